Background: an optimization exercise with open tools, aiming at small area. Do not read the settings as production practice.
Only simulation tests tie the RTL to the original design; equivalence was not proved.
Runs are listed by start time; runs that overlapped did not see each other's results, and the first one shown may already differ from the original design.
Not every run is shown, and edits may drop behaviour that the tests do not exercise.

==> design.v <==
module tac_exec_unit (
    input  wire        clk,
    input  wire        rst,
    input  wire        flush,
    input  wire        claim,       
    input  wire [4:0]  c_op,
    input  wire [31:0] c_vj,
    input  wire [31:0] c_vk,
    input  wire [1:0]  c_slot,
    input  wire [7:0]  c_rob,
    output wire        idle,        
    output reg         pub_valid,   
    output reg  [1:0]  pub_slot,
    output reg  [7:0]  pub_rob,
    output reg  [31:0] pub_value
);
    localparam [4:0] OP_ADD   = 5'd1,  OP_ADDI  = 5'd2,  OP_SUB  = 5'd3,
                     OP_MUL   = 5'd4,  OP_DIV   = 5'd5,  OP_AND  = 5'd6,
                     OP_ANDI  = 5'd7,  OP_OR    = 5'd8,  OP_ORI  = 5'd9,
                     OP_XOR   = 5'd10, OP_SLL   = 5'd11, OP_SLLV = 5'd12,
                     OP_SRL   = 5'd13, OP_SRLV  = 5'd14, OP_CMP  = 5'd15,
                     OP_CMPLT = 5'd16, OP_LC    = 5'd17, OP_MV   = 5'd18;
    reg        busy;
    reg [3:0]  remaining;
    reg [4:0]  op_r;
    reg [31:0] a_r, b_r;
    reg [1:0]  slot_r;
    reg [7:0]  rob_r;
    reg [32:0] div_num;
    reg [32:0] div_rem;
    reg [31:0] div_den;
    reg        div_neg;
    reg        div_zero;
    assign idle = !busy;
    wire [4:0] shamt = c_vk[4:0];
    reg  [31:0] single_result;
    always @* begin
        case (c_op)
            OP_AND, OP_ANDI: single_result = c_vj & c_vk;
            OP_OR,  OP_ORI:  single_result = c_vj | c_vk;
            OP_XOR:          single_result = c_vj ^ c_vk;
            OP_SLL, OP_SLLV: single_result = c_vj << shamt;
            OP_SRL, OP_SRLV: single_result = $signed(c_vj) >>> shamt;
            OP_CMP:          single_result = {31'd0, c_vj == c_vk};
            OP_CMPLT:        single_result = {31'd0, $signed(c_vj) < $signed(c_vk)};
            OP_LC,  OP_MV:   single_result = c_vj;
            default:         single_result = 32'd0;
        endcase
    end
    reg [3:0] latency;
    always @* begin
        case (c_op)
            OP_ADD, OP_ADDI, OP_SUB: latency = 4'd2;
            OP_MUL:                  latency = 4'd4;
            OP_DIV:                  latency = 4'd14;
            default:                 latency = 4'd1;
        endcase
    end
    reg [32:0] step_rem [0:3];
    reg [32:0] step_num [0:3];
    reg [32:0] trial;
    integer i;
    always @* begin
        step_rem[0] = div_rem;
        step_num[0] = div_num;
        for (i = 0; i < 3; i = i + 1) begin
            trial = {step_rem[i][31:0], step_num[i][32]} - {1'b0, div_den};
            if (trial[32]) begin
                step_rem[i+1] = {step_rem[i][31:0], step_num[i][32]};
                step_num[i+1] = {step_num[i][31:0], 1'b0};
            end else begin
                step_rem[i+1] = trial;
                step_num[i+1] = {step_num[i][31:0], 1'b1};
            end
        end
    end
    wire [31:0] quotient = div_num[31:0];
    reg  [31:0] div_result;
    always @* begin
        if (div_zero)
            div_result = 32'd0;
        else if (div_neg)
            div_result = (div_rem != 33'd0) ? ~quotient : -quotient;
        else
            div_result = quotient;
    end
    reg [31:0] multi_result;
    always @* begin
        case (op_r)
            OP_ADD, OP_ADDI: multi_result = a_r + b_r;
            OP_SUB:          multi_result = a_r - b_r;
            OP_MUL:          multi_result = a_r * b_r;
            OP_DIV:          multi_result = div_result;
            default:         multi_result = 32'd0;
        endcase
    end
    wire [31:0] abs_j = c_vj[31] ? -c_vj : c_vj;
    wire [31:0] abs_k = c_vk[31] ? -c_vk : c_vk;
    always @* begin
        pub_valid = 1'b0;
        pub_slot  = slot_r;
        pub_rob   = rob_r;
        pub_value = multi_result;
        if (!flush) begin
            if (busy && remaining == 4'd1) begin
                pub_valid = 1'b1;
            end else if (!busy && claim && latency == 4'd1) begin
                pub_valid = 1'b1;
                pub_slot  = c_slot;
                pub_rob   = c_rob;
                pub_value = single_result;
            end
        end
    end
    always @(posedge clk) begin
        if (rst || flush) begin
            busy      <= 1'b0;
            remaining <= 4'd0;
        end else if (busy) begin
            remaining <= remaining - 4'd1;
            if (op_r == OP_DIV && remaining >= 4'd3) begin
                div_rem <= step_rem[3];
                div_num <= step_num[3];
            end
            if (remaining == 4'd1)
                busy <= 1'b0;
        end else if (claim && latency != 4'd1) begin
            busy      <= 1'b1;
            remaining <= latency - 4'd1;
            op_r      <= c_op;
            a_r       <= c_vj;
            b_r       <= c_vk;
            slot_r    <= c_slot;
            rob_r     <= c_rob;
            div_num   <= {1'b0, abs_j};
            div_rem   <= 33'd0;
            div_den   <= abs_k;
            div_neg   <= c_vj[31] ^ c_vk[31];
            div_zero  <= (c_vk == 32'd0);
        end
    end
endmodule
module tomasulo_alu_cluster (
    input  wire        clk,
    input  wire        rst,           
    input  wire        flush,         
    input  wire        iss_valid,
    output wire        iss_ready,     
    input  wire [4:0]  iss_op,
    input  wire        iss_j_tag,     
    input  wire [31:0] iss_j,
    input  wire        iss_k_tag,
    input  wire [31:0] iss_k,
    input  wire [7:0]  iss_rob,
    input  wire        ext_valid,
    input  wire [7:0]  ext_rob,
    input  wire [31:0] ext_value,
    output wire        wb0_valid,
    output wire [7:0]  wb0_rob,
    output wire [31:0] wb0_value,
    output wire        wb1_valid,
    output wire [7:0]  wb1_rob,
    output wire [31:0] wb1_value
);
    localparam NS = 4;
    reg        s_valid [0:NS-1];
    reg        s_inuse [0:NS-1];
    reg [4:0]  s_op    [0:NS-1];
    reg        s_jt    [0:NS-1];
    reg [31:0] s_j     [0:NS-1];
    reg        s_kt    [0:NS-1];
    reg [31:0] s_k     [0:NS-1];
    reg [7:0]  s_rob   [0:NS-1];
    reg        cdb_v   [0:2];
    reg [7:0]  cdb_rob [0:2];
    reg [31:0] cdb_val [0:2];
    reg [1:0]  cdb_slot[0:1];
    wire live = !flush;    
    assign wb0_valid = cdb_v[0] && live;
    assign wb0_rob   = cdb_rob[0];
    assign wb0_value = cdb_val[0];
    assign wb1_valid = cdb_v[1] && live;
    assign wb1_rob   = cdb_rob[1];
    assign wb1_value = cdb_val[1];
    reg        w_valid [0:NS-1];
    reg        w_jt    [0:NS-1];
    reg [31:0] w_j     [0:NS-1];
    reg        w_kt    [0:NS-1];
    reg [31:0] w_k     [0:NS-1];
    integer s, c;
    always @* begin
        for (s = 0; s < NS; s = s + 1) begin
            w_valid[s] = s_valid[s] && live;
            w_jt[s] = s_jt[s];
            w_j[s]  = s_j[s];
            w_kt[s] = s_kt[s];
            w_k[s]  = s_k[s];
            for (c = 0; c < 3; c = c + 1) begin
                if (live && cdb_v[c] && w_jt[s] && w_j[s][7:0] == cdb_rob[c]) begin
                    w_jt[s] = 1'b0;
                    w_j[s]  = cdb_val[c];
                end
                if (live && cdb_v[c] && w_kt[s] && w_k[s][7:0] == cdb_rob[c]) begin
                    w_kt[s] = 1'b0;
                    w_k[s]  = cdb_val[c];
                end
            end
            for (c = 0; c < 2; c = c + 1)
                if (live && cdb_v[c] && cdb_slot[c] == s[1:0])
                    w_valid[s] = 1'b0;
        end
    end
    wire       u0_idle, u1_idle;
    reg        u0_claim, u1_claim;
    reg [1:0]  u0_sel, u1_sel;
    always @* begin
        u0_claim = 1'b0; u0_sel = 2'd0;
        u1_claim = 1'b0; u1_sel = 2'd0;
        if (u0_idle && live) begin
            for (s = NS - 1; s >= 0; s = s - 1)
                if (w_valid[s] && !s_inuse[s] && !w_jt[s] && !w_kt[s]) begin
                    u0_claim = 1'b1;
                    u0_sel   = s[1:0];
                end
        end
        if (u1_idle && live) begin
            for (s = NS - 1; s >= 0; s = s - 1)
                if (w_valid[s] && !s_inuse[s] && !w_jt[s] && !w_kt[s] &&
                    !(u0_claim && u0_sel == s[1:0])) begin
                    u1_claim = 1'b1;
                    u1_sel   = s[1:0];
                end
        end
    end
    wire        u0_pv, u1_pv;
    wire [1:0]  u0_ps, u1_ps;
    wire [7:0]  u0_pr, u1_pr;
    wire [31:0] u0_pval, u1_pval;
    tac_exec_unit u0 (
        .clk(clk), .rst(rst), .flush(flush), .claim(u0_claim),
        .c_op(s_op[u0_sel]), .c_vj(w_j[u0_sel]), .c_vk(w_k[u0_sel]),
        .c_slot(u0_sel), .c_rob(s_rob[u0_sel]),
        .idle(u0_idle), .pub_valid(u0_pv), .pub_slot(u0_ps), .pub_rob(u0_pr), .pub_value(u0_pval));
    tac_exec_unit u1 (
        .clk(clk), .rst(rst), .flush(flush), .claim(u1_claim),
        .c_op(s_op[u1_sel]), .c_vj(w_j[u1_sel]), .c_vk(w_k[u1_sel]),
        .c_slot(u1_sel), .c_rob(s_rob[u1_sel]),
        .idle(u1_idle), .pub_valid(u1_pv), .pub_slot(u1_ps), .pub_rob(u1_pr), .pub_value(u1_pval));
    reg       free_found;
    reg [1:0] free_slot;
    always @* begin
        free_found = 1'b0;
        free_slot  = 2'd0;
        for (s = NS - 1; s >= 0; s = s - 1)
            if (!w_valid[s]) begin
                free_found = 1'b1;
                free_slot  = s[1:0];
            end
    end
    assign iss_ready = free_found;
    wire do_issue = iss_valid && free_found;
    always @(posedge clk) begin
        if (rst) begin
            for (s = 0; s < NS; s = s + 1) begin
                s_valid[s] <= 1'b0;
                s_inuse[s] <= 1'b0;
            end
            for (c = 0; c < 3; c = c + 1)
                cdb_v[c] <= 1'b0;
        end else begin
            for (s = 0; s < NS; s = s + 1) begin
                s_valid[s] <= w_valid[s];
                s_jt[s]    <= w_jt[s];
                s_j[s]     <= w_j[s];
                s_kt[s]    <= w_kt[s];
                s_k[s]     <= w_k[s];
                if ((u0_claim && u0_sel == s[1:0]) || (u1_claim && u1_sel == s[1:0]))
                    s_inuse[s] <= 1'b1;
                if (do_issue && free_slot == s[1:0]) begin
                    s_valid[s] <= 1'b1;
                    s_inuse[s] <= 1'b0;
                    s_op[s]    <= iss_op;
                    s_jt[s]    <= iss_j_tag;
                    s_j[s]     <= iss_j;
                    s_kt[s]    <= iss_k_tag;
                    s_k[s]     <= iss_k;
                    s_rob[s]   <= iss_rob;
                end
            end
            cdb_v[0]    <= u0_pv;
            cdb_rob[0]  <= u0_pr;
            cdb_val[0]  <= u0_pval;
            cdb_slot[0] <= u0_ps;
            cdb_v[1]    <= u1_pv;
            cdb_rob[1]  <= u1_pr;
            cdb_val[1]  <= u1_pval;
            cdb_slot[1] <= u1_ps;
            cdb_v[2]    <= ext_valid && live;
            cdb_rob[2]  <= ext_rob;
            cdb_val[2]  <= ext_value;
        end
    end
endmodule
==> run.sh <==
#!/bin/bash
# synth_recipe.tcl (not shown) runs the flow's synth.tcl, then flattens the netlist and writes it again
# the make line also repeats each setting of config.mk as NAME=value (left out here)
make -C /OpenROAD-flow-scripts/flow DESIGN_CONFIG=/design/flow/config.mk WORK_HOME=/design/flow/orfs CLKGATE_MAP_FILE= SYNTH_SCRIPT=/design/flow/synth_recipe.tcl finish
==> config.mk <==
export PLATFORM = sky130hd
export DESIGN_NAME = tomasulo_alu_cluster
export DESIGN_NICKNAME = tomasulo_alu_cluster
export VERILOG_FILES = /design/flow/design.v
export SDC_FILE = /design/flow/constraint.sdc
export NUM_CORES = 4
export LEC_CHECK = 0
export CAP_MARGIN = 20
export CORE_MARGIN = 2
export CORE_UTILIZATION = 40
export SLEW_MARGIN = 20
==> constraint.sdc <==
create_clock -name core_clock -period 15.0 [get_ports {clk}]
set_input_delay 3.0000 -clock core_clock [delete_from_list [all_inputs] [get_ports {clk}]]
set_output_delay 3.0000 -clock core_clock [all_outputs]
set_load 0.01 [all_outputs]
==> notes.md, run 1 <==
FF/Latch Area=0.0243 mm²; EDFF count, synth=a little under 800; Tightest Pin Transition=between 1000 and 1500 ps; gr usage total=0.341; RSZ-0062 raised after global routing=false; dpl hpwl=roughly 360000 µm; Required @ worst endpoint=between 15000 and 20000 ps; achievable frequency=0.0705 GHz; Slew HR=0.184; Synth cell types=120; vias in the first global route=between 90000 and 100k; Final min period=14180 ps; #FFs+latches synth=817; total grt overflow=0; clock sinks=817; PortBufs=slightly above 200; largest stage delay on the critical path=around 510 ps; via count=between 100k and 150k; CTS tree=done; CP Capture Type=flip-flop; largest net degree at the start of global routing=approximately 140; Final setup viols=0; deepest clock path buffer count=3; share of layout cells above drive strength 1=0.0733; multi-input logic area=approximately 0.076 mm²; Worst setup SP type=flip-flop; vias per inst=6.13; Synth Warn #=38; antenna-violating nets left=0; nets=~14000; CTS Hold Bufs=0; syn nets=14600; post-synthesis cell count=between 10000 and 15000; Ports=around 210; CORE AREA=~0.27 mm²; Hold/Removal Path Class=flip-flop to flip-flop; DRC=0; Area Overhead vs Synth=9.57%; Die H=525 µm; GPL Wtd Cong=a little over 1; crit path DAT=~15000 ps; result of the run=no timing/DRC/antenna violations; row count=191; clock transition at the registers of the reported paths=around 60 ps; Async SR Flop Fraction=0; Synth Area per Inst=8.41 µm²; Clock Skew=around 47 ps; setup TNS=0 ps; DR pass1 iterations=8; initial cell density of the core=0.402; Max-cap violations=0; initial DRC count=around 13000; Horiz. Die Dim=~520 µm; Max Fanout on Critical Path=17; final wirelength=a little under 500000 µm; Post-Syn Area=0.109 mm²; sequential area share after synthesis=0.224; initial antenna violation count=42; Final Hold Vio Count=0; clk latency of the worst-skew pair=a little under 800 ps; Avg WL per Cell=just under 30 µm; CTS H-tree lvls=3; Top FF cell, synth=edfxtp_1; WS Path Type=flip-flop to flip-flop; TritonCTS Buffers=between 100 and 150; first-pass GRT wire length=about 700000 µm; crit-path most repeated cell=a21oi_1; Die ar.=0.276 mm²; CP max-delay cell=or3b_4; Final period util=0.945; filler cell count=roughly 27000; root buffer cell=clkbuf_16; Max Slew Vio Count=0
[layer usage]
metal,vias to the layer above,routed length [µm],global-route usage
met4,16,29900,0.186
li1,44100,-,-
met3,1229,53500,0.0760
met5,-,104,0
met2,5875,202000,0.500
met1,49600,197000,0.464
[state kept, by name, summed over array words and instances, names as in the netlist, 20 cells and up]
register,flops
s_op,20
cdb_val,96
s_rob,32
u1.a_r,32
u0.a_r,32
u1.div_num,33
u0.div_num,33
u1.div_den,32
u1.b_r,31
s_k,128
u0.b_r,31
s_j,128
u0.div_rem,33
u0.div_den,32
cdb_rob,24
u1.div_rem,33
[path summary, 6_finish.rpt]
| check | start | endpoint | slack, ps | cells after the start |
|---|---|---|---|---|
| min | s_inuse[1] | s_inuse[1] | 520 | 2 |
| max | u1.div_num[32] | u1.div_rem[13] | 820 | 59 |
| max reg2reg | u1.div_num[32] | u1.div_rem[13] | 820 | 59 |
| min reg2reg | s_inuse[1] | s_inuse[1] | 520 | 2 |
[Yosys cell counts (25+ instances only)]
cell type,n,area share
a222oi_1,29,0.0027
mux2_2,178,0.018
fa_1,824,0.15
a211o_1,40,0.0032
o21bai_1,34,0.0024
a221oi_1,49,0.0040
or3_1,66,0.0038
buf_1,82,0.0028
a31oi_1,92,0.0053
o31ai_1,93,0.0064
xor2_1,241,0.019
xnor2_1,543,0.044
nor4_1,63,0.0036
or2_2,32,0.0018
or4_1,33,0.0023
o221ai_1,59,0.0048
o21ai_1,28,0.0013
mux2i_1,502,0.046
inv_1,1343,0.046
and2_1,296,0.017
nand3_1,255,0.012
edfxtp_1,796,0.22
nor3_1,220,0.010
o21ai_0,609,0.028
nor2b_1,70,0.0040
o41ai_1,25,0.0020
and3_1,101,0.0058
clkbuf_1,612,0.021
nand2b_1,98,0.0056
a21oi_1,1001,0.046
o22ai_1,76,0.0044
nand2_1,1586,0.055
o21a_1,58,0.0040
nand4_1,78,0.0045
a211oi_1,118,0.0082
o211ai_1,69,0.0048
a21o_1,91,0.0063
a22oi_1,63,0.0044
buf_2,98,0.0045
nor2_1,1062,0.037
ha_1,710,0.082
[layout by cell type, fill, tap and decap left out, types with 29 or more instances in the layout]
cell type and count:
nand2_1 1581, inv_1 1342, nor2_1 1052, a21oi_1 996, fa_1 824, edfxtp_1 796, ha_1 710, o21ai_0 603
xnor2_1 543, mux2i_1 501, buf_4 378, and2_1 296, nand3_1 246, xor2_1 239, nor3_1 214, clkdlybuf4s50_1 206
mux2_2 178, a211oi_1 117, clkbuf_16 105, and3_1 98, nand2b_1 97, a21o_1 91, a31oi_1 91, o31ai_1 90
nand4_1 78, o22ai_1 76, nor2b_1 70, o211ai_1 69, or3_1 64, a22oi_1 63, nor4_1 60, o21a_1 58
o221ai_1 57, a221oi_1 47, a211o_1 40, o21bai_1 34, or4_1 32, or2_2 32, o21ai_1 31, a222oi_1 29
[layout make-up]
cell class / count / area share
multi-input cells: 9895 / 0.640
well taps: 3570 / 0.0376
clock inverters: 74 / 0.00824
inverters: 1374 / 0.0435
repair buffers: 594 / 0.0427
diodes: 21 / 0.000442
clock buffers: 120 / 0.0227
flip-flops and latches: 817 / 0.205
[worst max-delay path, delay by kind of cell (launching register included)]
family	cells	cell delay, ps
compound gates	35	8370
fa+ha+maj	4	1300
buf+inv	5	590
flops	1	390
mux	1	330
simple gates	14	2930
[timing repair]
action / in CTS / in global routing
resized for setup: 0 / 18
setup buffers: 0 / 0
setup endpoints to repair: 0 / 66
[metrics by stage]
stage          setup slack (ps)   util  cell area, µm²  hold slack [ps]  instances
5_1_grt                    46.3  0.440          119000              556      16500
3_3_place_gp                347  0.426          115000              495      16200
3_5_place_dp                368  0.426          115000              510      16200
2_1_floorplan              1700      -          109000              469      12900
4_1_cts                     313  0.440          119000              522      16400
6_report                    819  0.440          119000              525      16500
[cells by family (layout without fill, tap and decap cells)]
| group | Yosys count | in the layout | synth area share |
|---|---|---|---|
| compound gates | 2841 | 2841 | 0.165 |
| xor+xnor | 784 | 784 | 0.0633 |
| fa+ha+maj | 1535 | 1535 | 0.234 |
| buf+inv | 2197 | 2162 | 0.0783 |
| flops | 817 | 817 | 0.224 |
| mux | 684 | 684 | 0.0654 |
| other cells | 0 | 21 | 0 |
| simple gates | 4051 | 4051 | 0.170 |
Power of run 1 is not shown: the default activity estimate is doubtful for this run.
==> run 2, diff against run 1 <==
==> design.v (replaced) <==
module tomasulo_alu_cluster (
    input  wire        clk,
    input  wire        rst,
    input  wire        flush,
    input  wire        iss_valid,
    output wire        iss_ready,
    input  wire [4:0]  iss_op,
    input  wire        iss_j_tag,
    input  wire [31:0] iss_j,
    input  wire        iss_k_tag,
    input  wire [31:0] iss_k,
    input  wire [7:0]  iss_rob,
    input  wire        ext_valid,
    input  wire [7:0]  ext_rob,
    input  wire [31:0] ext_value,
    output wire        wb0_valid,
    output wire [7:0]  wb0_rob,
    output wire [31:0] wb0_value,
    output wire        wb1_valid,
    output wire [7:0]  wb1_rob,
    output wire [31:0] wb1_value
);
    localparam [3:0] C_ZERO = 4'b0000, C_AND = 4'b0001, C_OR  = 4'b0010,
                     C_XOR  = 4'b0011, C_SLL = 4'b0100, C_SRL = 4'b0101,
                     C_CMP  = 4'b0110, C_LT  = 4'b0111, C_MV  = 4'b1100,
                     C_ADD  = 4'b1000, C_SUB = 4'b1001, C_MUL = 4'b1010,
                     C_DIV  = 4'b1011;
    reg [3:0] iss_cls;
    always @* begin
        case (iss_op)
            5'd1, 5'd2:   iss_cls = C_ADD;
            5'd3:         iss_cls = C_SUB;
            5'd4:         iss_cls = C_MUL;
            5'd5:         iss_cls = C_DIV;
            5'd6, 5'd7:   iss_cls = C_AND;
            5'd8, 5'd9:   iss_cls = C_OR;
            5'd10:        iss_cls = C_XOR;
            5'd11, 5'd12: iss_cls = C_SLL;
            5'd13, 5'd14: iss_cls = C_SRL;
            5'd15:        iss_cls = C_CMP;
            5'd16:        iss_cls = C_LT;
            5'd17, 5'd18: iss_cls = C_MV;
            default:      iss_cls = C_ZERO;
        endcase
    end
    reg [3:0]  s_valid, s_inuse, s_jt, s_kt;
    reg [3:0]  s_cls [0:3];
    reg [31:0] s_j   [0:3];
    reg [31:0] s_k   [0:3];
    reg [7:0]  s_rob [0:3];
    reg        busy   [0:1];
    reg [3:0]  cnt    [0:1];
    reg [3:0]  ucls   [0:1];
    reg [1:0]  slot_r [0:1];
    reg [32:0] R      [0:1];
    reg [30:0] Q      [0:1];
    reg        flag   [0:1];    
    reg        cdbv   [0:1];
    reg        ev;
    reg [7:0]  erob;
    reg [31:0] evalue;
    wire live = !flush;
    wire [31:0] res  [0:1];     
    wire [7:0]  urob [0:1];
    assign urob[0] = s_rob[slot_r[0]];
    assign urob[1] = s_rob[slot_r[1]];
    assign wb0_valid = cdbv[0] && live;
    assign wb0_rob   = urob[0];
    assign wb0_value = res[0];
    assign wb1_valid = cdbv[1] && live;
    assign wb1_rob   = urob[1];
    assign wb1_value = res[1];
    reg [3:0]  w_valid, w_jt, w_kt;
    reg [31:0] w_j [0:3];
    reg [31:0] w_k [0:3];
    integer s;
    always @* begin
        for (s = 0; s < 4; s = s + 1) begin
            w_jt[s] = s_jt[s];
            w_j[s]  = s_j[s];
            w_kt[s] = s_kt[s];
            w_k[s]  = s_k[s];
            if (cdbv[0] && s_jt[s] && s_j[s][7:0] == urob[0]) begin
                w_jt[s] = 1'b0; w_j[s] = res[0];
            end else if (cdbv[1] && s_jt[s] && s_j[s][7:0] == urob[1]) begin
                w_jt[s] = 1'b0; w_j[s] = res[1];
            end else if (ev && s_jt[s] && s_j[s][7:0] == erob) begin
                w_jt[s] = 1'b0; w_j[s] = evalue;
            end
            if (cdbv[0] && s_kt[s] && s_k[s][7:0] == urob[0]) begin
                w_kt[s] = 1'b0; w_k[s] = res[0];
            end else if (cdbv[1] && s_kt[s] && s_k[s][7:0] == urob[1]) begin
                w_kt[s] = 1'b0; w_k[s] = res[1];
            end else if (ev && s_kt[s] && s_k[s][7:0] == erob) begin
                w_kt[s] = 1'b0; w_k[s] = evalue;
            end
            w_valid[s] = s_valid[s] && live &&
                         !(cdbv[0] && slot_r[0] == s[1:0]) &&
                         !(cdbv[1] && slot_r[1] == s[1:0]);
        end
    end
    wire [3:0] rdy = w_valid & ~s_inuse & ~w_jt & ~w_kt;
    wire       c0 = !busy[0] && live && (|rdy);
    wire [1:0] sel0 = rdy[0] ? 2'd0 : rdy[1] ? 2'd1 : rdy[2] ? 2'd2 : 2'd3;
    wire [3:0] rdy1 = rdy & ~({3'b000, c0} << sel0);
    wire       c1 = !busy[1] && live && (|rdy1);
    wire [1:0] sel1 = rdy1[0] ? 2'd0 : rdy1[1] ? 2'd1 : rdy1[2] ? 2'd2 : 2'd3;
    wire [31:0] a0 = s_j[slot_r[0]], b0 = s_k[slot_r[0]];
    wire [31:0] a1 = s_j[slot_r[1]], b1 = s_k[slot_r[1]];
    wire pend0 = busy[0] && ucls[0] == C_MUL && !flag[0];
    wire pend1 = busy[1] && ucls[1] == C_MUL && !flag[1];
    wire g0 = pend0;
    wire g1 = pend1 && !pend0;
    wire [31:0] ma = g0 ? a0 : a1;
    wire [31:0] mb = g0 ? b0 : b1;
    wire [31:0] prod;
    tac_mul32lo mul (.a(ma), .b(mb), .p(prod));
    wire        u_claim [0:1];
    wire [1:0]  u_sel   [0:1];
    wire [31:0] u_a     [0:1];
    wire [31:0] u_b     [0:1];
    wire        u_g     [0:1];
    assign u_claim[0] = c0; assign u_claim[1] = c1;
    assign u_sel[0] = sel0; assign u_sel[1] = sel1;
    assign u_a[0] = a0;     assign u_a[1] = a1;
    assign u_b[0] = b0;     assign u_b[1] = b1;
    assign u_g[0] = g0;     assign u_g[1] = g1;
    genvar u;
    generate
        for (u = 0; u < 2; u = u + 1) begin : unit
            wire [31:0] a = u_a[u];
            wire [31:0] b = u_b[u];
            wire [3:0]  k = ucls[u];
            wire [3:0]  kc = s_cls[u_sel[u]];
            wire        lat1 = !(kc[3] && !kc[2]);
            wire        isdiv = (k == C_DIV);
            wire        sub   = (k == C_SUB) || (k == C_LT);
            wire        sa = a[31], sb = b[31];
            wire [31:0] by  = isdiv ? {32{sb}} : (b ^ {32{sub}});
            wire [31:0] sum = a + by + {31'd0, sub};
            wire        lt  = (sa != sb) ? sa : sum[31];
            wire        aneg = sa || (sb && sum[31]);
            wire [31:0] dvd = sum ^ {32{aneg}};
            wire        inv = sb ? !(sa || sum[31]) : sa;
            reg [31:0] r;
            always @* begin
                case (k)
                    C_AND:   r = a & b;
                    C_OR:    r = a | b;
                    C_XOR:   r = a ^ b;
                    C_SLL:   r = a << b[4:0];
                    C_SRL:   r = $signed(a) >>> b[4:0];
                    C_CMP:   r = {31'd0, a == b};
                    C_LT:    r = {31'd0, lt};
                    C_MV:    r = a;
                    C_ADD, C_SUB: r = sum;
                    C_MUL, C_DIV: r = R[u][31:0];
                    default: r = 32'd0;
                endcase
            end
            assign res[u] = r;
            wire [31:0] dx  = b ^ {32{!sb}};
            wire        dci = !sb;
            reg  [32:0] rr;
            reg  [30:0] qq;
            reg  [31:0] x;
            reg  [32:0] t;
            integer i;
            always @* begin
                rr = R[u];
                qq = Q[u];
                for (i = 0; i < 3; i = i + 1) begin
                    x  = {qq, rr[32]};
                    t  = {1'b0, x} + {1'b0, dx} + {32'd0, dci};
                    qq = t[32] ? t[30:0] : x[30:0];
                    rr = {rr[31:0], t[32]};
                end
            end
            wire bz = (b == 32'd0);
            always @(posedge clk) begin
                if (rst || flush) begin
                    busy[u] <= 1'b0;
                end else if (busy[u]) begin
                    cnt[u] <= cnt[u] - 4'd1;
                    if (cnt[u] == 4'd1)
                        busy[u] <= 1'b0;
                end else if (u_claim[u] && !lat1) begin
                    busy[u] <= 1'b1;
                    cnt[u]  <= (kc[1:0] == 2'b11) ? 4'd13 : (kc[1:0] == 2'b10) ? 4'd3 : 4'd1;
                    flag[u] <= 1'b0;
                end
                if (!busy[u] && u_claim[u]) begin
                    slot_r[u] <= u_sel[u];
                    ucls[u]   <= kc;
                end
                cdbv[u] <= !rst && live && ((busy[u] && cnt[u] == 4'd1) || (u_claim[u] && lat1));
                if (busy[u]) begin
                    if (k == C_MUL) begin
                        if (u_g[u]) begin
                            R[u]    <= {1'b0, prod};
                            flag[u] <= 1'b1;
                        end
                    end else if (cnt[u] == 4'd13) begin
                        R[u]    <= {1'b0, dvd};
                        Q[u]    <= 31'd0;
                        flag[u] <= inv;
                    end else if (cnt[u] == 4'd1) begin
                        R[u] <= {1'b0, (R[u][31:0] ^ {32{flag[u]}}) & {32{!bz}}};
                    end else begin
                        R[u] <= rr;
                        Q[u] <= qq;
                    end
                end
            end
        end
    endgenerate
    wire       free_found = !(&w_valid);
    wire [1:0] free_slot  = !w_valid[0] ? 2'd0 : !w_valid[1] ? 2'd1 :
                            !w_valid[2] ? 2'd2 : 2'd3;
    assign iss_ready = free_found;
    wire do_issue = iss_valid && free_found;
    always @(posedge clk) begin
        for (s = 0; s < 4; s = s + 1) begin
            s_jt[s] <= w_jt[s];
            s_j[s]  <= w_j[s];
            s_kt[s] <= w_kt[s];
            s_k[s]  <= w_k[s];
            s_valid[s] <= w_valid[s];
            if ((c0 && sel0 == s[1:0]) || (c1 && sel1 == s[1:0]))
                s_inuse[s] <= 1'b1;
            if (do_issue && free_slot == s[1:0]) begin
                s_valid[s] <= 1'b1;
                s_inuse[s] <= 1'b0;
                s_cls[s]   <= iss_cls;
                s_jt[s]    <= iss_j_tag;
                s_j[s]     <= iss_j;
                s_kt[s]    <= iss_k_tag;
                s_k[s]     <= iss_k;
                s_rob[s]   <= iss_rob;
            end
            if (rst)
                s_valid[s] <= 1'b0;
        end
        ev     <= ext_valid && live && !rst;
        erob   <= ext_rob;
        evalue <= ext_value;
    end
endmodule
module tac_mul32lo (input [31:0] a, input [31:0] b, output [31:0] p);
    wire [32:0] bb = {b, 1'b0};
    wire [31:0] pp [0:15];
    wire [15:0] ng;
    genvar i;
    generate
        for (i = 0; i < 16; i = i + 1) begin : row
            wire b0 = bb[2*i], b1 = bb[2*i+1], b2 = bb[2*i+2];
            wire one = b0 ^ b1;
            wire two = (b2 & ~b1 & ~b0) | (~b2 & b1 & b0);
            wire neg = b2 & ~(b1 & b0);
            wire [31:0] m = ({32{one}} & a) | ({32{two}} & {a[30:0], 1'b0});
            assign pp[i] = (m ^ {32{neg}}) << (2*i);
            assign ng[i] = neg;
        end
    endgenerate
    reg [31:0] nv;
    integer j;
    always @* begin
        nv = 32'd0;
        for (j = 0; j < 16; j = j + 1) nv[2*j] = ng[j];
    end
    assign p = pp[0] + pp[1] + pp[2] + pp[3] + pp[4] + pp[5] + pp[6] + pp[7] +
               pp[8] + pp[9] + pp[10] + pp[11] + pp[12] + pp[13] + pp[14] + pp[15] + nv;
endmodule
==> run 2 against run 1 <==
Net effect: wire length shrank 23%; sequential share of layout area shrank 1.9 points; still clean on timing, DRC and antenna; critical endpoint is now Q[1][9]; design area shrank 33%.
==> notes.md, run 2 <==
result of the run=no timing/DRC/antenna violations; TritonCTS Buffers=around 70; Tightest Pin Transition=~1400 ps; row count=about 160; via count=about 74000; PortBufs=around 210; Hold/Removal Path Class=flip-flop to flip-flop; most numerous cell in the Yosys netlist=nor2_1; FF-to-FF End=Q[1][9]; clk latency of the worst-skew pair=around 750 ps; DRC=0; Hold Path Stages=2; Hold Crit Endpoint=s_inuse[3]; gr usage total=0.387; initial DRC count=around 11000; cell type with the largest total area after synthesis=edfxtp_1; Async SR Flop Fraction=0; share of layout cells above drive strength 1=0.0911; total grt overflow=0; vias in the first global route=around 70000; #FFs+latches synth=slightly above 500; r2r worst-path depth=37; EDFF count, synth=about 450; clock transition at the registers of the reported paths=60 ps; initial antenna violation count=16; Ports=approximately 210; synth top area cells=edfxtp_1, ha_1, xnor2_1; Max Slew Vio Count=0; DR pass1 iterations=8; root buffer cell=clkbuf_16; CTS tree=done; achievable frequency=between 0.07 and 0.08 GHz; Horiz. Die Dim=between 400 and 500 µm; clock sinks=about 500; Synth cell types=between 100 and 150; Synth Warn #=16; initial cell density of the core=0.403; CTS H-tree lvls=3; Post-Syn Area=0.0728 mm²; Area Overhead vs Synth=10.1%; flop2flop setup slack=approximately 1100 ps; largest stage delay on the critical path=830 ps; CTS Hold Bufs=0; most frequent cells after synthesis=nor2_1, nand2_1, a21oi_1; Clock Skew=around 67 ps; Top FF cell, synth=edfxtp_1; Die H=431 µm; post-synthesis cell count=8716; dpl hpwl=around 280000 µm; Die ar.=0.185 mm²; Final setup viols=0; CP Capture Type=flip-flop; GPL Wtd Cong=~1.1; syn nets=approximately 9500; Slew HR=0.0703; Final min period=13940 ps; nets=around 9400; vias per inst=about 6.7; largest net degree at the start of global routing=81; Synth Area per Inst=8.35 µm²; Worst setup SP type=flip-flop; Regs by FF count=s_j x128, s_k x128, R x66; Final period util=0.930; sequential area share after synthesis=0.204; Required @ worst endpoint=between 15000 and 20000 ps; crit-path most repeated cell=buf_4; crit path DAT=about 14000 ps; final wirelength=roughly 370000 µm; Max-cap violations=0; CP max-delay cell=xnor2_1; post-CTS resize count=0; deepest clock path buffer count=3; setup TNS=0 ps; CORE AREA=0.181 mm²; RSZ-0062 raised after global routing=false; postcts setup bufs=0; WS Path Type=flip-flop to flip-flop; commonest non-fill, non-tap cells in the layout=nor2_1, nand2_1, a21oi_1; share of the synthesized area in the top cell type=0.186; Max Fanout on Critical Path=52; Avg WL per Cell=33.6 µm; worst r2r src=slot_r[1][0]; Final Hold Vio Count=0; min-delay src=s_inuse[3]; antenna-violating nets left=0; first-pass GRT wire length=between 500000 and 600000 µm; commonest non-fill, non-tap cell in the layout=nor2_1
## run 2: changes by cell type in the layout (fill, tap and decap cells not counted), sizes merged, moves of 215 or more
cell and change:
edfxtp -344, nand2 -816, a21oi -272, and2 -259, ha -215, fa -613
nor2 -264, inv -948
## run 2: critical path: cells and delay by family, from the launching register on
kind            cells  cell delay [ps]
compound gates     19             6910
flops               1              380
buf+inv             3             1380
fa+ha+maj           3             1240
mux                 3             1320
xor+xnor            2             1050
simple gates        7             1260
## run 2: worst max path at each step
stage                             from        to  depth (start not counted)  slack, ps
after floorplan           slot_r[1][1]  Q[1][10]                         46       2950
after global placement    slot_r[1][0]  Q[1][12]                         37       1500
after detailed placement  slot_r[1][0]  Q[1][11]                         37       1290
after CTS                 slot_r[1][0]   Q[1][9]                         37       1250
after global routing      slot_r[1][0]   Q[1][9]                         38        410
final                     slot_r[1][0]   Q[1][9]                         37       1060
## run 2: kinds of logic (layout without fill, tap and decap cells)
kind of cell	Yosys count	count (layout)	synth area share
mux	636	636	0.113
other cells	0	7	0
buf+inv	1071	1027	0.0587
compound gates	2606	2606	0.232
fa+ha+maj	709	709	0.144
simple gates	2281	2281	0.140
xor+xnor	898	898	0.109
flops	515	515	0.204
## run 2: stage by stage
stage          hold WS [ps]  std cells  utilization  area [µm²]  setup slack, ps
6_report                465      11000        0.443       80100             1060
5_1_grt                 491      11000        0.443       80100              412
4_1_cts                 460      11000        0.443       80100             1250
3_5_place_dp            452      10900        0.430       77700             1290
3_3_place_gp            440      10900        0.430       77700             1500
2_1_floorplan           432       8716            -       72800             2950
## run 2: metal layers
layer / global-route usage / part of all wire / up-vias
met2: 0.565 / 0.41 / 5119
met5: 0 / 0.00037 / -
met4: 0.274 / 0.086 / 18
met3: 0.105 / 0.12 / 1229
li1: - / - / 31600
met1: 0.493 / 0.38 / 35700
## run 2: layout make-up
type / instances / area (µm²)
repair buffers: 468 / 4040
fillers: 17900 / 101000
clock buffers: 93 / 1950
flip-flops and latches: 515 / 14800
diodes: 7 / 17.5
clock inverters: 38 / 447
multi-input cells: 7130 / 54300
inverters: 428 / 1610
well taps: 2370 / 2970
Power of run 2 is not shown: the default activity estimate is doubtful for this run.
==> run 3, diff against run 2 <==
--- a/design.v
+++ b/design.v
@@ -45,4 +45,5 @@
     end
     reg [3:0]  s_valid, s_inuse, s_jt, s_kt;
+    reg [3:0]  s_jp, s_kp;      
     reg [3:0]  s_cls [0:3];
     reg [31:0] s_j   [0:3];
@@ -57,7 +58,4 @@
     reg        flag   [0:1];    
     reg        cdbv   [0:1];
-    reg        ev;
-    reg [7:0]  erob;
-    reg [31:0] evalue;
     wire live = !flush;
     wire [31:0] res  [0:1];     
@@ -71,5 +69,5 @@
     assign wb1_rob   = urob[1];
     assign wb1_value = res[1];
-    reg [3:0]  w_valid, w_jt, w_kt;
+    reg [3:0]  w_valid, w_jt, w_kt, e_j, e_k;
     reg [31:0] w_j [0:3];
     reg [31:0] w_k [0:3];
@@ -81,17 +79,23 @@
             w_kt[s] = s_kt[s];
             w_k[s]  = s_k[s];
-            if (cdbv[0] && s_jt[s] && s_j[s][7:0] == urob[0]) begin
+            e_j[s] = 1'b0;
+            e_k[s] = 1'b0;
+            if (s_jp[s]) begin
+                w_jt[s] = 1'b0;
+            end else if (cdbv[0] && s_jt[s] && s_j[s][7:0] == urob[0]) begin
                 w_jt[s] = 1'b0; w_j[s] = res[0];
             end else if (cdbv[1] && s_jt[s] && s_j[s][7:0] == urob[1]) begin
                 w_jt[s] = 1'b0; w_j[s] = res[1];
-            end else if (ev && s_jt[s] && s_j[s][7:0] == erob) begin
-                w_jt[s] = 1'b0; w_j[s] = evalue;
+            end else if (ext_valid && s_jt[s] && s_j[s][7:0] == ext_rob) begin
+                e_j[s] = 1'b1; w_j[s] = ext_value;
             end
-            if (cdbv[0] && s_kt[s] && s_k[s][7:0] == urob[0]) begin
+            if (s_kp[s]) begin
+                w_kt[s] = 1'b0;
+            end else if (cdbv[0] && s_kt[s] && s_k[s][7:0] == urob[0]) begin
                 w_kt[s] = 1'b0; w_k[s] = res[0];
             end else if (cdbv[1] && s_kt[s] && s_k[s][7:0] == urob[1]) begin
                 w_kt[s] = 1'b0; w_k[s] = res[1];
-            end else if (ev && s_kt[s] && s_k[s][7:0] == erob) begin
-                w_kt[s] = 1'b0; w_k[s] = evalue;
+            end else if (ext_valid && s_kt[s] && s_k[s][7:0] == ext_rob) begin
+                e_k[s] = 1'b1; w_k[s] = ext_value;
             end
             w_valid[s] = s_valid[s] && live &&
@@ -135,26 +139,50 @@
             wire        lat1 = !(kc[3] && !kc[2]);
             wire        isdiv = (k == C_DIV);
+            wire        pre   = (cnt[u] == 4'd13);
+            wire        dstep = isdiv && !pre;
             wire        sub   = (k == C_SUB) || (k == C_LT);
             wire        sa = a[31], sb = b[31];
-            wire [31:0] by  = isdiv ? {32{sb}} : (b ^ {32{sub}});
-            wire [31:0] sum = a + by + {31'd0, sub};
+            wire [31:0] ax  = dstep ? {Q[u], R[u][32]} : a;
+            wire [31:0] by  = isdiv ? (pre ? {32{sb}} : (b ^ {32{!sb}})) : (b ^ {32{sub}});
+            wire        ci  = isdiv ? (!pre && !sb) : sub;
+            wire [32:0] sum33 = {1'b0, ax} + {1'b0, by} + {32'd0, ci};
+            wire [31:0] sum = sum33[31:0];
             wire        lt  = (sa != sb) ? sa : sum[31];
             wire        aneg = sa || (sb && sum[31]);
             wire [31:0] dvd = sum ^ {32{aneg}};
             wire        inv = sb ? !(sa || sum[31]) : sa;
+            wire        isl = (k == C_SLL);
+            reg  [31:0] a_rev, shr_rev;
+            integer m;
+            always @* begin
+                for (m = 0; m < 32; m = m + 1) a_rev[m] = a[31-m];
+            end
+            wire [31:0] shin = isl ? a_rev : a;
+            wire [31:0] shr  = $signed({!isl && a[31], shin}) >>> b[4:0];
+            always @* begin
+                for (m = 0; m < 32; m = m + 1) shr_rev[m] = shr[31-m];
+            end
+            reg [3:0] tt;
+            always @* begin
+                case (k)
+                    C_AND:        tt = 4'b1000;
+                    C_OR:         tt = 4'b1110;
+                    C_XOR, C_CMP: tt = 4'b0110;
+                    C_MV:         tt = 4'b1100;
+                    default:      tt = 4'b0000;
+                endcase
+            end
+            wire [31:0] lg = ({32{tt[0]}} & ~a & ~b) | ({32{tt[1]}} & ~a & b) |
+                             ({32{tt[2]}} & a & ~b)  | ({32{tt[3]}} & a & b);
             reg [31:0] r;
             always @* begin
                 case (k)
-                    C_AND:   r = a & b;
-                    C_OR:    r = a | b;
-                    C_XOR:   r = a ^ b;
-                    C_SLL:   r = a << b[4:0];
-                    C_SRL:   r = $signed(a) >>> b[4:0];
-                    C_CMP:   r = {31'd0, a == b};
+                    C_SLL:   r = shr_rev;
+                    C_SRL:   r = shr;
+                    C_CMP:   r = {31'd0, ~|lg};
                     C_LT:    r = {31'd0, lt};
-                    C_MV:    r = a;
                     C_ADD, C_SUB: r = sum;
                     C_MUL, C_DIV: r = R[u][31:0];
-                    default: r = 32'd0;
+                    default: r = lg;
                 endcase
             end
@@ -168,11 +196,12 @@
             integer i;
             always @* begin
-                rr = R[u];
-                qq = Q[u];
-                for (i = 0; i < 3; i = i + 1) begin
+                x  = {Q[u], R[u][32]};
+                qq = sum33[32] ? sum33[30:0] : x[30:0];
+                rr = {R[u][31:0], sum33[32] ^ flag[u]};
+                for (i = 1; i < 3; i = i + 1) begin
                     x  = {qq, rr[32]};
                     t  = {1'b0, x} + {1'b0, dx} + {32'd0, dci};
                     qq = t[32] ? t[30:0] : x[30:0];
-                    rr = {rr[31:0], t[32]};
+                    rr = {rr[31:0], t[32] ^ flag[u]};
                 end
             end
@@ -204,8 +233,6 @@
                         R[u]    <= {1'b0, dvd};
                         Q[u]    <= 31'd0;
-                        flag[u] <= inv;
-                    end else if (cnt[u] == 4'd1) begin
-                        R[u] <= {1'b0, (R[u][31:0] ^ {32{flag[u]}}) & {32{!bz}}};
-                    end else begin
+                        flag[u] <= inv || bz;
+                    end else if (cnt[u] != 4'd1) begin
                         R[u] <= rr;
                         Q[u] <= qq;
@@ -220,9 +247,13 @@
     assign iss_ready = free_found;
     wire do_issue = iss_valid && free_found;
+    wire iss_je = ext_valid && live && iss_j_tag && iss_j[7:0] == ext_rob;
+    wire iss_ke = ext_valid && live && iss_k_tag && iss_k[7:0] == ext_rob;
     always @(posedge clk) begin
         for (s = 0; s < 4; s = s + 1) begin
             s_jt[s] <= w_jt[s];
+            s_jp[s] <= e_j[s];
             s_j[s]  <= w_j[s];
             s_kt[s] <= w_kt[s];
+            s_kp[s] <= e_k[s];
             s_k[s]  <= w_k[s];
             s_valid[s] <= w_valid[s];
@@ -234,7 +265,9 @@
                 s_cls[s]   <= iss_cls;
                 s_jt[s]    <= iss_j_tag;
-                s_j[s]     <= iss_j;
+                s_jp[s]    <= iss_je;
+                s_j[s]     <= iss_je ? ext_value : iss_j;
                 s_kt[s]    <= iss_k_tag;
-                s_k[s]     <= iss_k;
+                s_kp[s]    <= iss_ke;
+                s_k[s]     <= iss_ke ? ext_value : iss_k;
                 s_rob[s]   <= iss_rob;
             end
@@ -242,7 +275,4 @@
                 s_valid[s] <= 1'b0;
         end
-        ev     <= ext_valid && live && !rst;
-        erob   <= ext_rob;
-        evalue <= ext_value;
     end
 endmodule
@@ -259,15 +289,475 @@
             wire neg = b2 & ~(b1 & b0);
             wire [31:0] m = ({32{one}} & a) | ({32{two}} & {a[30:0], 1'b0});
-            assign pp[i] = (m ^ {32{neg}}) << (2*i);
+            assign pp[i] = m ^ {32{neg}};
             assign ng[i] = neg;
         end
     endgenerate
-    reg [31:0] nv;
-    integer j;
-    always @* begin
-        nv = 32'd0;
-        for (j = 0; j < 16; j = j + 1) nv[2*j] = ng[j];
-    end
-    assign p = pp[0] + pp[1] + pp[2] + pp[3] + pp[4] + pp[5] + pp[6] + pp[7] +
-               pp[8] + pp[9] + pp[10] + pp[11] + pp[12] + pp[13] + pp[14] + pp[15] + nv;
+    wire t1 = pp[0][24] ^ pp[1][22];
+    wire t2 = pp[0][24] & pp[1][22];
+    wire t3 = pp[0][25] ^ pp[1][23];
+    wire t4 = pp[0][25] & pp[1][23];
+    wire t5 = pp[0][26] ^ pp[1][24] ^ pp[2][22];
+    wire t6 = (pp[0][26] & pp[1][24]) | (pp[0][26] & pp[2][22]) | (pp[1][24] & pp[2][22]);
+    wire t7 = pp[3][20] ^ pp[4][18];
+    wire t8 = pp[3][20] & pp[4][18];
+    wire t9 = pp[0][27] ^ pp[1][25] ^ pp[2][23];
+    wire t10 = (pp[0][27] & pp[1][25]) | (pp[0][27] & pp[2][23]) | (pp[1][25] & pp[2][23]);
+    wire t11 = pp[3][21] ^ pp[4][19];
+    wire t12 = pp[3][21] & pp[4][19];
+    wire t13 = pp[0][28] ^ pp[1][26] ^ pp[2][24];
+    wire t14 = (pp[0][28] & pp[1][26]) | (pp[0][28] & pp[2][24]) | (pp[1][26] & pp[2][24]);
+    wire t15 = pp[3][22] ^ pp[4][20] ^ pp[5][18];
+    wire t16 = (pp[3][22] & pp[4][20]) | (pp[3][22] & pp[5][18]) | (pp[4][20] & pp[5][18]);
+    wire t17 = pp[6][16] ^ pp[7][14];
+    wire t18 = pp[6][16] & pp[7][14];
+    wire t19 = pp[0][29] ^ pp[1][27] ^ pp[2][25];
+    wire t20 = (pp[0][29] & pp[1][27]) | (pp[0][29] & pp[2][25]) | (pp[1][27] & pp[2][25]);
+    wire t21 = pp[3][23] ^ pp[4][21] ^ pp[5][19];
+    wire t22 = (pp[3][23] & pp[4][21]) | (pp[3][23] & pp[5][19]) | (pp[4][21] & pp[5][19]);
+    wire t23 = pp[6][17] ^ pp[7][15];
+    wire t24 = pp[6][17] & pp[7][15];
+    wire t25 = pp[0][30] ^ pp[1][28] ^ pp[2][26];
+    wire t26 = (pp[0][30] & pp[1][28]) | (pp[0][30] & pp[2][26]) | (pp[1][28] & pp[2][26]);
+    wire t27 = pp[3][24] ^ pp[4][22] ^ pp[5][20];
+    wire t28 = (pp[3][24] & pp[4][22]) | (pp[3][24] & pp[5][20]) | (pp[4][22] & pp[5][20]);
+    wire t29 = pp[6][18] ^ pp[7][16] ^ pp[8][14];
+    wire t30 = (pp[6][18] & pp[7][16]) | (pp[6][18] & pp[8][14]) | (pp[7][16] & pp[8][14]);
+    wire t31 = pp[9][12] ^ pp[10][10];
+    wire t32 = pp[9][12] & pp[10][10];
+    wire t33 = pp[0][31] ^ pp[1][29] ^ pp[2][27];
+    wire t35 = pp[3][25] ^ pp[4][23] ^ pp[5][21];
+    wire t37 = pp[6][19] ^ pp[7][17] ^ pp[8][15];
+    wire t39 = pp[9][13] ^ pp[10][11];
+    wire t41 = pp[0][16] ^ pp[1][14];
+    wire t42 = pp[0][16] & pp[1][14];
+    wire t43 = pp[0][17] ^ pp[1][15];
+    wire t44 = pp[0][17] & pp[1][15];
+    wire t45 = pp[0][18] ^ pp[1][16] ^ pp[2][14];
+    wire t46 = (pp[0][18] & pp[1][16]) | (pp[0][18] & pp[2][14]) | (pp[1][16] & pp[2][14]);
+    wire t47 = pp[3][12] ^ pp[4][10];
+    wire t48 = pp[3][12] & pp[4][10];
+    wire t49 = pp[0][19] ^ pp[1][17] ^ pp[2][15];
+    wire t50 = (pp[0][19] & pp[1][17]) | (pp[0][19] & pp[2][15]) | (pp[1][17] & pp[2][15]);
+    wire t51 = pp[3][13] ^ pp[4][11];
+    wire t52 = pp[3][13] & pp[4][11];
+    wire t53 = pp[0][20] ^ pp[1][18] ^ pp[2][16];
+    wire t54 = (pp[0][20] & pp[1][18]) | (pp[0][20] & pp[2][16]) | (pp[1][18] & pp[2][16]);
+    wire t55 = pp[3][14] ^ pp[4][12] ^ pp[5][10];
+    wire t56 = (pp[3][14] & pp[4][12]) | (pp[3][14] & pp[5][10]) | (pp[4][12] & pp[5][10]);
+    wire t57 = pp[6][8] ^ pp[7][6];
+    wire t58 = pp[6][8] & pp[7][6];
+    wire t59 = pp[0][21] ^ pp[1][19] ^ pp[2][17];
+    wire t60 = (pp[0][21] & pp[1][19]) | (pp[0][21] & pp[2][17]) | (pp[1][19] & pp[2][17]);
+    wire t61 = pp[3][15] ^ pp[4][13] ^ pp[5][11];
+    wire t62 = (pp[3][15] & pp[4][13]) | (pp[3][15] & pp[5][11]) | (pp[4][13] & pp[5][11]);
+    wire t63 = pp[6][9] ^ pp[7][7];
+    wire t64 = pp[6][9] & pp[7][7];
+    wire t65 = pp[0][22] ^ pp[1][20] ^ pp[2][18];
+    wire t66 = (pp[0][22] & pp[1][20]) | (pp[0][22] & pp[2][18]) | (pp[1][20] & pp[2][18]);
+    wire t67 = pp[3][16] ^ pp[4][14] ^ pp[5][12];
+    wire t68 = (pp[3][16] & pp[4][14]) | (pp[3][16] & pp[5][12]) | (pp[4][14] & pp[5][12]);
+    wire t69 = pp[6][10] ^ pp[7][8] ^ pp[8][6];
+    wire t70 = (pp[6][10] & pp[7][8]) | (pp[6][10] & pp[8][6]) | (pp[7][8] & pp[8][6]);
+    wire t71 = pp[9][4] ^ pp[10][2];
+    wire t72 = pp[9][4] & pp[10][2];
+    wire t73 = pp[0][23] ^ pp[1][21] ^ pp[2][19];
+    wire t74 = (pp[0][23] & pp[1][21]) | (pp[0][23] & pp[2][19]) | (pp[1][21] & pp[2][19]);
+    wire t75 = pp[3][17] ^ pp[4][15] ^ pp[5][13];
+    wire t76 = (pp[3][17] & pp[4][15]) | (pp[3][17] & pp[5][13]) | (pp[4][15] & pp[5][13]);
+    wire t77 = pp[6][11] ^ pp[7][9] ^ pp[8][7];
+    wire t78 = (pp[6][11] & pp[7][9]) | (pp[6][11] & pp[8][7]) | (pp[7][9] & pp[8][7]);
+    wire t79 = pp[9][5] ^ pp[10][3];
+    wire t80 = pp[9][5] & pp[10][3];
+    wire t81 = pp[2][20] ^ pp[3][18] ^ pp[4][16];
+    wire t82 = (pp[2][20] & pp[3][18]) | (pp[2][20] & pp[4][16]) | (pp[3][18] & pp[4][16]);
+    wire t83 = pp[5][14] ^ pp[6][12] ^ pp[7][10];
+    wire t84 = (pp[5][14] & pp[6][12]) | (pp[5][14] & pp[7][10]) | (pp[6][12] & pp[7][10]);
+    wire t85 = pp[8][8] ^ pp[9][6] ^ pp[10][4];
+    wire t86 = (pp[8][8] & pp[9][6]) | (pp[8][8] & pp[10][4]) | (pp[9][6] & pp[10][4]);
+    wire t87 = pp[11][2] ^ pp[12][0] ^ ng[12];
+    wire t88 = (pp[11][2] & pp[12][0]) | (pp[11][2] & ng[12]) | (pp[12][0] & ng[12]);
+    wire t89 = pp[2][21] ^ pp[3][19] ^ pp[4][17];
+    wire t90 = (pp[2][21] & pp[3][19]) | (pp[2][21] & pp[4][17]) | (pp[3][19] & pp[4][17]);
+    wire t91 = pp[5][15] ^ pp[6][13] ^ pp[7][11];
+    wire t92 = (pp[5][15] & pp[6][13]) | (pp[5][15] & pp[7][11]) | (pp[6][13] & pp[7][11]);
+    wire t93 = pp[8][9] ^ pp[9][7] ^ pp[10][5];
+    wire t94 = (pp[8][9] & pp[9][7]) | (pp[8][9] & pp[10][5]) | (pp[9][7] & pp[10][5]);
+    wire t95 = pp[11][3] ^ pp[12][1] ^ t3;
+    wire t96 = (pp[11][3] & pp[12][1]) | (pp[11][3] & t3) | (pp[12][1] & t3);
+    wire t97 = pp[5][16] ^ pp[6][14] ^ pp[7][12];
+    wire t98 = (pp[5][16] & pp[6][14]) | (pp[5][16] & pp[7][12]) | (pp[6][14] & pp[7][12]);
+    wire t99 = pp[8][10] ^ pp[9][8] ^ pp[10][6];
+    wire t100 = (pp[8][10] & pp[9][8]) | (pp[8][10] & pp[10][6]) | (pp[9][8] & pp[10][6]);
+    wire t101 = pp[11][4] ^ pp[12][2] ^ pp[13][0];
+    wire t102 = (pp[11][4] & pp[12][2]) | (pp[11][4] & pp[13][0]) | (pp[12][2] & pp[13][0]);
+    wire t103 = ng[13] ^ t5 ^ t7;
+    wire t104 = (ng[13] & t5) | (ng[13] & t7) | (t5 & t7);
+    wire t105 = pp[5][17] ^ pp[6][15] ^ pp[7][13];
+    wire t106 = (pp[5][17] & pp[6][15]) | (pp[5][17] & pp[7][13]) | (pp[6][15] & pp[7][13]);
+    wire t107 = pp[8][11] ^ pp[9][9] ^ pp[10][7];
+    wire t108 = (pp[8][11] & pp[9][9]) | (pp[8][11] & pp[10][7]) | (pp[9][9] & pp[10][7]);
+    wire t109 = pp[11][5] ^ pp[12][3] ^ pp[13][1];
+    wire t110 = (pp[11][5] & pp[12][3]) | (pp[11][5] & pp[13][1]) | (pp[12][3] & pp[13][1]);
+    wire t111 = t9 ^ t11 ^ t6;
+    wire t112 = (t9 & t11) | (t9 & t6) | (t11 & t6);
+    wire t113 = pp[8][12] ^ pp[9][10] ^ pp[10][8];
+    wire t114 = (pp[8][12] & pp[9][10]) | (pp[8][12] & pp[10][8]) | (pp[9][10] & pp[10][8]);
+    wire t115 = pp[11][6] ^ pp[12][4] ^ pp[13][2];
+    wire t116 = (pp[11][6] & pp[12][4]) | (pp[11][6] & pp[13][2]) | (pp[12][4] & pp[13][2]);
+    wire t117 = pp[14][0] ^ ng[14] ^ t13;
+    wire t118 = (pp[14][0] & ng[14]) | (pp[14][0] & t13) | (ng[14] & t13);
+    wire t119 = t15 ^ t17 ^ t10;
+    wire t120 = (t15 & t17) | (t15 & t10) | (t17 & t10);
+    wire t121 = pp[8][13] ^ pp[9][11] ^ pp[10][9];
+    wire t122 = (pp[8][13] & pp[9][11]) | (pp[8][13] & pp[10][9]) | (pp[9][11] & pp[10][9]);
+    wire t123 = pp[11][7] ^ pp[12][5] ^ pp[13][3];
+    wire t124 = (pp[11][7] & pp[12][5]) | (pp[11][7] & pp[13][3]) | (pp[12][5] & pp[13][3]);
+    wire t125 = pp[14][1] ^ t19 ^ t21;
+    wire t126 = (pp[14][1] & t19) | (pp[14][1] & t21) | (t19 & t21);
+    wire t127 = t23 ^ t14 ^ t16;
+    wire t128 = (t23 & t14) | (t23 & t16) | (t14 & t16);
+    wire t129 = pp[11][8] ^ pp[12][6] ^ pp[13][4];
+    wire t130 = (pp[11][8] & pp[12][6]) | (pp[11][8] & pp[13][4]) | (pp[12][6] & pp[13][4]);
+    wire t131 = pp[14][2] ^ pp[15][0] ^ ng[15];
+    wire t132 = (pp[14][2] & pp[15][0]) | (pp[14][2] & ng[15]) | (pp[15][0] & ng[15]);
+    wire t133 = t25 ^ t27 ^ t29;
+    wire t134 = (t25 & t27) | (t25 & t29) | (t27 & t29);
+    wire t135 = t31 ^ t20 ^ t22;
+    wire t136 = (t31 & t20) | (t31 & t22) | (t20 & t22);
+    wire t137 = pp[11][9] ^ pp[12][7] ^ pp[13][5];
+    wire t139 = pp[14][3] ^ pp[15][1] ^ t33;
+    wire t141 = t35 ^ t37 ^ t39;
+    wire t143 = t26 ^ t28 ^ t30;
+    wire t145 = pp[0][10] ^ pp[1][8];
+    wire t146 = pp[0][10] & pp[1][8];
+    wire t147 = pp[0][11] ^ pp[1][9];
+    wire t148 = pp[0][11] & pp[1][9];
+    wire t149 = pp[0][12] ^ pp[1][10] ^ pp[2][8];
+    wire t150 = (pp[0][12] & pp[1][10]) | (pp[0][12] & pp[2][8]) | (pp[1][10] & pp[2][8]);
+    wire t151 = pp[3][6] ^ pp[4][4];
+    wire t152 = pp[3][6] & pp[4][4];
+    wire t153 = pp[0][13] ^ pp[1][11] ^ pp[2][9];
+    wire t154 = (pp[0][13] & pp[1][11]) | (pp[0][13] & pp[2][9]) | (pp[1][11] & pp[2][9]);
+    wire t155 = pp[3][7] ^ pp[4][5];
+    wire t156 = pp[3][7] & pp[4][5];
+    wire t157 = pp[0][14] ^ pp[1][12] ^ pp[2][10];
+    wire t158 = (pp[0][14] & pp[1][12]) | (pp[0][14] & pp[2][10]) | (pp[1][12] & pp[2][10]);
+    wire t159 = pp[3][8] ^ pp[4][6] ^ pp[5][4];
+    wire t160 = (pp[3][8] & pp[4][6]) | (pp[3][8] & pp[5][4]) | (pp[4][6] & pp[5][4]);
+    wire t161 = pp[6][2] ^ pp[7][0];
+    wire t162 = pp[6][2] & pp[7][0];
+    wire t163 = pp[0][15] ^ pp[1][13] ^ pp[2][11];
+    wire t164 = (pp[0][15] & pp[1][13]) | (pp[0][15] & pp[2][11]) | (pp[1][13] & pp[2][11]);
+    wire t165 = pp[3][9] ^ pp[4][7] ^ pp[5][5];
+    wire t166 = (pp[3][9] & pp[4][7]) | (pp[3][9] & pp[5][5]) | (pp[4][7] & pp[5][5]);
+    wire t167 = pp[6][3] ^ pp[7][1];
+    wire t168 = pp[6][3] & pp[7][1];
+    wire t169 = pp[2][12] ^ pp[3][10] ^ pp[4][8];
+    wire t170 = (pp[2][12] & pp[3][10]) | (pp[2][12] & pp[4][8]) | (pp[3][10] & pp[4][8]);
+    wire t171 = pp[5][6] ^ pp[6][4] ^ pp[7][2];
+    wire t172 = (pp[5][6] & pp[6][4]) | (pp[5][6] & pp[7][2]) | (pp[6][4] & pp[7][2]);
+    wire t173 = pp[8][0] ^ ng[8] ^ t41;
+    wire t174 = (pp[8][0] & ng[8]) | (pp[8][0] & t41) | (ng[8] & t41);
+    wire t175 = pp[2][13] ^ pp[3][11] ^ pp[4][9];
+    wire t176 = (pp[2][13] & pp[3][11]) | (pp[2][13] & pp[4][9]) | (pp[3][11] & pp[4][9]);
+    wire t177 = pp[5][7] ^ pp[6][5] ^ pp[7][3];
+    wire t178 = (pp[5][7] & pp[6][5]) | (pp[5][7] & pp[7][3]) | (pp[6][5] & pp[7][3]);
+    wire t179 = pp[8][1] ^ t43 ^ t42;
+    wire t180 = (pp[8][1] & t43) | (pp[8][1] & t42) | (t43 & t42);
+    wire t181 = pp[5][8] ^ pp[6][6] ^ pp[7][4];
+    wire t182 = (pp[5][8] & pp[6][6]) | (pp[5][8] & pp[7][4]) | (pp[6][6] & pp[7][4]);
+    wire t183 = pp[8][2] ^ pp[9][0] ^ ng[9];
+    wire t184 = (pp[8][2] & pp[9][0]) | (pp[8][2] & ng[9]) | (pp[9][0] & ng[9]);
+    wire t185 = t45 ^ t47 ^ t44;
+    wire t186 = (t45 & t47) | (t45 & t44) | (t47 & t44);
+    wire t187 = pp[5][9] ^ pp[6][7] ^ pp[7][5];
+    wire t188 = (pp[5][9] & pp[6][7]) | (pp[5][9] & pp[7][5]) | (pp[6][7] & pp[7][5]);
+    wire t189 = pp[8][3] ^ pp[9][1] ^ t49;
+    wire t190 = (pp[8][3] & pp[9][1]) | (pp[8][3] & t49) | (pp[9][1] & t49);
+    wire t191 = t51 ^ t46 ^ t48;
+    wire t192 = (t51 & t46) | (t51 & t48) | (t46 & t48);
+    wire t193 = pp[8][4] ^ pp[9][2] ^ pp[10][0];
+    wire t194 = (pp[8][4] & pp[9][2]) | (pp[8][4] & pp[10][0]) | (pp[9][2] & pp[10][0]);
+    wire t195 = ng[10] ^ t53 ^ t55;
+    wire t196 = (ng[10] & t53) | (ng[10] & t55) | (t53 & t55);
+    wire t197 = t57 ^ t50 ^ t52;
+    wire t198 = (t57 & t50) | (t57 & t52) | (t50 & t52);
+    wire t199 = pp[8][5] ^ pp[9][3] ^ pp[10][1];
+    wire t200 = (pp[8][5] & pp[9][3]) | (pp[8][5] & pp[10][1]) | (pp[9][3] & pp[10][1]);
+    wire t201 = t59 ^ t61 ^ t63;
+    wire t202 = (t59 & t61) | (t59 & t63) | (t61 & t63);
+    wire t203 = t54 ^ t56 ^ t58;
+    wire t204 = (t54 & t56) | (t54 & t58) | (t56 & t58);
+    wire t205 = pp[11][0] ^ ng[11] ^ t65;
+    wire t206 = (pp[11][0] & ng[11]) | (pp[11][0] & t65) | (ng[11] & t65);
+    wire t207 = t67 ^ t69 ^ t71;
+    wire t208 = (t67 & t69) | (t67 & t71) | (t69 & t71);
+    wire t209 = t60 ^ t62 ^ t64;
+    wire t210 = (t60 & t62) | (t60 & t64) | (t62 & t64);
+    wire t211 = pp[11][1] ^ t73 ^ t75;
+    wire t212 = (pp[11][1] & t73) | (pp[11][1] & t75) | (t73 & t75);
+    wire t213 = t77 ^ t79 ^ t66;
+    wire t214 = (t77 & t79) | (t77 & t66) | (t79 & t66);
+    wire t215 = t68 ^ t70 ^ t72;
+    wire t216 = (t68 & t70) | (t68 & t72) | (t70 & t72);
+    wire t217 = t1 ^ t81 ^ t83;
+    wire t218 = (t1 & t81) | (t1 & t83) | (t81 & t83);
+    wire t219 = t85 ^ t87 ^ t74;
+    wire t220 = (t85 & t87) | (t85 & t74) | (t87 & t74);
+    wire t221 = t76 ^ t78 ^ t80;
+    wire t222 = (t76 & t78) | (t76 & t80) | (t78 & t80);
+    wire t223 = t2 ^ t89 ^ t91;
+    wire t224 = (t2 & t89) | (t2 & t91) | (t89 & t91);
+    wire t225 = t93 ^ t95 ^ t82;
+    wire t226 = (t93 & t95) | (t93 & t82) | (t95 & t82);
+    wire t227 = t84 ^ t86 ^ t88;
+    wire t228 = (t84 & t86) | (t84 & t88) | (t86 & t88);
+    wire t229 = t4 ^ t97 ^ t99;
+    wire t230 = (t4 & t97) | (t4 & t99) | (t97 & t99);
+    wire t231 = t101 ^ t103 ^ t90;
+    wire t232 = (t101 & t103) | (t101 & t90) | (t103 & t90);
+    wire t233 = t92 ^ t94 ^ t96;
+    wire t234 = (t92 & t94) | (t92 & t96) | (t94 & t96);
+    wire t235 = t8 ^ t105 ^ t107;
+    wire t236 = (t8 & t105) | (t8 & t107) | (t105 & t107);
+    wire t237 = t109 ^ t111 ^ t98;
+    wire t238 = (t109 & t111) | (t109 & t98) | (t111 & t98);
+    wire t239 = t100 ^ t102 ^ t104;
+    wire t240 = (t100 & t102) | (t100 & t104) | (t102 & t104);
+    wire t241 = t12 ^ t113 ^ t115;
+    wire t242 = (t12 & t113) | (t12 & t115) | (t113 & t115);
+    wire t243 = t117 ^ t119 ^ t106;
+    wire t244 = (t117 & t119) | (t117 & t106) | (t119 & t106);
+    wire t245 = t108 ^ t110 ^ t112;
+    wire t246 = (t108 & t110) | (t108 & t112) | (t110 & t112);
+    wire t247 = t18 ^ t121 ^ t123;
+    wire t248 = (t18 & t121) | (t18 & t123) | (t121 & t123);
+    wire t249 = t125 ^ t127 ^ t114;
+    wire t250 = (t125 & t127) | (t125 & t114) | (t127 & t114);
+    wire t251 = t116 ^ t118 ^ t120;
+    wire t252 = (t116 & t118) | (t116 & t120) | (t118 & t120);
+    wire t253 = t24 ^ t129 ^ t131;
+    wire t254 = (t24 & t129) | (t24 & t131) | (t129 & t131);
+    wire t255 = t133 ^ t135 ^ t122;
+    wire t256 = (t133 & t135) | (t133 & t122) | (t135 & t122);
+    wire t257 = t124 ^ t126 ^ t128;
+    wire t258 = (t124 & t126) | (t124 & t128) | (t126 & t128);
+    wire t259 = t32 ^ t137 ^ t139;
+    wire t261 = t141 ^ t143 ^ t130;
+    wire t263 = t132 ^ t134 ^ t136;
+    wire t265 = pp[0][6] ^ pp[1][4];
+    wire t266 = pp[0][6] & pp[1][4];
+    wire t267 = pp[0][7] ^ pp[1][5];
+    wire t268 = pp[0][7] & pp[1][5];
+    wire t269 = pp[0][8] ^ pp[1][6] ^ pp[2][4];
+    wire t270 = (pp[0][8] & pp[1][6]) | (pp[0][8] & pp[2][4]) | (pp[1][6] & pp[2][4]);
+    wire t271 = pp[3][2] ^ pp[4][0];
+    wire t272 = pp[3][2] & pp[4][0];
+    wire t273 = pp[0][9] ^ pp[1][7] ^ pp[2][5];
+    wire t274 = (pp[0][9] & pp[1][7]) | (pp[0][9] & pp[2][5]) | (pp[1][7] & pp[2][5]);
+    wire t275 = pp[3][3] ^ pp[4][1];
+    wire t276 = pp[3][3] & pp[4][1];
+    wire t277 = pp[2][6] ^ pp[3][4] ^ pp[4][2];
+    wire t278 = (pp[2][6] & pp[3][4]) | (pp[2][6] & pp[4][2]) | (pp[3][4] & pp[4][2]);
+    wire t279 = pp[5][0] ^ ng[5] ^ t145;
+    wire t280 = (pp[5][0] & ng[5]) | (pp[5][0] & t145) | (ng[5] & t145);
+    wire t281 = pp[2][7] ^ pp[3][5] ^ pp[4][3];
+    wire t282 = (pp[2][7] & pp[3][5]) | (pp[2][7] & pp[4][3]) | (pp[3][5] & pp[4][3]);
+    wire t283 = pp[5][1] ^ t147 ^ t146;
+    wire t284 = (pp[5][1] & t147) | (pp[5][1] & t146) | (t147 & t146);
+    wire t285 = pp[5][2] ^ pp[6][0] ^ ng[6];
+    wire t286 = (pp[5][2] & pp[6][0]) | (pp[5][2] & ng[6]) | (pp[6][0] & ng[6]);
+    wire t287 = t149 ^ t151 ^ t148;
+    wire t288 = (t149 & t151) | (t149 & t148) | (t151 & t148);
+    wire t289 = pp[5][3] ^ pp[6][1] ^ t153;
+    wire t290 = (pp[5][3] & pp[6][1]) | (pp[5][3] & t153) | (pp[6][1] & t153);
+    wire t291 = t155 ^ t150 ^ t152;
+    wire t292 = (t155 & t150) | (t155 & t152) | (t150 & t152);
+    wire t293 = ng[7] ^ t157 ^ t159;
+    wire t294 = (ng[7] & t157) | (ng[7] & t159) | (t157 & t159);
+    wire t295 = t161 ^ t154 ^ t156;
+    wire t296 = (t161 & t154) | (t161 & t156) | (t154 & t156);
+    wire t297 = t163 ^ t165 ^ t167;
+    wire t298 = (t163 & t165) | (t163 & t167) | (t165 & t167);
+    wire t299 = t158 ^ t160 ^ t162;
+    wire t300 = (t158 & t160) | (t158 & t162) | (t160 & t162);
+    wire t301 = t169 ^ t171 ^ t173;
+    wire t302 = (t169 & t171) | (t169 & t173) | (t171 & t173);
+    wire t303 = t164 ^ t166 ^ t168;
+    wire t304 = (t164 & t166) | (t164 & t168) | (t166 & t168);
+    wire t305 = t175 ^ t177 ^ t179;
+    wire t306 = (t175 & t177) | (t175 & t179) | (t177 & t179);
+    wire t307 = t170 ^ t172 ^ t174;
+    wire t308 = (t170 & t172) | (t170 & t174) | (t172 & t174);
+    wire t309 = t181 ^ t183 ^ t185;
+    wire t310 = (t181 & t183) | (t181 & t185) | (t183 & t185);
+    wire t311 = t176 ^ t178 ^ t180;
+    wire t312 = (t176 & t178) | (t176 & t180) | (t178 & t180);
+    wire t313 = t187 ^ t189 ^ t191;
+    wire t314 = (t187 & t189) | (t187 & t191) | (t189 & t191);
+    wire t315 = t182 ^ t184 ^ t186;
+    wire t316 = (t182 & t184) | (t182 & t186) | (t184 & t186);
+    wire t317 = t193 ^ t195 ^ t197;
+    wire t318 = (t193 & t195) | (t193 & t197) | (t195 & t197);
+    wire t319 = t188 ^ t190 ^ t192;
+    wire t320 = (t188 & t190) | (t188 & t192) | (t190 & t192);
+    wire t321 = t199 ^ t201 ^ t203;
+    wire t322 = (t199 & t201) | (t199 & t203) | (t201 & t203);
+    wire t323 = t194 ^ t196 ^ t198;
+    wire t324 = (t194 & t196) | (t194 & t198) | (t196 & t198);
+    wire t325 = t205 ^ t207 ^ t209;
+    wire t326 = (t205 & t207) | (t205 & t209) | (t207 & t209);
+    wire t327 = t200 ^ t202 ^ t204;
+    wire t328 = (t200 & t202) | (t200 & t204) | (t202 & t204);
+    wire t329 = t211 ^ t213 ^ t215;
+    wire t330 = (t211 & t213) | (t211 & t215) | (t213 & t215);
+    wire t331 = t206 ^ t208 ^ t210;
+    wire t332 = (t206 & t208) | (t206 & t210) | (t208 & t210);
+    wire t333 = t217 ^ t219 ^ t221;
+    wire t334 = (t217 & t219) | (t217 & t221) | (t219 & t221);
+    wire t335 = t212 ^ t214 ^ t216;
+    wire t336 = (t212 & t214) | (t212 & t216) | (t214 & t216);
+    wire t337 = t223 ^ t225 ^ t227;
+    wire t338 = (t223 & t225) | (t223 & t227) | (t225 & t227);
+    wire t339 = t218 ^ t220 ^ t222;
+    wire t340 = (t218 & t220) | (t218 & t222) | (t220 & t222);
+    wire t341 = t229 ^ t231 ^ t233;
+    wire t342 = (t229 & t231) | (t229 & t233) | (t231 & t233);
+    wire t343 = t224 ^ t226 ^ t228;
+    wire t344 = (t224 & t226) | (t224 & t228) | (t226 & t228);
+    wire t345 = t235 ^ t237 ^ t239;
+    wire t346 = (t235 & t237) | (t235 & t239) | (t237 & t239);
+    wire t347 = t230 ^ t232 ^ t234;
+    wire t348 = (t230 & t232) | (t230 & t234) | (t232 & t234);
+    wire t349 = t241 ^ t243 ^ t245;
+    wire t350 = (t241 & t243) | (t241 & t245) | (t243 & t245);
+    wire t351 = t236 ^ t238 ^ t240;
+    wire t352 = (t236 & t238) | (t236 & t240) | (t238 & t240);
+    wire t353 = t247 ^ t249 ^ t251;
+    wire t354 = (t247 & t249) | (t247 & t251) | (t249 & t251);
+    wire t355 = t242 ^ t244 ^ t246;
+    wire t356 = (t242 & t244) | (t242 & t246) | (t244 & t246);
+    wire t357 = t253 ^ t255 ^ t257;
+    wire t358 = (t253 & t255) | (t253 & t257) | (t255 & t257);
+    wire t359 = t248 ^ t250 ^ t252;
+    wire t360 = (t248 & t250) | (t248 & t252) | (t250 & t252);
+    wire t361 = t259 ^ t261 ^ t263;
+    wire t363 = t254 ^ t256 ^ t258;
+    wire t365 = pp[0][4] ^ pp[1][2];
+    wire t366 = pp[0][4] & pp[1][2];
+    wire t367 = pp[0][5] ^ pp[1][3];
+    wire t368 = pp[0][5] & pp[1][3];
+    wire t369 = pp[2][2] ^ pp[3][0] ^ ng[3];
+    wire t370 = (pp[2][2] & pp[3][0]) | (pp[2][2] & ng[3]) | (pp[3][0] & ng[3]);
+    wire t371 = pp[2][3] ^ pp[3][1] ^ t267;
+    wire t372 = (pp[2][3] & pp[3][1]) | (pp[2][3] & t267) | (pp[3][1] & t267);
+    wire t373 = ng[4] ^ t269 ^ t271;
+    wire t374 = (ng[4] & t269) | (ng[4] & t271) | (t269 & t271);
+    wire t375 = t273 ^ t275 ^ t270;
+    wire t376 = (t273 & t275) | (t273 & t270) | (t275 & t270);
+    wire t377 = t277 ^ t279 ^ t274;
+    wire t378 = (t277 & t279) | (t277 & t274) | (t279 & t274);
+    wire t379 = t281 ^ t283 ^ t278;
+    wire t380 = (t281 & t283) | (t281 & t278) | (t283 & t278);
+    wire t381 = t285 ^ t287 ^ t282;
+    wire t382 = (t285 & t287) | (t285 & t282) | (t287 & t282);
+    wire t383 = t289 ^ t291 ^ t286;
+    wire t384 = (t289 & t291) | (t289 & t286) | (t291 & t286);
+    wire t385 = t293 ^ t295 ^ t290;
+    wire t386 = (t293 & t295) | (t293 & t290) | (t295 & t290);
+    wire t387 = t297 ^ t299 ^ t294;
+    wire t388 = (t297 & t299) | (t297 & t294) | (t299 & t294);
+    wire t389 = t301 ^ t303 ^ t298;
+    wire t390 = (t301 & t303) | (t301 & t298) | (t303 & t298);
+    wire t391 = t305 ^ t307 ^ t302;
+    wire t392 = (t305 & t307) | (t305 & t302) | (t307 & t302);
+    wire t393 = t309 ^ t311 ^ t306;
+    wire t394 = (t309 & t311) | (t309 & t306) | (t311 & t306);
+    wire t395 = t313 ^ t315 ^ t310;
+    wire t396 = (t313 & t315) | (t313 & t310) | (t315 & t310);
+    wire t397 = t317 ^ t319 ^ t314;
+    wire t398 = (t317 & t319) | (t317 & t314) | (t319 & t314);
+    wire t399 = t321 ^ t323 ^ t318;
+    wire t400 = (t321 & t323) | (t321 & t318) | (t323 & t318);
+    wire t401 = t325 ^ t327 ^ t322;
+    wire t402 = (t325 & t327) | (t325 & t322) | (t327 & t322);
+    wire t403 = t329 ^ t331 ^ t326;
+    wire t404 = (t329 & t331) | (t329 & t326) | (t331 & t326);
+    wire t405 = t333 ^ t335 ^ t330;
+    wire t406 = (t333 & t335) | (t333 & t330) | (t335 & t330);
+    wire t407 = t337 ^ t339 ^ t334;
+    wire t408 = (t337 & t339) | (t337 & t334) | (t339 & t334);
+    wire t409 = t341 ^ t343 ^ t338;
+    wire t410 = (t341 & t343) | (t341 & t338) | (t343 & t338);
+    wire t411 = t345 ^ t347 ^ t342;
+    wire t412 = (t345 & t347) | (t345 & t342) | (t347 & t342);
+    wire t413 = t349 ^ t351 ^ t346;
+    wire t414 = (t349 & t351) | (t349 & t346) | (t351 & t346);
+    wire t415 = t353 ^ t355 ^ t350;
+    wire t416 = (t353 & t355) | (t353 & t350) | (t355 & t350);
+    wire t417 = t357 ^ t359 ^ t354;
+    wire t418 = (t357 & t359) | (t357 & t354) | (t359 & t354);
+    wire t419 = t361 ^ t363 ^ t358;
+    wire t421 = pp[0][2] ^ pp[1][0];
+    wire t422 = pp[0][2] & pp[1][0];
+    wire t423 = pp[0][3] ^ pp[1][1];
+    wire t424 = pp[0][3] & pp[1][1];
+    wire t425 = pp[2][0] ^ ng[2] ^ t365;
+    wire t426 = (pp[2][0] & ng[2]) | (pp[2][0] & t365) | (ng[2] & t365);
+    wire t427 = pp[2][1] ^ t367 ^ t366;
+    wire t428 = (pp[2][1] & t367) | (pp[2][1] & t366) | (t367 & t366);
+    wire t429 = t265 ^ t369 ^ t368;
+    wire t430 = (t265 & t369) | (t265 & t368) | (t369 & t368);
+    wire t431 = t266 ^ t371 ^ t370;
+    wire t432 = (t266 & t371) | (t266 & t370) | (t371 & t370);
+    wire t433 = t268 ^ t373 ^ t372;
+    wire t434 = (t268 & t373) | (t268 & t372) | (t373 & t372);
+    wire t435 = t272 ^ t375 ^ t374;
+    wire t436 = (t272 & t375) | (t272 & t374) | (t375 & t374);
+    wire t437 = t276 ^ t377 ^ t376;
+    wire t438 = (t276 & t377) | (t276 & t376) | (t377 & t376);
+    wire t439 = t280 ^ t379 ^ t378;
+    wire t440 = (t280 & t379) | (t280 & t378) | (t379 & t378);
+    wire t441 = t284 ^ t381 ^ t380;
+    wire t442 = (t284 & t381) | (t284 & t380) | (t381 & t380);
+    wire t443 = t288 ^ t383 ^ t382;
+    wire t444 = (t288 & t383) | (t288 & t382) | (t383 & t382);
+    wire t445 = t292 ^ t385 ^ t384;
+    wire t446 = (t292 & t385) | (t292 & t384) | (t385 & t384);
+    wire t447 = t296 ^ t387 ^ t386;
+    wire t448 = (t296 & t387) | (t296 & t386) | (t387 & t386);
+    wire t449 = t300 ^ t389 ^ t388;
+    wire t450 = (t300 & t389) | (t300 & t388) | (t389 & t388);
+    wire t451 = t304 ^ t391 ^ t390;
+    wire t452 = (t304 & t391) | (t304 & t390) | (t391 & t390);
+    wire t453 = t308 ^ t393 ^ t392;
+    wire t454 = (t308 & t393) | (t308 & t392) | (t393 & t392);
+    wire t455 = t312 ^ t395 ^ t394;
+    wire t456 = (t312 & t395) | (t312 & t394) | (t395 & t394);
+    wire t457 = t316 ^ t397 ^ t396;
+    wire t458 = (t316 & t397) | (t316 & t396) | (t397 & t396);
+    wire t459 = t320 ^ t399 ^ t398;
+    wire t460 = (t320 & t399) | (t320 & t398) | (t399 & t398);
+    wire t461 = t324 ^ t401 ^ t400;
+    wire t462 = (t324 & t401) | (t324 & t400) | (t401 & t400);
+    wire t463 = t328 ^ t403 ^ t402;
+    wire t464 = (t328 & t403) | (t328 & t402) | (t403 & t402);
+    wire t465 = t332 ^ t405 ^ t404;
+    wire t466 = (t332 & t405) | (t332 & t404) | (t405 & t404);
+    wire t467 = t336 ^ t407 ^ t406;
+    wire t468 = (t336 & t407) | (t336 & t406) | (t407 & t406);
+    wire t469 = t340 ^ t409 ^ t408;
+    wire t470 = (t340 & t409) | (t340 & t408) | (t409 & t408);
+    wire t471 = t344 ^ t411 ^ t410;
+    wire t472 = (t344 & t411) | (t344 & t410) | (t411 & t410);
+    wire t473 = t348 ^ t413 ^ t412;
+    wire t474 = (t348 & t413) | (t348 & t412) | (t413 & t412);
+    wire t475 = t352 ^ t415 ^ t414;
+    wire t476 = (t352 & t415) | (t352 & t414) | (t415 & t414);
+    wire t477 = t356 ^ t417 ^ t416;
+    wire t478 = (t356 & t417) | (t356 & t416) | (t417 & t416);
+    wire t479 = t360 ^ t419 ^ t418;
+    wire [31:0] ra = {t479, t477, t475, t473, t471, t469, t467, t465, t463, t461, t459, t457, t455, t453, t451, t449, t447, t445, t443, t441, t439, t437, t435, t433, t431, t429, t427, t425, t423, ng[1], pp[0][1], pp[0][0]};
+    wire [31:0] rb = {t478, t476, t474, t472, t470, t468, t466, t464, t462, t460, t458, t456, t454, t452, t450, t448, t446, t444, t442, t440, t438, t436, t434, t432, t430, t428, t426, t424, t422, t421, 1'b0, ng[0]};
+    assign p = ra + rb;
 endmodule
==> run 3 against run 2 <==
Net effect: final cell count down 9.0%; critical endpoint is now Q[1][0]; hold slack better by 13 ps; sequential share of layout area up 0.63 points; non-clock buffer count down 22; clock skew down 7.8 ps; die area down 7.0%; synthesized cell count down 8.9%; maximum frequency up 0.66%; still clean; register-to-register slack better by 90 ps; flip-flop and latch count down 33; first-iteration DRC count up 0.44%.
==> notes.md, run 3 <==
Required @ worst endpoint=15430 ps; clock transition at the registers of the reported paths=~60 ps; postcts setup bufs=0; Max-cap violations=0; most frequent cells after synthesis=nand2_1, nor2_1, a21oi_1; Max Fanout on Critical Path=53; result of the run=no timing/DRC/antenna violations; vias in the first global route=approximately 64000; synth top area cells=edfxtp_1, xnor2_1, mux2i_1; TritonCTS Buffers=67; vias per inst=between 6 and 7; Synth cell types=roughly 120; initial antenna violation count=23; Slew HR=0.0554; cell type with the largest total area after synthesis=edfxtp_1; Synth Warn #=16; deepest clock path buffer count=3; achievable frequency=0.0722 GHz; row count=150; Avg WL per Cell=about 35 µm; Final Hold Vio Count=0; clk latency of the worst-skew pair=~740 ps; sequential area share after synthesis=0.209; antenna-violating nets left=0; share of the synthesized area in the top cell type=0.201; Final period util=0.923; most numerous cell in the Yosys netlist=nand2_1; CTS Hold Bufs=0; Worst setup SP type=flip-flop; total grt overflow=0; crit path DAT=about 14000 ps; post-CTS resize count=0; commonest non-fill, non-tap cell in the layout=nand2_1; DRC=0; via count=68300; root buffer cell=clkbuf_16; Ports=between 200 and 250; #FFs+latches synth=~480; Regs by FF count=s_j x128, s_k x128, R x66; Post-Syn Area=0.0677 mm²; Area Overhead vs Synth=9.39%; post-synthesis cell count=~8000; DR pass1 iterations=7; Final setup viols=0; Clock Skew=just under 60 ps; CTS tree=done; largest stage delay on the critical path=between 900 and 1000 ps; final wirelength=about 350000 µm; RSZ-0062 raised after global routing=false; dpl hpwl=260000 µm; initial cell density of the core=0.404; initial DRC count=11100; GPL Wtd Cong=~1.1; Tightest Pin Transition=1420 ps; largest net degree at the start of global routing=83; EDFF count, synth=about 450; Horiz. Die Dim=about 420 µm; Final min period=13850 ps; clock sinks=approximately 480; setup TNS=0 ps; first-pass GRT wire length=between 400000 and 500000 µm; Hold/Removal Path Class=flip-flop to flip-flop; gr usage total=0.391; PortBufs=between 200 and 250; CTS H-tree lvls=3; CP Capture Type=flip-flop; Max Slew Vio Count=0; CORE AREA=0.168 mm²; syn nets=8536; Top FF cell, synth=edfxtp_1; Die H=415 µm; CP max-delay cell=mux4_4; WS Path Type=flip-flop to flip-flop; Async SR Flop Fraction=0; Die ar.=~0.17 mm²; commonest non-fill, non-tap cells in the layout=nand2_1, nor2_1, a21oi_1; nets=about 8400; Synth Area per Inst=roughly 8.5 µm²; share of layout cells above drive strength 1=0.114
-- run 3: worst max-delay path, delay by kind of cell (launching register included) --
family | cells | cell delay [ps]
AO/OA/AOI/OAI | 20 | 6040
XOR/XNOR | 2 | 310
adder cells (fa/ha/maj) | 4 | 1570
buffers and inverters | 3 | 900
flip-flops | 1 | 800
multiplexers | 4 | 1940
AND/OR/NAND/NOR | 8 | 1900
-- run 3: through the flow --
| stage | cell area [µm²] | setup WS, ps | hold WS, ps | cells | utilization |
|---|---|---|---|---|---|
| detailed placement | 71600 | 1540 | 463 | 9919 | 0.427 |
| CTS | 73900 | 1460 | 477 | 10000 | 0.441 |
| global placement | 71600 | 1690 | 454 | 9919 | 0.427 |
| floorplan | 67700 | 3660 | 437 | 7943 | - |
| finish | 74000 | 1150 | 479 | 10100 | 0.442 |
| global route | 74000 | 286 | 493 | 10000 | 0.441 |
-- run 3: cell type report --
| cell class | count | area (µm²) |
|---|---|---|
| antenna | 12 | 30.0 |
| clock buffer | 72 | 1710 |
| fill | 16400 | 93600 |
| timing repair buffer | 446 | 3910 |
| multi-input combinational | 6508 | 49800 |
| tap | 2204 | 2760 |
| clock inverter | 48 | 603 |
| sequential | 482 | 14200 |
| inverter | 280 | 1050 |
-- run 3: metal layers --
metal  share of wire  vias up  GRT usage
met1            0.38    33300      0.506
met3            0.14     1140      0.131
met2            0.41     5154      0.560
met5         0.00077        -    0.00389
li1                -    28700          -
met4           0.072       22      0.234
-- run 3: path summary, 6_finish.rpt --
path,from,to,slack (ps),depth (start not counted)
max,slot_r[1][1],Q[1][0],1150,41
max reg2reg,slot_r[1][1],Q[1][0],1150,41
min,s_inuse[3],s_inuse[3],480,2
min reg2reg,s_inuse[3],s_inuse[3],480,2
-- run 3: cell families (layout without fill, tap and decap cells) --
kind of cell,after synthesis,in the layout,share of synthesized area
and+or+nand+nor,2168,2168,0.142
adders and majority gates,472,472,0.109
other,0,12,0
AOI/OAI and AO/OA,2212,2212,0.218
xor gates and xnor gates,850,850,0.110
muxes,806,806,0.151
DFF,482,482,0.209
buffers and inverters,953,846,0.0606
Power of run 3 is not shown: the default activity estimate is doubtful for this run.
==> run 4, diff against run 3 <==
--- a/config.mk
+++ b/config.mk
@@ -9,3 +9,4 @@
 export CORE_MARGIN = 2
 export CORE_UTILIZATION = 40
+export CTS_BUF_LIST = sky130_fd_sc_hd__clkbuf_8
 export SLEW_MARGIN = 20
==> run 4 against run 3 <==
Net effect: design area down 0.13%; maximum frequency down 0.57%; sequential share of layout area about the same; critical path depth unchanged; core utilization decreased by 0.059 points; worst setup slack lost 79 ps; critical path type unchanged; critical endpoint unchanged; largest cell class unchanged.
==> notes.md, run 4 <==
RSZ-0062 raised after global routing=false; WL met3=46400 µm; nets=8408; Area Overhead vs Synth=9.24%; DR pass1 iterations=9; total grt overflow=0; row count=150; Top FF cell, synth=edfxtp_1; Async SR Flop Fraction=0; final wirelength=approximately 350000 µm; Final min period=roughly 14000 ps; #FFs+latches synth=approximately 480; Die H=~420 µm; Regs by FF count=s_j x128, s_k x128, R x66; most numerous cell in the Yosys netlist=nand2_1; setup TNS=0 ps; initial cell density of the core=0.404; gr usage total=0.391; CP max-delay cell=mux4_4; antenna-violating nets left=0; vias per inst=around 6.7; Met2 Routed Length=around 140000 µm; Worst Hold Slack=~480 ps; crit path DAT=~14000 ps; initial antenna violation count=21; CP Capture Type=flip-flop; Clock Skew=approximately 120 ps; share of the synthesized area in the top cell type=0.201; most frequent cells after synthesis=nand2_1, nor2_1, a21oi_1; Synth Warn #=16; syn nets=between 8000 and 9000; Max Fanout on Critical Path=53; Post-Syn Area=0.0677 mm²; CORE AREA=roughly 0.17 mm²; CTS H-tree lvls=3; Synth Area per Inst=~8.5 µm²; commonest non-fill, non-tap cells in the layout=nand2_1, nor2_1, a21oi_1; vias in the first global route=64300; postcts setup bufs=0; TritonCTS Buffers=96; DRC=0; WS Path Type=flip-flop to flip-flop; Final Hold Vio Count=0; Synth cell types=roughly 120; dpl hpwl=approximately 260000 µm; worst r2r src=slot_r[1][1]; Avg WL per Cell=34.6 µm; Final period util=0.929; Final setup viols=0; min-delay src=s_inuse[3]; clk latency of the worst-skew pair=between 900 and 1000 ps; Design Area, Final=approximately 0.074 mm²; Required @ worst endpoint=between 15000 and 20000 ps; share of layout cells above drive strength 1=0.117; Die ar.=about 0.17 mm²; crit path from=slot_r[1][1]; commonest non-fill, non-tap cell in the layout=nand2_1; PortBufs=~210; CTS tree=done; root buffer cell=clkbuf_8; Ports=between 200 and 250; wire length on met1=around 130000 µm; deepest clock path buffer count=3; Max Used Layer=met5; Hold/Removal Path Class=flip-flop to flip-flop; synth top area cells=edfxtp_1, xnor2_1, mux2i_1; Worst setup SP type=flip-flop; post-synthesis cell count=just under 8000; Slew HR=0.0925; achievable frequency=about 0.072 GHz; CTS Hold Bufs=0; cell type with the largest total area after synthesis=edfxtp_1; post-CTS resize count=0; first-pass GRT wire length=about 490000 µm; via count=around 70000; sequential area share after synthesis=0.209; initial DRC count=11200; clock transition at the registers of the reported paths=70 ps; placed cell areas=0.0716 mm²; largest stage delay on the critical path=~1000 ps; result of the run=no timing/DRC/antenna violations; Max Slew Vio Count=0; clock sinks=around 480; GPL Wtd Cong=approximately 1.1; Horiz. Die Dim=just over 400 µm; largest net degree at the start of global routing=83; Max-cap violations=0; EDFF count, synth=452; Tightest Pin Transition=roughly 1400 ps
## run 4: cells by family after synthesis
kind of cell	count (synthesis)	synth area share
fa+ha+maj	472	0.109
mux	806	0.151
compound gates	2212	0.218
xor+xnor	850	0.110
flops	482	0.209
simple gates	2168	0.142
buf+inv	953	0.0606
## run 4: area by class of cell
class,count,area (µm²)
fill,16500,93700
multi-input combinational,6508,49800
sequential,482,14200
timing repair buffer,447,3920
tap,2204,2760
clock buffer,97,1340
inverter,280,1050
clock inverter,82,875
antenna,9,22.5
## run 4: stage by stage
stage / std cells / setup slack [ps] / util
after floorplan: 7943 / 3660 / -
after CTS: 10100 / 1380 / 0.441
after global placement: 9919 / 1690 / 0.427
after detailed placement: 9919 / 1540 / 0.427
after global routing: 10100 / 227 / 0.441
final: 10100 / 1070 / 0.441
## run 4: worst paths after layout
path	to	slack, ps	depth (start not counted)
min reg2reg	s_inuse[3]	480	2
min	s_inuse[3]	480	2
max reg2reg	Q[1][0]	1070	41
max	Q[1][0]	1070	41
## run 4: metal layers
layer / global-route usage / up-vias
met5: 0.00500 / -
met4: 0.230 / 16
met3: 0.118 / 1073
met2: 0.566 / 5277
met1: 0.512 / 33100
li1: - / 28800
## run 4: worst max-delay path, delay by kind of cell, from the launching register on
| kind | cells | cell delay, ps |
|---|---|---|
| compound gates | 20 | 6100 |
| mux | 4 | 1950 |
| simple gates | 8 | 1870 |
| fa+ha+maj | 4 | 1580 |
| buf+inv | 3 | 900 |
| flops | 1 | 810 |
| xor+xnor | 2 | 300 |
Power of run 4 is not shown: the default activity estimate is doubtful for this run.
==> run 5, diff against run 4 <==
--- a/design.v
+++ b/design.v
@@ -69,5 +69,5 @@
     assign wb1_rob   = urob[1];
     assign wb1_value = res[1];
-    reg [3:0]  w_valid, w_jt, w_kt, e_j, e_k;
+    reg [3:0]  w_valid, w_jt, w_kt, e_j, e_k, j0, j1, k0, k1;
     reg [31:0] w_j [0:3];
     reg [31:0] w_k [0:3];
@@ -80,11 +80,15 @@
             w_k[s]  = s_k[s];
             e_j[s] = 1'b0;
+            j0[s] = 1'b0;
+            j1[s] = 1'b0;
             e_k[s] = 1'b0;
+            k0[s] = 1'b0;
+            k1[s] = 1'b0;
             if (s_jp[s]) begin
                 w_jt[s] = 1'b0;
             end else if (cdbv[0] && s_jt[s] && s_j[s][7:0] == urob[0]) begin
-                w_jt[s] = 1'b0; w_j[s] = res[0];
+                w_jt[s] = 1'b0; w_j[s] = res[0]; j0[s] = 1'b1;
             end else if (cdbv[1] && s_jt[s] && s_j[s][7:0] == urob[1]) begin
-                w_jt[s] = 1'b0; w_j[s] = res[1];
+                w_jt[s] = 1'b0; w_j[s] = res[1]; j1[s] = 1'b1;
             end else if (ext_valid && s_jt[s] && s_j[s][7:0] == ext_rob) begin
                 e_j[s] = 1'b1; w_j[s] = ext_value;
@@ -93,7 +97,7 @@
                 w_kt[s] = 1'b0;
             end else if (cdbv[0] && s_kt[s] && s_k[s][7:0] == urob[0]) begin
-                w_kt[s] = 1'b0; w_k[s] = res[0];
+                w_kt[s] = 1'b0; w_k[s] = res[0]; k0[s] = 1'b1;
             end else if (cdbv[1] && s_kt[s] && s_k[s][7:0] == urob[1]) begin
-                w_kt[s] = 1'b0; w_k[s] = res[1];
+                w_kt[s] = 1'b0; w_k[s] = res[1]; k1[s] = 1'b1;
             end else if (ext_valid && s_kt[s] && s_k[s][7:0] == ext_rob) begin
                 e_k[s] = 1'b1; w_k[s] = ext_value;
@@ -175,16 +179,13 @@
             wire [31:0] lg = ({32{tt[0]}} & ~a & ~b) | ({32{tt[1]}} & ~a & b) |
                              ({32{tt[2]}} & a & ~b)  | ({32{tt[3]}} & a & b);
-            reg [31:0] r;
-            always @* begin
-                case (k)
-                    C_SLL:   r = shr_rev;
-                    C_SRL:   r = shr;
-                    C_CMP:   r = {31'd0, ~|lg};
-                    C_LT:    r = {31'd0, lt};
-                    C_ADD, C_SUB: r = sum;
-                    C_MUL, C_DIV: r = R[u][31:0];
-                    default: r = lg;
-                endcase
-            end
+            wire iscmp = (k == C_CMP);
+            wire r_lg  = (k == C_AND) || (k == C_OR) || (k == C_XOR) || (k == C_MV);
+            wire r_sl  = (k == C_SLL);
+            wire r_sr  = (k == C_SRL);
+            wire r_add = (k == C_ADD) || (k == C_SUB);
+            wire r_md  = (k == C_MUL) || (k == C_DIV);
+            wire r_b0  = (iscmp && ~|lg) || ((k == C_LT) && lt);
+            wire [31:0] r = ({32{r_lg}} & lg) | ({32{r_sl}} & shr_rev) | ({32{r_sr}} & shr) |
+                            ({32{r_add}} & sum) | ({32{r_md}} & R[u][31:0]) | {31'd0, r_b0};
             assign res[u] = r;
             wire [31:0] dx  = b ^ {32{!sb}};
@@ -207,4 +208,7 @@
             end
             wire bz = (b == 32'd0);
+            wire rm = busy[u] && k == C_MUL && u_g[u];
+            wire rp = busy[u] && isdiv && pre;
+            wire rs = busy[u] && isdiv && !pre && cnt[u] != 4'd1;
             always @(posedge clk) begin
                 if (rst || flush) begin
@@ -224,19 +228,13 @@
                 end
                 cdbv[u] <= !rst && live && ((busy[u] && cnt[u] == 4'd1) || (u_claim[u] && lat1));
-                if (busy[u]) begin
-                    if (k == C_MUL) begin
-                        if (u_g[u]) begin
-                            R[u]    <= {1'b0, prod};
-                            flag[u] <= 1'b1;
-                        end
-                    end else if (cnt[u] == 4'd13) begin
-                        R[u]    <= {1'b0, dvd};
-                        Q[u]    <= 31'd0;
-                        flag[u] <= inv || bz;
-                    end else if (cnt[u] != 4'd1) begin
-                        R[u] <= rr;
-                        Q[u] <= qq;
-                    end
-                end
+                if (rm)
+                    flag[u] <= 1'b1;
+                if (rp)
+                    flag[u] <= inv || bz;
+                if (rm || rp || rs)
+                    R[u] <= ({33{rm}} & {1'b0, prod}) | ({33{rp}} & {1'b0, dvd}) |
+                            ({33{rs}} & rr);
+                if (rp || rs)
+                    Q[u] <= {31{rs}} & qq;
             end
         end
@@ -253,8 +251,6 @@
             s_jt[s] <= w_jt[s];
             s_jp[s] <= e_j[s];
-            s_j[s]  <= w_j[s];
             s_kt[s] <= w_kt[s];
             s_kp[s] <= e_k[s];
-            s_k[s]  <= w_k[s];
             s_valid[s] <= w_valid[s];
             if ((c0 && sel0 == s[1:0]) || (c1 && sel1 == s[1:0]))
@@ -266,8 +262,6 @@
                 s_jt[s]    <= iss_j_tag;
                 s_jp[s]    <= iss_je;
-                s_j[s]     <= iss_je ? ext_value : iss_j;
                 s_kt[s]    <= iss_k_tag;
                 s_kp[s]    <= iss_ke;
-                s_k[s]     <= iss_ke ? ext_value : iss_k;
                 s_rob[s]   <= iss_rob;
             end
@@ -276,4 +270,22 @@
         end
     end
+    genvar g;
+    generate
+        for (g = 0; g < 4; g = g + 1) begin : opv
+            wire ih  = do_issue && free_slot == g;
+            wire jsi = ih && !iss_je, jse = ih ? iss_je : e_j[g];
+            wire js0 = !ih && j0[g], js1 = !ih && j1[g];
+            wire ksi = ih && !iss_ke, kse = ih ? iss_ke : e_k[g];
+            wire ks0 = !ih && k0[g], ks1 = !ih && k1[g];
+            always @(posedge clk) begin
+                if (jsi || jse || js0 || js1)
+                    s_j[g] <= ({32{jsi}} & iss_j) | ({32{jse}} & ext_value) |
+                              ({32{js0}} & res[0]) | ({32{js1}} & res[1]);
+                if (ksi || kse || ks0 || ks1)
+                    s_k[g] <= ({32{ksi}} & iss_k) | ({32{kse}} & ext_value) |
+                              ({32{ks0}} & res[0]) | ({32{ks1}} & res[1]);
+            end
+        end
+    endgenerate
 endmodule
 module tac_mul32lo (input [31:0] a, input [31:0] b, output [31:0] p);
--- a/config.mk
+++ b/config.mk
@@ -9,4 +9,3 @@
 export CORE_MARGIN = 2
 export CORE_UTILIZATION = 40
-export CTS_BUF_LIST = sky130_fd_sc_hd__clkbuf_8
 export SLEW_MARGIN = 20
==> run 5 against run 4 <==
Net effect: still clean; clock skew decreased by 53 ps; wire length decreased by 7.2%; critical path depth decreased by 1; synthesized area decreased by 1.6%; maximum frequency decreased by 0.72%; synthesized cell count increased by 0.63%.
==> notes.md, run 5 <==
post-synthesis cell count=7993; filler cell count=16400; Async SR Flop Fraction=0; Post-Syn Area=around 0.067 mm²; DRC=0; Die H=412 µm; Max-cap violations=0; final wirelength=~320000 µm; row count=~150; Worst setup SP type=flip-flop; Adder-Cell Fraction of Synth Area=0.109; Design Area, Final=~0.073 mm²; Top FF cell, synth=edfxtp_1; fin cells=10100; largest net degree at the start of global routing=84; Tightest Pin Transition=1410 ps; WS Path Type=flip-flop to flip-flop; cell type with the largest total area after synthesis=edfxtp_1; syn nets=between 8000 and 9000; largest family of logic cells by synthesized area=compound AO/OA/AOI/OAI gates; GPL Wtd Cong=between 1 and 1.5; post-CTS resize count=0; commonest non-fill, non-tap cell in the layout=nand2_1; largest stage delay on the critical path=1090 ps; #FFs+latches synth=482; RSZ-0062 raised after global routing=false; Regs by FF count=s_j x128, s_k x128, R x66; Synth Warn #=16; root buffer cell=clkbuf_16; most frequent cells after synthesis=nand2_1, o21ai_0, xnor2_1; Die ar.=between 0.15 and 0.2 mm²; Clock Skew=between 60 and 70 ps; total grt overflow=0; Compound-Gate Fraction of Synth Area=0.217; r2r worst-path depth=40; CP max-delay cell=edfxtp_1; CTS H-tree lvls=2; share of layout cells above drive strength 1=0.110; Final Hold Vio Count=0; Synth cell types=109; sequential area share after synthesis=0.213; Hold/Removal Path Class=flip-flop to flip-flop; flop2flop setup slack=970 ps; TritonCTS Buffers=61; Final period util=0.935; DR pass1 iterations=10; Horiz. Die Dim=about 410 µm; Final Util=0.440; Required @ worst endpoint=~15000 ps; antenna-violating nets left=0; critical path's top delay family=compound AO/OA/AOI/OAI gates; clk latency of the worst-skew pair=approximately 740 ps; FF-to-FF End=R[1][0]; PortBufs=a little over 200; gr usage total=0.370; Ports=a little over 200; worst r2r src=slot_r[1][0]; dpl hpwl=between 200000 and 250000 µm; clock sinks=between 400 and 500; Hold Path Stages=2; most numerous cell in the Yosys netlist=nand2_1; min-delay src=s_inuse[0]; Final min period=14030 ps; CTS tree=done; synth top area cells=edfxtp_1, xnor2_1, nand2_1; initial antenna violation count=16; Hold Crit Endpoint=s_inuse[0]; post-synthesis xor/xnor area fraction=0.121; Avg WL per Cell=32.1 µm; commonest non-fill, non-tap cells in the layout=nand2_1, o21ai_0, xnor2_1; first-pass GRT wire length=~460000 µm; CORE AREA=approximately 0.17 mm²; via count=~66000; nets=approximately 8400; dpl cells=9961; postcts setup bufs=0; post-synthesis mux area share=0.137; deepest clock path buffer count=3; Area Overhead vs Synth=9.05%; CP bufs+invs=3; simple logic cell fraction of the synthesized area=0.143; clock transition at the registers of the reported paths=70 ps; Max Slew Vio Count=0; Slew HR=0.0339; Max Fanout on Critical Path=41; EDFF count, synth=454; achievable frequency=0.0713 GHz; result of the run=no timing/DRC/antenna violations; share of the synthesized area in the top cell type=0.205; Final setup viols=0; placed cell areas=0.0706 mm²; crit path DAT=between 10000 and 15000 ps; setup TNS=0 ps; Synth Area per Inst=approximately 8.3 µm²; CP Capture Type=flip-flop; vias in the first global route=approximately 62000; initial cell density of the core=0.403; CTS Hold Bufs=0; vias per inst=between 6 and 7; initial DRC count=a little under 10000
run 5: cell count changes in the layout (fill, tap and decap cells not counted), sizes merged, moves of 27 or more:
cell	change
mux2	+57
nand2	+253
a21o	+32
xor2	-68
a22oi	-79
xnor2	+137
a21oi	-43
o21ai	+432
a221oi	-87
mux2i	-155
nor2	-218
nand2b	-27
a211oi	-96
o22ai	-61
run 5: worst max path at each step:
stage,start,end,slack (ps),depth (start not counted)
floorplan,slot_r[1][1],Q[1][30],3430,50
global placement,slot_r[1][0],R[1][0],1750,41
detailed placement,slot_r[1][0],R[1][0],1440,41
CTS,slot_r[1][0],R[1][0],1340,41
global route,ucls[0][3],Q[0][19],430,46
finish,slot_r[1][0],R[1][0],970,40
run 5: area by class of cell:
cell class | count | area, µm² | share of cell area
Inverter | 306 | 1150 | 0.0158
Clock buffer | 73 | 1600 | 0.0221
Sequential cell | 482 | 14200 | 0.195
Clock inverter | 40 | 410 | 0.00565
Timing Repair Buffer | 428 | 3780 | 0.0521
Multi-Input combinational cell | 6558 | 48700 | 0.671
Antenna cell | 10 | 25.0 | 0.000344
Tap cell | 2189 | 2740 | 0.0377
run 5: kinds of logic after synthesis:
family | Yosys count
adders and majority gates | 462
muxes | 703
DFF | 482
and+or+nand+nor | 2160
buffers and inverters | 953
xor gates and xnor gates | 919
AOI/OAI and AO/OA | 2314
run 5: tightest hold or removal path, stage by stage, from the launching register on:
cell and delay, ps:
dfxtp_1 360, a21oi_1 50, nor2_1 70
run 5: through the flow:
stage / hold WS, ps / setup WS, ps
after global placement: 501 / 1750
after detailed placement: 501 / 1440
after global routing: 554 / 434
final: 519 / 969
after floorplan: 446 / 3430
after CTS: 519 / 1340
run 5: metal layers:
metal	wire length, µm	up-vias	GRT usage
met5	99	-	0
met4	25200	11	0.239
met3	41800	992	0.125
met2	135000	4544	0.542
met1	122000	32000	0.462
li1	-	28500	-
Power of run 5 is not shown: default switching activity piles up to over one toggle a cycle in this logic, so the estimate is an artifact.
==> run 6, diff against run 5 <==
--- a/design.v
+++ b/design.v
@@ -44,5 +44,5 @@
         endcase
     end
-    reg [3:0]  s_valid, s_inuse, s_jt, s_kt;
+    reg [3:0]  s_valid, s_jt, s_kt;
     reg [3:0]  s_jp, s_kp;      
     reg [3:0]  s_cls [0:3];
@@ -58,4 +58,7 @@
     reg        flag   [0:1];    
     reg        cdbv   [0:1];
+    reg        u_div  [0:1];    
+    reg        u_pre  [0:1];    
+    reg        u_xi   [0:1];    
     wire live = !flush;
     wire [31:0] res  [0:1];     
@@ -108,4 +111,6 @@
         end
     end
+    wire [3:0] s_inuse = ({4{busy[0]}} & (4'b0001 << slot_r[0])) |
+                         ({4{busy[1]}} & (4'b0001 << slot_r[1]));
     wire [3:0] rdy = w_valid & ~s_inuse & ~w_jt & ~w_kt;
     wire       c0 = !busy[0] && live && (|rdy);
@@ -139,15 +144,15 @@
             wire [31:0] a = u_a[u];
             wire [31:0] b = u_b[u];
+            wire [31:0] dx = b ^ {32{u_xi[u]}};
             wire [3:0]  k = ucls[u];
             wire [3:0]  kc = s_cls[u_sel[u]];
             wire        lat1 = !(kc[3] && !kc[2]);
-            wire        isdiv = (k == C_DIV);
-            wire        pre   = (cnt[u] == 4'd13);
+            wire        isdiv = u_div[u];
+            wire        pre   = u_pre[u];
             wire        dstep = isdiv && !pre;
-            wire        sub   = (k == C_SUB) || (k == C_LT);
             wire        sa = a[31], sb = b[31];
             wire [31:0] ax  = dstep ? {Q[u], R[u][32]} : a;
-            wire [31:0] by  = isdiv ? (pre ? {32{sb}} : (b ^ {32{!sb}})) : (b ^ {32{sub}});
-            wire        ci  = isdiv ? (!pre && !sb) : sub;
+            wire [31:0] by  = pre ? {32{sb}} : dx;
+            wire        ci  = !pre && u_xi[u];
             wire [32:0] sum33 = {1'b0, ax} + {1'b0, by} + {32'd0, ci};
             wire [31:0] sum = sum33[31:0];
@@ -189,6 +194,5 @@
                             ({32{r_add}} & sum) | ({32{r_md}} & R[u][31:0]) | {31'd0, r_b0};
             assign res[u] = r;
-            wire [31:0] dx  = b ^ {32{!sb}};
-            wire        dci = !sb;
+            wire        dci = u_xi[u];
             reg  [32:0] rr;
             reg  [30:0] qq;
@@ -226,5 +230,10 @@
                     slot_r[u] <= u_sel[u];
                     ucls[u]   <= kc;
+                    u_div[u]  <= (kc == C_DIV);
+                    u_xi[u]   <= (kc == C_SUB) || (kc == C_LT);
                 end
+                u_pre[u] <= !busy[u] && u_claim[u] && kc == C_DIV;
+                if (rp)
+                    u_xi[u] <= !sb;
                 cdbv[u] <= !rst && live && ((busy[u] && cnt[u] == 4'd1) || (u_claim[u] && lat1));
                 if (rm)
@@ -254,9 +263,6 @@
             s_kp[s] <= e_k[s];
             s_valid[s] <= w_valid[s];
-            if ((c0 && sel0 == s[1:0]) || (c1 && sel1 == s[1:0]))
-                s_inuse[s] <= 1'b1;
             if (do_issue && free_slot == s[1:0]) begin
                 s_valid[s] <= 1'b1;
-                s_inuse[s] <= 1'b0;
                 s_cls[s]   <= iss_cls;
                 s_jt[s]    <= iss_j_tag;
==> run 6 against run 5 <==
Net effect: still clean on timing, DRC and antenna; synthesized cell count decreased by 8.3%; hold slack gained 63 ps; first-iteration DRC count grew 10%; core utilization grew 0.33 points; critical path depth rose by 4; flip-flop and latch count is 2 higher; non-clock buffer count up 9; critical path type unchanged.
==> notes.md, run 6 <==
Tightest Pin Transition=about 1300 ps; Worst setup SP type=flip-flop; CP Capture Type=flip-flop; Area Overhead vs Synth=10.2%; share of layout cells above drive strength 1=0.117; nets=around 8000; commonest non-fill, non-tap cells in the layout=nand2_1, nor2_1, o21ai_0; achievable frequency=~0.074 GHz; Max-cap violations=0; CTS Hold Bufs=0; total grt overflow=0; Final period util=0.904; Max Fanout on Critical Path=17; WS Path Type=flip-flop to flip-flop; Hold/Removal Path Class=flip-flop to flip-flop; Synth cell types=around 110; Synth Area per Inst=about 8.7 µm²; initial DRC count=10900; result of the run=no timing/DRC/antenna violations; placed cell areas=approximately 0.068 mm²; postcts setup bufs=0; Required @ worst endpoint=15500 ps; CTS H-tree lvls=2; filler cell count=15400; RSZ-0062 raised after global routing=false; min-delay src=s_valid[3]; Design Area, Final=between 0.07 and 0.08 mm²; gr usage total=0.390; Hold Path Stages=2; Max Slew Vio Count=0; antenna-violating nets left=0; Horiz. Die Dim=about 400 µm; post-CTS resize count=0; vias per inst=just under 7; most frequent cells after synthesis=nand2_1, nor2_1, o21ai_0; vias in the first global route=60400; #FFs+latches synth=about 480; TritonCTS Buffers=61; initial antenna violation count=21; Slew HR=0.110; CTS tree=done; Hold Crit Endpoint=s_valid[3]; root buffer cell=clkbuf_16; first-pass GRT wire length=458000 µm; Regs by FF count=s_j x128, s_k x128, R x66; clk latency of the worst-skew pair=between 700 and 800 ps; flop2flop setup slack=1440 ps; PortBufs=a little over 200; row count=146; Avg WL per Cell=34.7 µm; Top FF cell, synth=edfxtp_1; largest net degree at the start of global routing=67; DR pass1 iterations=9; deepest clock path buffer count=3; via count=roughly 65000; setup TNS=0 ps; DRC=0; r2r worst-path depth=44; GPL Wtd Cong=approximately 1.1; largest stage delay on the critical path=850 ps; post-synthesis cell count=between 7000 and 8000; sequential area share after synthesis=0.224; commonest non-fill, non-tap cell in the layout=nand2_1; cell type with the largest total area after synthesis=edfxtp_1; Synth Warn #=19; Async SR Flop Fraction=0; crit path DAT=roughly 14000 ps; most numerous cell in the Yosys netlist=nand2_1; EDFF count, synth=approximately 460; CORE AREA=0.158 mm²; syn nets=between 7000 and 8000; share of the synthesized area in the top cell type=0.216; Die H=between 400 and 500 µm; initial cell density of the core=0.402; Final Util=0.443; Ports=between 200 and 250; FF-to-FF End=Q[1][9]; Final min period=roughly 14000 ps; crit-path most repeated cell=a21o_1; dpl hpwl=238000 µm; Clock Skew=100 ps; clock transition at the registers of the reported paths=about 60 ps; Final Hold Vio Count=0; final wirelength=327000 µm; CP max-delay cell=o311ai_0; worst r2r src=slot_r[1][0]; clock sinks=between 400 and 500; Post-Syn Area=~0.064 mm²; synth top area cells=edfxtp_1, mux4_2, xnor2_1; Die ar.=0.162 mm²; Final setup viols=0
run 6: cell count changes in the layout (fill, tap and decap cells not counted), moves of 35 or more:
| cell | delta |
|---|---|
| o21ai_0 | -232 |
| o221ai_1 | +52 |
| nand2_1 | -206 |
| xor2_1 | +89 |
| a21oi_1 | -53 |
| a22o_1 | +72 |
| mux2i_1 | -151 |
| mux2_2 | -43 |
| nor2_1 | +55 |
| xnor2_1 | -199 |
| mux4_2 | +47 |
| a222oi_1 | +35 |
run 6: per-stage QoR:
step           hold WS (ps)  instances  setup WS, ps
2_1_floorplan           494       7327          3220
3_3_place_gp            560       9289          1840
3_5_place_dp            565       9289          1650
4_1_cts                 571       9401          1500
5_1_grt                 608       9406           581
6_report                582       9418          1440
run 6: critical path: cells and delay by family (launching register included):
kind            cells  cell delay, ps
simple gates        6            1200
mux                 3            1620
compound gates     27            7410
buf+inv             3             630
flops               1             620
fa+ha+maj           4            1500
xor+xnor            1             230
run 6: worst max-delay path by stage:
stage            startpoint  endpoint  slack, ps
2_1_floorplan  slot_r[0][0]   Q[0][2]       3220
3_3_place_gp   slot_r[1][0]   Q[1][5]       1840
3_5_place_dp   slot_r[1][0]  Q[1][15]       1650
4_1_cts        slot_r[1][0]  Q[1][13]       1500
5_1_grt        slot_r[0][0]  Q[0][14]        580
6_report       slot_r[1][0]   Q[1][9]       1440
run 6: metal layers:
layer | GRT usage | wire length [µm] | up-vias
li1 | - | - | 26900
met1 | 0.503 | 122000 | 31200
met2 | 0.548 | 131000 | 5307
met3 | 0.140 | 48100 | 1223
met4 | 0.255 | 26300 | 12
met5 | 0 | 85 | -
run 6: final cells by class:
| class | count | area [µm²] | area share |
|---|---|---|---|
| multi-input cells | 5997 | 46200 | 0.660 |
| flip-flops and latches | 484 | 14300 | 0.204 |
| repair buffers | 437 | 3830 | 0.0547 |
| well taps | 2072 | 2590 | 0.0370 |
| clock buffers | 70 | 1560 | 0.0223 |
| inverters | 302 | 1140 | 0.0162 |
| clock inverters | 42 | 430 | 0.00614 |
| diodes | 14 | 35.0 | 0.000500 |
run 6: kinds of logic (layout without fill, tap and decap cells):
logic type / Yosys count / in the layout / synth area share
AOI/OAI and AO/OA: 2126 / 2126 / 0.217
and+or+nand+nor: 2030 / 2030 / 0.144
buffers and inverters: 846 / 851 / 0.0549
xor gates and xnor gates: 811 / 811 / 0.112
muxes: 565 / 565 / 0.133
DFF: 484 / 484 / 0.224
adders and majority gates: 465 / 465 / 0.114
other: 0 / 14 / 0
Power of run 6 is not shown: the default activity estimate is doubtful for this run.

what the ideal ports hide:
The flow's constraints put no driver on any port. The routed layouts listed below were extracted and timed again, unchanged, in two steps. Step 1 assumes that a clkbuf_16 drives the clock port and a buf_2 every other input. Step 2 also shifts input and output timing later by t, the mid clock arrival at the registers, as if the neighbouring blocks saw the same clock. Slacks: ideal ports / drivers / drivers and shift; pairs: ideal ports / drivers.
run | shift t [ns] | slack for setup (ns) | hold WS [ns] | worst setup path at the end
run 1 | 0.875 | 0.819 / 0.819 / 0.819 | 0.525 / 0.525 / 0.525 | register to register
run 2 | 0.801 | 1.057 / 1.057 / 1.057 | 0.465 / 0.465 / 0.465 | register to register
run 3 | 0.802 | 1.149 / 1.149 / 1.149 | 0.479 / 0.479 / 0.479 | register to register
run 4 | 0.952 | 1.069 / 1.069 / 1.069 | 0.482 / 0.482 / 0.482 | register to register
run 5 | 0.786 | 0.969 / 0.969 / 0.969 | 0.519 / 0.519 / 0.519 | register to register
run 6 | 0.805 | 1.441 / 1.441 / 1.441 | 0.582 / 0.582 / 0.582 | register to register
After both steps every run listed still meets setup and hold.
